Source: an optimization exercise on an open RTL-to-GDS flow (aim: small area, a short achievable clock period and few clock cycles). Production flows keep margins and buffers that such runs may drop. Where RTL was checked, it was by simulation tests only, not by an equivalence proof against the original. Runs are listed by start time; runs that overlapped did not see each other's results, and the first one shown may already differ from the original design. Not every run is shown, and edits may drop behaviour that the tests do not exercise. For runs 1 to 5, only the layout was checked, not whether the RTL still works.

### config.mk
export PLATFORM = sky130hd
export DESIGN_NAME = rpy_core
export DESIGN_NICKNAME = rpy_core
export VERILOG_FILES = /design/flow/design.v
export SDC_FILE = /design/flow/constraint.sdc
export NUM_CORES = 4
export LEC_CHECK = 0
export CAP_MARGIN = 20
export CORE_MARGIN = 2
export CORE_UTILIZATION = 20
export GPL_ROUTABILITY_DRIVEN = 1
export PLACE_DENSITY = 0.3
export SLEW_MARGIN = 20
### constraint.sdc
create_clock -name core_clock -period 12.0 [get_ports {clk}]
set_input_delay 2.4000 -clock core_clock [delete_from_list [all_inputs] [get_ports {clk}]]
set_output_delay 2.4000 -clock core_clock [all_outputs]
set_load 0.01 [all_outputs]
### design.v
module rpy_core (
    input  wire        clk,
    input  wire        rst,
    output wire [31:0] imem_addr,
    input  wire [31:0] imem_rdata,
    output wire [31:0] dmem_addr,
    output wire [3:0]  dmem_wstrb,
    output wire [31:0] dmem_wdata,
    input  wire [31:0] dmem_rdata,
    output wire        done,
    output wire        fault,
    output wire [2:0]  fault_cause,
    output wire [31:0] fault_pc,
    output wire [31:0] fault_info,
    input  wire [4:0]  dbg_raddr,
    output wire [31:0] dbg_rdata
);
    localparam [2:0] S_FETCH = 3'd0,
                     S_EXEC  = 3'd1,
                     S_LOAD  = 3'd2,
                     S_DONE  = 3'd3,
                     S_FAULT = 3'd4;
    localparam [2:0] F_FETCH_MISALIGNED = 3'd0,
                     F_ILLEGAL          = 3'd2,
                     F_LOAD_MISALIGNED  = 3'd4,
                     F_STORE_MISALIGNED = 3'd6;
    localparam [6:0] OP_ALU  = 7'b0110011,
                     OP_ALUI = 7'b0010011,
                     OP_LOAD = 7'b0000011,
                     OP_STOR = 7'b0100011,
                     OP_BR   = 7'b1100011;
    reg [2:0]  state;
    reg [31:0] pc;
    reg [31:0] regs [1:31];
    reg [2:0]  ld_f3;
    reg [4:0]  ld_rd;
    reg [1:0]  ld_off;
    reg [2:0]  f_cause;
    reg [31:0] f_pc;
    reg [31:0] f_info;
    wire [31:0] ir  = imem_rdata;
    wire [6:0]  op  = ir[6:0];
    wire [2:0]  f3  = ir[14:12];
    wire [6:0]  f7  = ir[31:25];
    wire [4:0]  rd  = ir[11:7];
    wire [4:0]  rs1 = ir[19:15];
    wire [4:0]  rs2 = ir[24:20];
    wire [31:0] imm_i = {{20{ir[31]}}, ir[31:20]};
    wire [31:0] imm_s = {{20{ir[31]}}, ir[31:25], ir[11:7]};
    wire [31:0] imm_b = {{19{ir[31]}}, ir[31], ir[7], ir[30:25], ir[11:8], 1'b0};
    wire is_alu  = (op == OP_ALU) &&
                   ((f7 == 7'b0000000) ||
                    (f7 == 7'b0100000 && (f3 == 3'b000 || f3 == 3'b101)));
    wire is_alui = (op == OP_ALUI) &&
                   ((f3 != 3'b001 && f3 != 3'b101) ||
                    (f3 == 3'b001 && f7 == 7'b0000000) ||
                    (f3 == 3'b101 && (f7 == 7'b0000000 || f7 == 7'b0100000)));
    wire is_load = (op == OP_LOAD) &&
                   (f3 == 3'b000 || f3 == 3'b001 || f3 == 3'b010 ||
                    f3 == 3'b100 || f3 == 3'b101);
    wire is_stor = (op == OP_STOR) &&
                   (f3 == 3'b000 || f3 == 3'b001 || f3 == 3'b010);
    wire is_br   = (op == OP_BR) && (f3 != 3'b010 && f3 != 3'b011);
    wire legal   = is_alu | is_alui | is_load | is_stor | is_br;
    wire [31:0] a = (rs1 == 5'd0) ? 32'd0 : regs[rs1];
    wire [31:0] b = (rs2 == 5'd0) ? 32'd0 : regs[rs2];
    assign dbg_rdata = (dbg_raddr == 5'd0) ? 32'd0 : regs[dbg_raddr];
    wire [31:0] opb = (op == OP_ALU) ? b : imm_i;
    wire        alt = (op == OP_ALU) ? f7[5] : (f3 == 3'b101 && f7[5]);
    reg  [31:0] alu_y;
    always @* begin
        case (f3)
            3'b000: alu_y = (op == OP_ALU && alt) ? a - opb : a + opb;
            3'b001: alu_y = a << opb[4:0];
            3'b010: alu_y = ($signed(a) < $signed(opb)) ? 32'd1 : 32'd0;
            3'b011: alu_y = (a < opb) ? 32'd1 : 32'd0;
            3'b100: alu_y = a ^ opb;
            3'b101: alu_y = alt ? $unsigned($signed(a) >>> opb[4:0]) : a >> opb[4:0];
            3'b110: alu_y = a | opb;
            default: alu_y = a & opb;
        endcase
    end
    reg taken;
    always @* begin
        case (f3)
            3'b000: taken = (a == b);
            3'b001: taken = (a != b);
            3'b100: taken = ($signed(a) < $signed(b));
            3'b101: taken = ($signed(a) >= $signed(b));
            3'b110: taken = (a < b);
            default: taken = (a >= b);
        endcase
    end
    wire [31:0] br_target = pc + imm_b;
    wire [31:0] pc_next   = pc + 32'd4;
    wire [31:0] ea = a + ((op == OP_STOR) ? imm_s : imm_i);
    wire misaligned = (f3[1:0] == 2'b01 && ea[0]) ||
                      (f3[1:0] == 2'b10 && ea[1:0] != 2'b00);
    reg [3:0]  st_strb;
    reg [31:0] st_data;
    always @* begin
        case (f3[1:0])
            2'b00:   begin st_strb = 4'b0001 << ea[1:0];
                           st_data = {4{b[7:0]}}; end
            2'b01:   begin st_strb = ea[1] ? 4'b1100 : 4'b0011;
                           st_data = {2{b[15:0]}}; end
            default: begin st_strb = 4'b1111;
                           st_data = b; end
        endcase
    end
    wire exec_store = (state == S_EXEC) && (ir != 32'd0) && is_stor && !misaligned;
    assign imem_addr  = pc;
    assign dmem_addr  = ea;
    assign dmem_wstrb = exec_store ? st_strb : 4'b0000;
    assign dmem_wdata = st_data;
    wire [31:0] ld_word  = dmem_rdata >> {ld_off, 3'b000};
    reg  [31:0] ld_value;
    always @* begin
        case (ld_f3)
            3'b000:  ld_value = {{24{ld_word[7]}},  ld_word[7:0]};
            3'b001:  ld_value = {{16{ld_word[15]}}, ld_word[15:0]};
            3'b100:  ld_value = {24'd0, ld_word[7:0]};
            3'b101:  ld_value = {16'd0, ld_word[15:0]};
            default: ld_value = ld_word;
        endcase
    end
    integer i;
    always @(posedge clk) begin
        if (rst) begin
            state   <= S_FETCH;
            pc      <= 32'd0;
            ld_f3   <= 3'd0;
            ld_rd   <= 5'd0;
            ld_off  <= 2'd0;
            f_cause <= 3'd0;
            f_pc    <= 32'd0;
            f_info  <= 32'd0;
            for (i = 1; i < 32; i = i + 1)
                regs[i] <= 32'd0;
        end else begin
            case (state)
                S_FETCH: begin
                    if (pc[1:0] != 2'b00) begin
                        state   <= S_FAULT;
                        f_cause <= F_FETCH_MISALIGNED;
                        f_pc    <= pc;
                        f_info  <= pc;
                    end else begin
                        state <= S_EXEC;
                    end
                end
                S_EXEC: begin
                    if (ir == 32'd0) begin
                        state <= S_DONE;
                    end else if (!legal) begin
                        state   <= S_FAULT;
                        f_cause <= F_ILLEGAL;
                        f_pc    <= pc;
                        f_info  <= ir;
                    end else if (is_alu || is_alui) begin
                        if (rd != 5'd0)
                            regs[rd] <= alu_y;
                        pc    <= pc_next;
                        state <= S_FETCH;
                    end else if (is_br) begin
                        pc    <= taken ? br_target : pc_next;
                        state <= S_FETCH;
                    end else if (misaligned) begin
                        state   <= S_FAULT;
                        f_cause <= is_load ? F_LOAD_MISALIGNED : F_STORE_MISALIGNED;
                        f_pc    <= pc;
                        f_info  <= ea;
                    end else if (is_load) begin
                        ld_f3  <= f3;
                        ld_rd  <= rd;
                        ld_off <= ea[1:0];
                        state  <= S_LOAD;
                    end else begin
                        pc    <= pc_next;
                        state <= S_FETCH;
                    end
                end
                S_LOAD: begin
                    if (ld_rd != 5'd0)
                        regs[ld_rd] <= ld_value;
                    pc    <= pc_next;
                    state <= S_FETCH;
                end
                default: ;
            endcase
        end
    end
    assign done        = (state == S_DONE);
    assign fault       = (state == S_FAULT);
    assign fault_cause = f_cause;
    assign fault_pc    = f_pc;
    assign fault_info  = f_info;
endmodule
### run.sh
#!/bin/bash
# synth_recipe.tcl (not shown) runs the flow's synth.tcl, then flattens the netlist and writes it again
# the make line also repeats each setting of config.mk as NAME=value (left out here)
make -C /OpenROAD-flow-scripts/flow DESIGN_CONFIG=/design/flow/config.mk WORK_HOME=/design/flow/orfs CLKGATE_MAP_FILE= SYNTH_SCRIPT=/design/flow/synth_recipe.tcl finish
==> results of run 1 <==
## flip-flops by register name (all words and copies together), names as in the netlist
| register | count |
|---|---|
| state | 3 |
| ld_rd | 5 |
| ld_off | 2 |
| regs | 1024 |
| pc | 31 |
| f_cause | 2 |
| f_pc | 31 |
| f_info | 32 |
| ld_f3 | 3 |
## per-stage QoR
step / instances / hold slack [ns] / util [%] / instance area, um2 / setup slack (ns)
after floorplan: 7196 / 0.446 / - / 80900 / 2.85
after global placement: 12539 / 0.444 / 22.5 / 90800 / 0.593
after detailed placement: 12543 / 0.447 / 22.6 / 90800 / 0.677
after CTS: 12813 / 0.455 / 23.7 / 95600 / 0.665
after global routing: 12816 / 0.471 / 23.8 / 95600 / 0.310
final: 12822 / 0.452 / 23.8 / 95700 / 0.539
## worst paths after layout
check	start	endpoint	slack (ns)
worst max-delay path	imem_rdata[17]	dmem_addr[31]	0.54
worst min-delay path	f_pc[24]	f_pc[24]	0.45
worst max register to register	regs[13][13]	regs[7][31]	4.47
worst min register to register	f_pc[24]	f_pc[24]	0.45
## synthesized netlist by cell type (20+ instances only)
cell / instances / area share [%]
a21oi_1: 416 / 2.6
buf_4: 35 / 0.33
nand4_1: 35 / 0.27
a22o_1: 32 / 0.35
o21ai_0: 194 / 1.2
buf_2: 152 / 0.94
nand3_1: 119 / 0.74
or3_1: 23 / 0.18
edfxtp_1: 1024 / 38
xnor2_1: 52 / 0.56
and2_1: 28 / 0.22
buf_6: 36 / 0.50
nand2b_1: 26 / 0.20
o21ai_1: 27 / 0.17
a31oi_1: 43 / 0.33
ha_1: 191 / 3.0
o22ai_1: 74 / 0.57
mux4_2: 782 / 22
clkbuf_1: 376 / 1.7
dfxtp_1: 109 / 2.7
mux2i_1: 295 / 3.7
a21o_1: 75 / 0.70
mux2_2: 48 / 0.67
nor2b_1: 37 / 0.29
nor2_1: 1312 / 6.1
o211ai_1: 34 / 0.32
a22oi_1: 63 / 0.59
and3_1: 23 / 0.18
inv_1: 154 / 0.72
o21a_1: 22 / 0.20
nand2_1: 534 / 2.5
buf_1: 71 / 0.33
o221ai_1: 41 / 0.44
nor3_1: 169 / 1.0
a211oi_1: 51 / 0.47
inv_2: 21 / 0.098
o31ai_1: 20 / 0.19
## layout make-up
type                       instances  area (um2)
antenna                            7        17.5
clock buffer                     186        4020
clock inverter                    84         759
sequential                      1133       32900
inverter                         177         666
tap                             5405        6760
fill                           42580      307000
multi-input combinational       5201       44900
timing repair buffer             629        5640
## worst max-delay path, delay by kind of cell
| family | cells | cell delay, ns |
|---|---|---|
| compound gates | 8 | 3.36 |
| xor+xnor | 1 | 0.20 |
| fa+ha+maj | 1 | 0.38 |
| buf+inv | 4 | 1.44 |
| mux | 2 | 0.66 |
| simple gates | 3 | 0.34 |
## routing by layer
metal / vias up / GRT usage, % / share of wire, %
li1: 27773 / - / -
met1: 36482 / 31.5 / 43
met2: 3256 / 37.8 / 46
met3: 724 / 3.32 / 6.1
met4: 10 / 10.0 / 5.0
met5: - / 0 / 0.013
## cells in the final DEF, fill, tap and decap left out, types with 154 or more instances in the layout
master           Yosys  final
edfxtp_1          1024   1024
clkbuf_16            0    154
clkdlybuf4s50_1      0    248
mux2i_1            295    295
o21ai_0            194    191
nand2_1            534    471
a21oi_1            416    411
buf_4               35    342
ha_1               191    191
nor3_1             169    164
mux4_2             782    782
nor2_1            1312   1306
## cells by family after synthesis
kind of cell             after synthesis
flip-flops                          1133
AND/OR/NAND/NOR                     2407
XOR/XNOR                              71
buffers and inverters                862
adder cells (fa/ha/maj)              195
multiplexers                        1141
AO/OA/AOI/OAI                       1352
other                                  1
==> results.txt, run 1 <==
status timing/DRC/antenna clean; largest net degree at the start of global routing 80; Num CTS Buffers 153; # DRC 0; register area share after synthesis 40.8%; post-synth cell types 114; grt total ovfl 0; Crit-path slowest cell a2111oi_0; via count ~70000; Die Ht 640 um; ys async rst share 0%; Bufs on Longest Clock Path 4; gpl congestion 0.948; total clock sinks between 1000 and 1500; drt wl/cell between 30 and 40 um; nets 7561; WL final 494000 um; 1st-iter DRT viols 7903; core area between 400000 and 500000 um2; Initial Util 20.1%; IO Count 272; initial antenna violation count 38; Total Routing Usage GR a little under a quarter; largest family of logic cells by synthesized area multiplexers; CP dominant cell by count nor2_1; synthesized area per cell 11.3 um2; fmax 87.3 MHz; endpoint class of the critical path output port; I/O Buffers 268; CP max stage delay 0.86 ns; RSZ-0062 raised after global routing false; Syn Inst Count 7162; Worst R2R Path Depth 18; cell row count 233; setup TNS 0 ns; CTS tree done; global-route wire length before repair 655000 um; WP data required 9.60 ns; Netlist Area Pre-Place 80800 um2; hold depth 2; Final Hold Viols 0; adder-cell share of the synthesized area slightly above 3%; Worst-Skew Late Latency 0.88 ns; Min-Delay Path Class flip-flop to flip-flop; Final Slew Violations 0; CP Class primary input to output port; DR vias/cell ~5.3; CP Launch Type primary input; vias in the first global route between 60000 and 70000; Die Span X 640 um; WP data arrival 9.06 ns; P&R area growth vs syn 18.4%; H-Tree Depth 4; share of cells above drive strength 1 22.5%; Worst-path clk slew around 0.060 ns; ys flop type edfxtp_1; Period Utilization, post-route 95.5%; complex-gate fraction of the synthesized area between 10 and 15%; simple-gate portion of the synthesized area 12.6%; remaining antenna violation count 0; xor-xnor portion of the synthesized cell area less than 1%; clk root buf clkbuf_16; post-DP HPWL 333000 um; Seq cells post-synth about 1100; Yosys warnings 1; Rel. slew slack 19.9%; 1st-pass router iterations 6; Max Cap Violations 0; post_cts resized 0; post-cts hold buffer count 0; CP max FO 45; die area 409000 um2; Setup Viol. Count Final 0; minimum clock period about 11 ns; multiplexer share of the synthesized area 26.6%; postcts setup bufs 0; slew at the pin with the worst max-slew slack 1.19 ns; crit path cell chain clkbuf_8 > buf_12 > mux4_2 > a22o_1 > a2111oi_0 > a211o_1 > inv_1 > ha_1 > o21a_1 > o2bb2ai_1 > nor2_1 > o31a_1 > nand2_1 > o21ai_0 > o221ai_1 > mux2i_1 > nor2_1 > xnor2_1 > clkdlybuf4s50_1; Post-synth EDFFs about 1000; worst clock skew on the final layout 0.0556 ns
Power of run 1 is not shown: the default activity estimate is doubtful for this run.
==> run 2, diff against run 1 <==
==> design.v (replaced) <==
module rpy_core (
    input  wire        clk,
    input  wire        rst,
    output wire [31:0] imem_addr,
    input  wire [31:0] imem_rdata,
    output wire [31:0] dmem_addr,
    output wire [3:0]  dmem_wstrb,
    output wire [31:0] dmem_wdata,
    input  wire [31:0] dmem_rdata,
    output wire        done,
    output wire        fault,
    output wire [2:0]  fault_cause,
    output wire [31:0] fault_pc,
    output wire [31:0] fault_info,
    input  wire [4:0]  dbg_raddr,
    output wire [31:0] dbg_rdata
);
    localparam [6:0] OP_ALU  = 7'b0110011,
                     OP_ALUI = 7'b0010011,
                     OP_LOAD = 7'b0000011,
                     OP_STOR = 7'b0100011,
                     OP_BR   = 7'b1100011;
    reg        done_r, fault_r;
    wire       run = !done_r && !fault_r;
    reg [1:0]  f_code;             
    reg [31:0] f_info;
    reg [31:0] regs [1:31];
    reg [31:0] fpc;                
    reg        dv;                 
    wire [31:0] ir  = imem_rdata;
    wire [6:0]  op  = ir[6:0];
    wire [2:0]  f3  = ir[14:12];
    wire [6:0]  f7  = ir[31:25];
    wire [4:0]  rd  = ir[11:7];
    wire [4:0]  rs1 = ir[19:15];
    wire [4:0]  rs2 = ir[24:20];
    wire [31:0] imm_i = {{20{ir[31]}}, ir[31:20]};
    wire [11:0] imm_s = {ir[31:25], ir[11:7]};
    wire [31:0] imm_b = {{19{ir[31]}}, ir[31], ir[7], ir[30:25], ir[11:8], 1'b0};
    wire d_r   = (op == OP_ALU) &&
                 ((f7 == 7'b0000000) ||
                  (f7 == 7'b0100000 && (f3 == 3'b000 || f3 == 3'b101)));
    wire d_i   = (op == OP_ALUI) &&
                 ((f3 != 3'b001 && f3 != 3'b101) ||
                  (f3 == 3'b001 && f7 == 7'b0000000) ||
                  (f3 == 3'b101 && (f7 == 7'b0000000 || f7 == 7'b0100000)));
    wire d_ld  = (op == OP_LOAD) &&
                 (f3 == 3'b000 || f3 == 3'b001 || f3 == 3'b010 ||
                  f3 == 3'b100 || f3 == 3'b101);
    wire d_st  = (op == OP_STOR) && (f3 == 3'b000 || f3 == 3'b001 || f3 == 3'b010);
    wire d_br  = (op == OP_BR) && (f3 != 3'b010 && f3 != 3'b011);
    wire d_zero = (ir == 32'd0);
    wire d_ill  = !(d_r || d_i || d_ld || d_st || d_br || d_zero);
    wire [4:0]  ra  = run ? rs1 : dbg_raddr;
    wire [31:0] rfa = (ra  == 5'd0) ? 32'd0 : regs[ra];
    wire [31:0] rfb = (rs2 == 5'd0) ? 32'd0 : regs[rs2];
    assign dbg_rdata = rfa;
    reg        ev;
    reg [31:0] e_pc, e_a, e_b;
    reg [11:0] e_imm;
    reg [2:0]  e_f3;
    reg [4:0]  e_rd;
    reg        e_wr;               
    reg        e_ld, e_st, e_br, e_ill, e_zero;
    reg        e_sub, e_sra;
    reg        w_we;
    reg [4:0]  w_rd;
    reg [31:0] w_res;
    reg        w_ld;
    reg [2:0]  w_f3;
    reg [1:0]  w_off;
    wire [32:0] addsub = {1'b0, e_a} + {1'b0, e_b ^ {32{e_sub}}} + {32'd0, e_sub};
    wire [31:0] sum = addsub[31:0];
    wire ltu = !addsub[32];
    wire lts = (e_a[31] ^ e_b[31]) ? e_a[31] : sum[31];
    wire eq  = (e_a == e_b);
    function [31:0] rev32(input [31:0] x);
        integer k;
        for (k = 0; k < 32; k = k + 1) rev32[k] = x[31 - k];
    endfunction
    wire        sh_left = (e_f3 == 3'b001);
    wire [31:0] sh_in   = sh_left ? rev32(e_a) : e_a;
    wire [32:0] sh_ext  = {e_sra & e_a[31], sh_in};
    wire [32:0] sh_out  = $signed(sh_ext) >>> e_b[4:0];
    reg [31:0] alu_y;
    always @* begin
        case (e_f3)
            3'b000:  alu_y = sum;
            3'b001:  alu_y = rev32(sh_out[31:0]);
            3'b010:  alu_y = {31'd0, lts};
            3'b011:  alu_y = {31'd0, ltu};
            3'b100:  alu_y = e_a ^ e_b;
            3'b101:  alu_y = sh_out[31:0];
            3'b110:  alu_y = e_a | e_b;
            default: alu_y = e_a & e_b;
        endcase
    end
    wire taken = e_f3[2] ? ((e_f3[1] ? ltu : lts) ^ e_f3[0]) : (eq ^ e_f3[0]);
    wire [31:0] ea = e_a + {{20{e_imm[11]}}, e_imm};
    wire misaligned = (e_f3[1:0] == 2'b01 && ea[0]) ||
                      (e_f3[1:0] == 2'b10 && ea[1:0] != 2'b00);
    reg [3:0] st_strb;
    always @* begin
        case (e_f3[1:0])
            2'b00:   st_strb = 4'b0001 << ea[1:0];
            2'b01:   st_strb = ea[1] ? 4'b1100 : 4'b0011;
            default: st_strb = 4'b1111;
        endcase
    end
    wire ex        = run && ev;
    wire x_done    = ex && e_zero;
    wire x_ill     = ex && e_ill;
    wire x_mis     = ex && (e_ld || e_st) && misaligned;
    wire x_fmis    = ex && e_br && taken && (fpc[1:0] != 2'b00);
    wire x_fault   = x_ill || x_mis || x_fmis;
    wire x_halt    = x_done || x_fault;
    wire x_redir   = ex && e_br && !taken;
    wire x_store   = ex && e_st && !misaligned;
    assign dmem_addr  = ea;
    assign dmem_wstrb = x_store ? st_strb : 4'b0000;
    assign dmem_wdata = e_f3[1] ? e_b : e_f3[0] ? {2{e_b[15:0]}} : {4{e_b[7:0]}};
    wire [31:0] ld_word = dmem_rdata >> {w_off, 3'b000};
    reg  [31:0] ld_value;
    always @* begin
        case (w_f3)
            3'b000:  ld_value = {{24{ld_word[7]}},  ld_word[7:0]};
            3'b001:  ld_value = {{16{ld_word[15]}}, ld_word[15:0]};
            3'b100:  ld_value = {24'd0, ld_word[7:0]};
            3'b101:  ld_value = {16'd0, ld_word[15:0]};
            default: ld_value = ld_word;
        endcase
    end
    wire [31:0] wdata = w_ld ? ld_value : w_res;
    wire stall = ev && e_ld && (e_rd != 5'd0) && (rs1 == e_rd || rs2 == e_rd);
    wire d_go  = run && dv && !x_halt && !x_redir && !stall;
    wire [31:0] opa = (ev && e_wr && rs1 == e_rd) ? alu_y :
                      (w_we && rs1 == w_rd)       ? wdata : rfa;
    wire [31:0] opb = (ev && e_wr && rs2 == e_rd) ? alu_y :
                      (w_we && rs2 == w_rd)       ? wdata : rfb;
    wire        predict = dv && (op == OP_BR);
    reg  [31:0] next_pc;
    always @* begin
        if (x_redir)
            next_pc = e_pc + 32'd4;
        else if (dv && stall)
            next_pc = fpc;
        else if (predict)
            next_pc = fpc + imm_b;
        else
            next_pc = fpc + 32'd4;
    end
    assign imem_addr = next_pc;
    integer i;
    always @(posedge clk) begin
        if (rst) begin
            done_r  <= 1'b0;
            fault_r <= 1'b0;
            fpc     <= 32'hFFFF_FFFC;
            dv      <= 1'b0;
            ev      <= 1'b0;
            w_we    <= 1'b0;
            for (i = 1; i < 32; i = i + 1)
                regs[i] <= 32'd0;
        end else begin
            if (w_we)
                regs[w_rd] <= wdata;
            if (run) begin
                fpc <= next_pc;
                dv  <= 1'b1;
                w_we  <= ex && !x_halt && ((e_wr) || (e_ld && e_rd != 5'd0));
                w_rd  <= e_rd;
                w_res <= alu_y;
                w_ld  <= e_ld;
                w_f3  <= e_f3;
                w_off <= ea[1:0];
                ev <= d_go;
                if (d_go) begin
                    e_pc   <= fpc;
                    e_a    <= opa;
                    e_b    <= (d_r || d_st || d_br) ? opb : imm_i;
                    e_imm  <= d_st ? imm_s : ir[31:20];
                    e_f3   <= f3;
                    e_rd   <= rd;
                    e_wr   <= (d_r || d_i) && (rd != 5'd0);
                    e_ld   <= d_ld;
                    e_st   <= d_st;
                    e_br   <= d_br;
                    e_ill  <= d_ill;
                    e_zero <= d_zero;
                    e_sub  <= (d_r && f3 == 3'b000 && f7[5]) ||
                              ((d_r || d_i) && (f3 == 3'b010 || f3 == 3'b011)) ||
                              d_br;
                    e_sra  <= f3 == 3'b101 && f7[5];
                end
                if (x_ill) begin
                    f_code <= 2'd1;
                end else if (x_mis) begin
                    f_code <= e_ld ? 2'd2 : 2'd3;
                    f_info <= ea;
                end else if (x_fmis) begin
                    f_code <= 2'd0;
                    f_info <= fpc;
                    e_pc   <= fpc;
                end else begin
                    f_info <= ir;
                end
                if (x_done)  done_r  <= 1'b1;
                if (x_fault) fault_r <= 1'b1;
            end else begin
                w_we <= 1'b0;
            end
        end
    end
    assign done        = done_r;
    assign fault       = fault_r;
    assign fault_cause = {f_code, 1'b0};
    assign fault_pc    = e_pc;
    assign fault_info  = f_info;
endmodule
==> results.txt, run 2 <==
status timing/DRC/antenna clean; Total Routing Usage GR 21.2% (-2.3 points); P&R area growth vs syn 18.9%; core area 386000 um2 (-4.2%); fmax 104 MHz (+19%); Levels on crit path 15 (-4); I/O Buffers 270 (+0.75%); via count 64920 (-4.9%); postcts setup bufs 0 (unchanged); Top reg by flops regs; Min-Delay Path Class flip-flop to flip-flop; Num CTS Buffers 169 (+10%); Worst-path clk slew 0.05 ns (about the same); Max Cap Violations 0 (unchanged); Period Utilization, post-route 80.2% (-15 points); IO Count 272 (unchanged); WP data arrival 7.22 ns (-1.84 ns); global-route wire length before repair 576000 um (-12%); RSZ-0062 raised after global routing false; placed insts 12616 (+0.58%); register area share after synthesis 48.4% (+7.6 points); Commonest cells post-synth nand2_1 (1316), edfxtp_1 (1225), nor2_1 (1200); ys async rst share 0% (unchanged); hold depth 2 (unchanged); vias in the first global route 63157 (-6.3%); gr busiest metal met2; initial antenna violation count 41 (+7.9%); post-DP HPWL 277000 um (-17%); Hold Startpoint done_r; H-Tree Depth 4 (unchanged); CTS tree done; most frequent cells in the layout nand2_1 (1252), edfxtp_1 (1225), nor2_1 (1197); Initial Util 20.1% (+0.038 points); slew at the pin with the worst max-slew slack 1.32 ns (+0.131 ns); remaining antenna violation count 0 (unchanged); most frequent cell after synthesis nand2_1; CP Class primary input to output port; grt total ovfl 0 (unchanged); Die Span X 627 um (-2.0%); WP buf/inv 3 (-1); Worst-Skew Late Latency 0.89 ns (about the same); Die Ht 627 um (-2.0%); CP Launch Type primary input; clk root buf clkbuf_16; total clock sinks 1262 (+11%); CP max stage delay 0.57 ns (-0.29 ns); met1 Resource Use GR 29.9% (-1.6 points); worst clock skew on the final layout 0.0824 ns (+0.0268 ns); GR Util met2 33.7% (-4.2 points); largest net degree at the start of global routing 102 (+28%); endpoint class of the critical path output port; cell taking the most area after synthesis edfxtp_1; Crit-path slowest cell clkdlybuf4s50_1; 1st-iter DRT viols 7117 (-9.9%); Finished Layout Cells 12920 (+0.76%); Syn Inst Count 7567 (+5.7%); ys flop type edfxtp_1; nets 7847 (+3.8%); # DRC 0 (unchanged); cell row count 228 (-2.1%); post-synth cell types 111 (-2.6%); post-cts hold buffer count 0 (unchanged); crit path cell chain clkdlybuf4s50_1 > ha_1 > inv_1 > fa_1 > nor2b_1 > o21ai_0 > o21ai_0 > o2111ai_1 > a211oi_1 > o41ai_1 > o211a_1 > a211oi_1 > mux2_2 > nor2_1 > clkdlybuf4s50_1; minimum clock period 9.62 ns (-1.84 ns); Yosys top cell area share 47.4% (+9.4 points); Rel. slew slack 9.45% (-10 points); worst r2r src e_sub; Setup Viol. Count Final 0 (unchanged); CP max FO 5 (-89%); synthesized area per cell 10.2 um2 (-9.2%); share of cells above drive strength 1 14.5% (-8.0 points); Synth area leaders edfxtp_1 (47%), mux4_2 (11%), nand2_1 (6.4%); Netlist Area Pre-Place 77500 um2 (-4.0%); CP Launch Point imem_rdata[8]; drt wl/cell 33.1 um (-14%); post_cts resized 0 (unchanged); crit-path leading delay family compound AO/OA/AOI/OAI gates; 1st-pass router iterations 6 (unchanged); Post-synth EDFFs 1225 (+20%); WP data required 9.60 ns (about the same); Seq cells post-synth 1262 (+11%); die area 393000 um2 (-4.0%); Yosys warnings 1 (unchanged); max FFs per register 1024 (unchanged); Bufs on Longest Clock Path 4 (unchanged); Final Hold Viols 0 (unchanged); setup TNS 0 ns (unchanged); gpl congestion 0.883 (-6.9%); Worst R2R Path Depth 14 (-4); M3 GR Usage 2.93% (-0.40 points); WL final 428000 um (-13%); commonest non-fill, non-tap cell in the layout nand2_1; Final Slew Violations 0 (unchanged); DR vias/cell 5.02 (-5.6%)
-- run 2: changes by cell type after synthesis, sizes merged, moves of 106 or more --
cell	before	now
nand2	536	1316
nand3	120	554
mux4	794	377
edfxtp	1024	1225
a21oi	420	284
clkbuf	377	512
buf	308	175
nor2	1331	1201
nor3	172	45
a311oi	12	132
mux2i	298	192
-- run 2: final timing paths --
| kind | to | slack, ns |
|---|---|---|
| hold / removal | done_r | 0.56 |
| setup reg to reg | e_a[15] | 5.18 |
| hold reg to reg | done_r | 0.56 |
| setup / recovery | imem_addr[31] | 2.38 |
-- run 2: metrics by stage --
step	util (%)	hold slack (ns)	setup WS, ns	instance area, um2
global placement	22.6	0.527	2.17	87000
CTS	23.9	0.551	2.35	92200
floorplan	-	0.451	4.37	77500
finish	23.9	0.557	2.38	92200
detailed placement	22.6	0.538	2.39	87000
global route	23.9	0.593	2.03	92200
-- run 2: layout make-up --
class | count | area (um2)
antenna | 5 | 12.5
clock buffer | 215 | 4560
clock inverter | 84 | 583
fill | 40976 | 293000
inverter | 148 | 559
multi-input combinational | 5470 | 37500
sequential | 1262 | 37500
tap | 5175 | 6470
timing repair buffer | 561 | 5030
-- run 2: per-layer routing --
layer | wire (um) | vias up
li1 | - | 27825
met1 | 194000 | 33959
met2 | 194000 | 2676
met3 | 26500 | 454
met4 | 13400 | 6
met5 | 39 | -
-- run 2: logic make-up after synthesis --
family                   synth area share [%]
AO/OA/AOI/OAI                            10.0
XOR/XNOR                                 1.83
adder cells (fa/ha/maj)                  2.68
buffers and inverters                    4.36
flip-flops                               48.4
multiplexers                             14.4
other                                 0.00484
AND/OR/NAND/NOR                          18.3
-- run 2: worst register-to-register path: cells and delay by family (launching register included) --
kind / cells / cell delay [ns]
AO/OA/AOI/OAI: 8 / 2.80
XOR/XNOR: 1 / 0.25
adder cells (fa/ha/maj): 1 / 0.39
buffers and inverters: 3 / 1.75
flip-flops: 1 / 0.32
AND/OR/NAND/NOR: 1 / 0.80
Power of run 2 is not shown: the default activity estimate is doubtful for this run.
==> run 3, diff against run 2 <==
--- a/design.v
+++ b/design.v
@@ -25,6 +25,8 @@
     reg [1:0]  f_code;             
     reg [31:0] f_info;
     reg [31:0] regs [1:31];
+    reg [31:1] rv;                 
+    wire [31:0] rvz = {rv, 1'b0};
     reg [31:0] fpc;                
     reg        dv;                 
     wire [31:0] ir  = imem_rdata;
@@ -52,8 +54,8 @@
     wire d_zero = (ir == 32'd0);
     wire d_ill  = !(d_r || d_i || d_ld || d_st || d_br || d_zero);
     wire [4:0]  ra  = run ? rs1 : dbg_raddr;
-    wire [31:0] rfa = (ra  == 5'd0) ? 32'd0 : regs[ra];
-    wire [31:0] rfb = (rs2 == 5'd0) ? 32'd0 : regs[rs2];
+    wire [31:0] rfa = rvz[ra]  ? regs[ra]  : 32'd0;
+    wire [31:0] rfb = rvz[rs2] ? regs[rs2] : 32'd0;
     assign dbg_rdata = rfa;
     reg        ev;
     reg [31:0] e_pc, e_a, e_b;
@@ -138,6 +140,12 @@
     wire [31:0] opb = (ev && e_wr && rs2 == e_rd) ? alu_y :
                       (w_we && rs2 == w_rd)       ? wdata : rfb;
     wire        predict = dv && (op == OP_BR);
+    wire [11:0] tg_lo  = {1'b0, fpc[11:1]} + {1'b0, imm_b[11:1]};
+    wire [19:0] hi_inc = fpc[31:12] + 20'd1;
+    wire [19:0] hi_dec = fpc[31:12] - 20'd1;
+    wire [19:0] tg_hi  = (imm_b[12] == tg_lo[11]) ? fpc[31:12] :
+                         tg_lo[11] ? hi_inc : hi_dec;
+    wire [31:0] target = {tg_hi, tg_lo[10:0], fpc[0]};
     reg  [31:0] next_pc;
     always @* begin
         if (x_redir)
@@ -145,13 +153,50 @@
         else if (dv && stall)
             next_pc = fpc;
         else if (predict)
-            next_pc = fpc + imm_b;
+            next_pc = target;
         else
             next_pc = fpc + 32'd4;
     end
     assign imem_addr = next_pc;
-    integer i;
     always @(posedge clk) begin
+        if (w_we)
+            regs[w_rd] <= wdata;
+    end
+    always @(posedge clk) begin
+        e_a    <= opa;
+        e_b    <= (d_r || d_st || d_br) ? opb : imm_i;
+        e_imm  <= d_st ? imm_s : ir[31:20];
+        e_f3   <= f3;
+        e_rd   <= rd;
+        e_wr   <= (d_r || d_i) && (rd != 5'd0);
+        e_ld   <= d_ld;
+        e_st   <= d_st;
+        e_br   <= d_br;
+        e_ill  <= d_ill;
+        e_zero <= d_zero;
+        e_sub  <= (d_r && f3 == 3'b000 && f7[5]) ||
+                  ((d_r || d_i) && (f3 == 3'b010 || f3 == 3'b011)) ||
+                  d_br;
+        e_sra  <= f3 == 3'b101 && f7[5];
+        w_rd  <= e_rd;
+        w_res <= alu_y;
+        w_ld  <= e_ld;
+        w_f3  <= e_f3;
+        w_off <= ea[1:0];
+        if (run && !x_ill && !x_mis)
+            e_pc <= fpc;
+        if (run && !x_ill) begin
+            if (x_mis) begin
+                f_code <= e_ld ? 2'd2 : 2'd3;
+                f_info <= ea;
+            end else if (x_fmis) begin
+                f_code <= 2'd0;
+                f_info <= fpc;
+            end else begin
+                f_code <= 2'd1;
+                f_info <= ir;
+            end
+        end
         if (rst) begin
             done_r  <= 1'b0;
             fault_r <= 1'b0;
@@ -159,56 +204,16 @@
             dv      <= 1'b0;
             ev      <= 1'b0;
             w_we    <= 1'b0;
-            for (i = 1; i < 32; i = i + 1)
-                regs[i] <= 32'd0;
+            rv      <= 31'd0;
         end else begin
+            fpc  <= next_pc;
+            dv   <= 1'b1;
+            ev   <= d_go;
+            w_we <= ex && !x_halt && (e_wr || (e_ld && e_rd != 5'd0));
             if (w_we)
-                regs[w_rd] <= wdata;
-            if (run) begin
-                fpc <= next_pc;
-                dv  <= 1'b1;
-                w_we  <= ex && !x_halt && ((e_wr) || (e_ld && e_rd != 5'd0));
-                w_rd  <= e_rd;
-                w_res <= alu_y;
-                w_ld  <= e_ld;
-                w_f3  <= e_f3;
-                w_off <= ea[1:0];
-                ev <= d_go;
-                if (d_go) begin
-                    e_pc   <= fpc;
-                    e_a    <= opa;
-                    e_b    <= (d_r || d_st || d_br) ? opb : imm_i;
-                    e_imm  <= d_st ? imm_s : ir[31:20];
-                    e_f3   <= f3;
-                    e_rd   <= rd;
-                    e_wr   <= (d_r || d_i) && (rd != 5'd0);
-                    e_ld   <= d_ld;
-                    e_st   <= d_st;
-                    e_br   <= d_br;
-                    e_ill  <= d_ill;
-                    e_zero <= d_zero;
-                    e_sub  <= (d_r && f3 == 3'b000 && f7[5]) ||
-                              ((d_r || d_i) && (f3 == 3'b010 || f3 == 3'b011)) ||
-                              d_br;
-                    e_sra  <= f3 == 3'b101 && f7[5];
-                end
-                if (x_ill) begin
-                    f_code <= 2'd1;
-                end else if (x_mis) begin
-                    f_code <= e_ld ? 2'd2 : 2'd3;
-                    f_info <= ea;
-                end else if (x_fmis) begin
-                    f_code <= 2'd0;
-                    f_info <= fpc;
-                    e_pc   <= fpc;
-                end else begin
-                    f_info <= ir;
-                end
-                if (x_done)  done_r  <= 1'b1;
-                if (x_fault) fault_r <= 1'b1;
-            end else begin
-                w_we <= 1'b0;
-            end
+                rv[w_rd] <= 1'b1;
+            if (x_done)  done_r  <= 1'b1;
+            if (x_fault) fault_r <= 1'b1;
         end
     end
     assign done        = done_r;
--- a/config.mk
+++ b/config.mk
@@ -7,7 +7,8 @@
 export LEC_CHECK = 0
 export CAP_MARGIN = 20
 export CORE_MARGIN = 2
-export CORE_UTILIZATION = 20
+export CORE_UTILIZATION = 40
 export GPL_ROUTABILITY_DRIVEN = 1
-export PLACE_DENSITY = 0.3
+export PLACE_DENSITY = 0.55
+export SETUP_SLACK_MARGIN = 4
 export SLEW_MARGIN = 20
==> results.txt, run 3 <==
post-cts hold buffer count 0 (unchanged); clk root buf clkbuf_16; CP Class primary input to output port; P&R area growth vs syn 18.9% (about the same); post-synth cell types 89 (-20%); Seq cells post-synth 1261 (-0.079%); Netlist Area Pre-Place 71100 um2 (-8.3%); Cell Area, Placed 76600 um2 (-12%); ys flop type edfxtp_1; Yosys warnings 1 (unchanged); fmax 114 MHz (+9.9%); 1st-iter DRT viols 9295 (+31%); Worst-Skew Late Latency 0.84 ns (-0.05 ns); Post-synth EDFFs 1058 (-14%); Worst Hold End w_rd[3]; Die Span X 426 um (-32%); worst clock skew on the final layout 0.0521 ns (-0.0302 ns); largest net degree at the start of global routing 94 (-7.8%); global-route wire length before repair 437000 um (-24%); synthesized area per cell 11.0 um2 (+7.0%); most frequent cells in the layout edfxtp_1 (1058), nand2_1 (1048), nor2_1 (332); commonest non-fill, non-tap cell in the layout edfxtp_1; Top reg by flops regs; Max Cap Violations 0 (unchanged); Rel. slew slack 16.0% (+6.5 points); post-DP HPWL 185000 um (-33%); total clock sinks 1261 (-0.079%); hold depth 0 (-2); share of cells above drive strength 1 16.8% (+2.3 points); DR vias/cell 6.59 (+31%); Die Ht 426 um (-32%); ys async rst share 0% (unchanged); cell taking the most area after synthesis edfxtp_1; Bufs on Longest Clock Path 3 (-1); gpl congestion 1.02 (+16%); Setup Viol. Count Final 0 (unchanged); slew at the pin with the worst max-slew slack 1.26 ns (-0.0601 ns); IO Count 272 (unchanged); Final Slew Violations 0 (unchanged); # DRC 0 (unchanged); initial antenna violation count 25 (-39%); WP data required 9.60 ns (about the same); Crit Reg-Reg Endpoint f_info[25]; Hold WS 0.440 ns (-0.118 ns); endpoint class of the critical path output port; Period Utilization, post-route 72.9% (-7.2 points); vias in the first global route 56761 (-10%); Synth area leaders edfxtp_1 (45%), mux4_2 (8.9%), dfxtp_1 (5.7%); RSZ-0062 raised after global routing true; CP Launch Type primary input; remaining antenna violation count 0 (unchanged); setup TNS 0 ns (unchanged); CTS tree done; 1st-pass router iterations 7 (+1); register area share after synthesis 50.4% (+2.0 points); dpl ws 1.93 ns (-0.456 ns); Final Instance Area 84500 um2 (-8.3%); WP data arrival 6.35 ns (-0.87 ns); Num CTS Buffers 143 (-15%); WL final 317000 um (-26%); CP Launch Point imem_rdata[11]; minimum clock period 8.75 ns (-0.867 ns); Yosys top cell area share 44.7% (-2.7 points); Total Routing Usage GR 34.0% (+13 points); via count 60503 (-6.8%); most frequent cell after synthesis edfxtp_1; I/O Buffers 270 (unchanged); nets 6956 (-11%); drt wl/cell 34.6 um (+4.4%); setup slack after layout 3.25 ns (+0.867 ns); Syn Inst Count 6481 (-14%); die area 181000 um2 (-54%); # fillers 15869 (-61%); Final Hold Viols 0 (unchanged); worst r2r src e_a[12]; cell row count 154 (-32%); H-Tree Depth 4 (unchanged); max FFs per register 992 (-3.1%); Worst-path clk slew 0.06 ns (about the same); Commonest cells post-synth edfxtp_1 (1058), nand2_1 (1053), a21oi_1 (374); CP max FO 6 (+1); Min-Delay Path Class flip-flop to flip-flop; Reg2Reg Setup Slack 7.11 ns (+1.93 ns); status timing/DRC/antenna clean; Hold Startpoint e_rd[3]; core area 176000 um2 (-54%); Initial Util 40.3% (+20 points); grt total ovfl 0 (unchanged); Worst R2R Path Depth 12 (-2)
## run 3: cell count changes after synthesis, moves of 166 or more
cell,change
nand2_1,-263
clkbuf_1,-168
dfxtp_1,+166
nand3_1,-268
nor2_1,-839
edfxtp_1,-167
## run 3: kinds of logic after synthesis
family,after synthesis,synth area share (%)
adders and majority gates,174,3.10
AOI/OAI and AO/OA,1462,13.8
other,1,0.00527
xor gates and xnor gates,167,2.06
muxes,558,12.9
buffers and inverters,637,3.76
DFF,1261,50.4
and+or+nand+nor,2221,13.9
## run 3: critical path, stage by stage
cell and delay, ns:
buf_8 0.10, ha_4 0.20, a21o_1 0.18, a21o_1 0.17, or4_4 0.51, a311oi_4 0.36
nor2_4 0.13, inv_8 0.12, ha_4 0.21, a211oi_4 0.27, buf_4 0.16, nor2_4 0.03
o21ai_2 0.17, buf_4 0.13, buf_4 0.09, buf_4 0.09, buf_4 0.10, buf_6 0.08
a211oi_2 0.06, xnor2_1 0.16, nand3_1 0.11, a21oi_2 0.08, o31ai_2 0.27, buf_2 0.19
## run 3: repair_timing
| item | in CTS | in global routing |
|---|---|---|
| pin swaps | 76 | 40 |
| hold endpoints to repair | 0 | 0 |
| gates cloned | 31 | 3 |
| endpoints found under the setup margin | 64 | 52 |
| setup buffers | 89 | 24 |
| resized for setup | 350 | 77 |
## run 3: worst max path at each step
stage                          to  slack (ns)  cells past startpoint
floorplan           imem_addr[31]        3.71                     18
global placement    imem_addr[31]        1.97                     20
detailed placement  imem_addr[31]        1.93                     20
CTS                 imem_addr[31]        3.23                     20
global route        imem_addr[29]        3.12                     21
finish              imem_addr[19]        3.25                     24
## run 3: cell type report
cell class / instances / area [um2] / area share, %
Antenna cell: 8 / 20.0 / 0.0237
Clock buffer: 182 / 3800 / 4.50
Clock inverter: 80 / 1070 / 1.26
Inverter: 135 / 517 / 0.611
Multi-Input combinational cell: 4594 / 34200 / 40.5
Sequential cell: 1261 / 35900 / 42.4
Tap cell: 2340 / 2930 / 3.46
Timing Repair Buffer: 575 / 6100 / 7.21
Timing Repair inverter: 1 / 6.26 / 0.00740
## run 3: per-layer routing
metal / up-vias / GRT usage, % / share of wire (%)
met5: - / 0 / 0.029
met4: 14 / 21.1 / 7.3
met3: 955 / 8.28 / 11
met2: 4197 / 52.1 / 44
met1: 30035 / 43.2 / 37
li1: 25302 / - / -
## run 3: metrics by stage
stage | cells | utilization (%)
3_5_place_dp | 8759 | 43.5
4_1_cts | 9141 | 47.6
5_1_grt | 9173 | 47.9
2_1_floorplan | 6481 | -
3_3_place_gp | 8759 | 43.5
6_report | 9176 | 47.9
Power of run 3 is not shown: the default activity estimate is doubtful for this run.
==> run 4, diff against run 3 <==
--- a/config.mk
+++ b/config.mk
@@ -7,8 +7,7 @@
 export LEC_CHECK = 0
 export CAP_MARGIN = 20
 export CORE_MARGIN = 2
-export CORE_UTILIZATION = 40
+export CORE_UTILIZATION = 20
 export GPL_ROUTABILITY_DRIVEN = 1
-export PLACE_DENSITY = 0.55
-export SETUP_SLACK_MARGIN = 4
+export PLACE_DENSITY = 0.3
 export SLEW_MARGIN = 20
==> results.txt, run 4 <==
P&R area growth vs syn 19.9%; multiplexer share of the synthesized area 12.9% (unchanged); simple-gate portion of the synthesized area 13.9% (unchanged); Num CTS Buffers 163 (+14%); Crit-path slowest cell clkdlybuf4s50_1; 1st-iter DRT viols 5688 (-39%); post_cts resized 0 (-100%); ys flop type edfxtp_1; Syn Inst Count 6481 (unchanged); CP max stage delay 0.61 ns (+0.10 ns); commonest non-fill, non-tap cell in the layout edfxtp_1; Worst-Skew Late Latency 0.87 ns (+0.03 ns); largest family of logic cells by synthesized area simple AND/OR/NAND/NOR gates; via count 57916 (-4.3%); # DRC 0 (unchanged); IO Count 272 (unchanged); CP Class primary input to output port; post-synth cell types 89 (unchanged); Top reg by flops regs; most frequent cell after synthesis edfxtp_1; post-DP HPWL 239000 um (+30%); die area 360000 um2 (+99%); Final Slew Violations 0 (unchanged); WL final 371000 um (+17%); initial antenna violation count 30 (+20%); Initial Util 20.1% (-20 points); Yosys top cell area share 44.7% (unchanged); adder-cell share of the synthesized area 3.10% (unchanged); share of cells above drive strength 1 13.2% (-3.6 points); worst clock skew on the final layout 0.0563 ns (+0.00419 ns); Total Routing Usage GR 20.0% (-14 points); Bufs on Longest Clock Path 4 (+1); Die Ht 600 um (+41%); WP data required 9.60 ns (about the same); global-route wire length before repair 503000 um (+15%); endpoint class of the critical path output port; slew at the pin with the worst max-slew slack 1.27 ns (+0.0110 ns); Period Utilization, post-route 91.4% (+18 points); status timing/DRC/antenna clean; cell row count 218 (+42%); Die Span X 600 um (+41%); 1st-pass router iterations 8 (+1); CTS tree done; largest net degree at the start of global routing 105 (+12%); DR vias/cell 5.03 (-24%); Max Cap Violations 0 (unchanged); nets 6899 (-0.82%); CP Launch Type primary input; Final Hold Viols 0 (unchanged); Post-synth EDFFs 1058 (unchanged); most frequent cells in the layout edfxtp_1 (1058), nand2_1 (1050), a21oi_1 (374); minimum clock period 10.97 ns (+2.21 ns); crit path cell chain clkdlybuf4s50_1 > ha_1 > a21o_1 > a21o_1 > or4_1 > a311oi_1 > nor2_1 > inv_1 > ha_1 > nor2b_1 > o31a_1 > o22ai_1 > o21ai_0 > o41ai_1 > nand2_1 > o211ai_1 > a21oi_1 > o31ai_1 > clkdlybuf4s50_1; Rel. slew slack 15.2% (-0.74 points); Worst-path clk slew 0.06 ns (about the same); drt wl/cell 32.2 um (-6.9%); clk root buf clkbuf_16; Setup Viol. Count Final 0 (unchanged); fmax 91.2 MHz (-20%); setup TNS 0 ns (unchanged); I/O Buffers 270 (unchanged); grt total ovfl 0 (unchanged); Synth area leaders edfxtp_1 (45%), mux4_2 (8.9%), dfxtp_1 (5.7%); xor-xnor portion of the synthesized cell area 2.06% (unchanged); gpl congestion 0.929 (-9.1%); Yosys warnings 1 (unchanged); Commonest cells post-synth edfxtp_1 (1058), nand2_1 (1053), a21oi_1 (374); CP max FO 18 (+12); H-Tree Depth 4 (unchanged); RSZ-0062 raised after global routing false; synthesized area per cell 11.0 um2 (unchanged); core area 353000 um2 (+100%); remaining antenna violation count 0 (unchanged); cell taking the most area after synthesis edfxtp_1; ys async rst share 0% (unchanged); Seq cells post-synth 1261 (unchanged); vias in the first global route 57535 (+1.4%); complex-gate fraction of the synthesized area 13.8% (unchanged); register area share after synthesis 50.4% (unchanged); WP data arrival 8.57 ns (+2.22 ns); max FFs per register 992 (unchanged); total clock sinks 1261 (unchanged); postcts setup bufs 0 (-100%); post-cts hold buffer count 0 (unchanged); Netlist Area Pre-Place 71100 um2 (unchanged); Min-Delay Path Class flip-flop to flip-flop
-- run 4: critical path, delay by kind of cell --
family,cells,cell delay [ns]
compound gates,10,2.79
buf+inv,3,1.72
fa+ha+maj,2,0.81
simple gates,4,0.83
-- run 4: path summary, 6_finish.rpt --
path | end | slack [ns] | start | depth (start not counted)
worst min register to register | w_rd[3] | 0.43 | e_rd[3] | 0
worst min-delay path | w_rd[3] | 0.43 | e_rd[3] | 0
worst max register to register | fpc[30] | 6.27 | fpc[4] | 18
worst max-delay path | imem_addr[30] | 1.03 | imem_rdata[11] | 19
-- run 4: per-layer routing --
metal / GRT usage [%] / vias to the layer above / routed length, um
met2: 33.4 / 2055 / 174000
met1: 26.4 / 30210 / 162000
met5: 0 / - / 28
li1: - / 25170 / -
met4: 6.80 / 4 / 13400
met3: 2.91 / 477 / 20900
-- run 4: kinds of logic (layout without fill, tap and decap cells) --
group,after synthesis,count (layout)
DFF,1261,1261
buffers and inverters,637,941
adders and majority gates,174,174
muxes,558,558
and+or+nand+nor,2221,2221
other,1,11
AOI/OAI and AO/OA,1462,1462
xor gates and xnor gates,167,167
-- run 4: per-stage QoR --
step / cells / utilization (%) / cell area, um2 / setup WS [ns] / hold slack (ns)
CTS: 11514 / 24.1 / 85200 / 1.04 / 0.424
detailed placement: 11218 / 22.7 / 80000 / 1.06 / 0.413
global route: 11518 / 24.1 / 85300 / 0.489 / 0.439
floorplan: 6481 / - / 71100 / 3.12 / 0.326
finish: 11525 / 24.1 / 85300 / 1.03 / 0.425
global placement: 11217 / 22.6 / 80000 / 0.984 / 0.424
-- run 4: area by class of cell --
| type | instances | area [um2] |
|---|---|---|
| Clock buffer | 206 | 4380 |
| Inverter | 135 | 510 |
| Antenna cell | 10 | 25.0 |
| Sequential cell | 1261 | 35800 |
| Tap cell | 4730 | 5920 |
| Clock inverter | 90 | 847 |
| Multi-Input combinational cell | 4583 | 33000 |
| Fill cell | 37274 | 268000 |
| Timing Repair Buffer | 510 | 4740 |
Power of run 4 is not shown: the default activity estimate is doubtful for this run.
==> run 5, diff against run 4 <==
--- a/design.v
+++ b/design.v
@@ -54,8 +54,20 @@
     wire d_zero = (ir == 32'd0);
     wire d_ill  = !(d_r || d_i || d_ld || d_st || d_br || d_zero);
     wire [4:0]  ra  = run ? rs1 : dbg_raddr;
-    wire [31:0] rfa = rvz[ra]  ? regs[ra]  : 32'd0;
-    wire [31:0] rfb = rvz[rs2] ? regs[rs2] : 32'd0;
+    wire [1023:0] rflat;
+    genvar g;
+    generate
+        for (g = 0; g < 32; g = g + 1) begin : g_flat
+            if (g == 0) begin : g_zero
+                assign rflat[31:0] = 32'd0;
+            end else begin : g_reg
+                assign rflat[32*g +: 32] = regs[g];
+            end
+        end
+    endgenerate
+    wire [31:0] rfa, rfb;
+    rpy_rfread u_rda (.q(rflat), .v(rvz), .sel(ra),  .y(rfa));
+    rpy_rfread u_rdb (.q(rflat), .v(rvz), .sel(rs2), .y(rfb));
     assign dbg_rdata = rfa;
     reg        ev;
     reg [31:0] e_pc, e_a, e_b;
@@ -139,24 +151,17 @@
                       (w_we && rs1 == w_rd)       ? wdata : rfa;
     wire [31:0] opb = (ev && e_wr && rs2 == e_rd) ? alu_y :
                       (w_we && rs2 == w_rd)       ? wdata : rfb;
-    wire        predict = dv && (op == OP_BR);
-    wire [11:0] tg_lo  = {1'b0, fpc[11:1]} + {1'b0, imm_b[11:1]};
+    wire [31:0] fpc4   = fpc + 32'd4;
     wire [19:0] hi_inc = fpc[31:12] + 20'd1;
     wire [19:0] hi_dec = fpc[31:12] - 20'd1;
-    wire [19:0] tg_hi  = (imm_b[12] == tg_lo[11]) ? fpc[31:12] :
-                         tg_lo[11] ? hi_inc : hi_dec;
-    wire [31:0] target = {tg_hi, tg_lo[10:0], fpc[0]};
-    reg  [31:0] next_pc;
-    always @* begin
-        if (x_redir)
-            next_pc = e_pc + 32'd4;
-        else if (dv && stall)
-            next_pc = fpc;
-        else if (predict)
-            next_pc = target;
-        else
-            next_pc = fpc + 32'd4;
-    end
+    wire [31:0] base_pc = x_redir ? e_pc + 32'd4 : fpc4;
+    wire        e_ldnz  = ev && e_ld && (e_rd != 5'd0);
+    wire [31:0] next_pc;
+    rpy_nextpc u_npc (
+        .ir(ir), .dv(dv), .x_redir(x_redir), .e_ldnz(e_ldnz), .e_rd(e_rd),
+        .fpc(fpc), .hi_inc(hi_inc), .hi_dec(hi_dec), .base_pc(base_pc),
+        .next_pc(next_pc)
+    );
     assign imem_addr = next_pc;
     always @(posedge clk) begin
         if (w_we)
@@ -222,3 +227,35 @@
     assign fault_pc    = e_pc;
     assign fault_info  = f_info;
 endmodule
+module rpy_rfread (
+    input  wire [1023:0] q,
+    input  wire [31:0]   v,
+    input  wire [4:0]    sel,
+    output wire [31:0]   y
+);
+    wire [31:0] w = q[32*sel +: 32];
+    assign y = v[sel] ? w : 32'd0;
+endmodule
+module rpy_nextpc (
+    input  wire [31:0] ir,
+    input  wire        dv,
+    input  wire        x_redir,
+    input  wire        e_ldnz,
+    input  wire [4:0]  e_rd,
+    input  wire [31:0] fpc,
+    input  wire [19:0] hi_inc,
+    input  wire [19:0] hi_dec,
+    input  wire [31:0] base_pc,
+    output wire [31:0] next_pc
+);
+    wire [12:0] imm_b = {ir[31], ir[7], ir[30:25], ir[11:8], 1'b0};
+    wire [11:0] tg_lo = {1'b0, fpc[11:1]} + {1'b0, imm_b[11:1]};
+    wire [19:0] tg_hi = (imm_b[12] == tg_lo[11]) ? fpc[31:12] :
+                        tg_lo[11] ? hi_inc : hi_dec;
+    wire [31:0] target = {tg_hi, tg_lo[10:0], fpc[0]};
+    wire hold    = dv && e_ldnz && (ir[19:15] == e_rd || ir[24:20] == e_rd);
+    wire predict = dv && (ir[6:0] == 7'b1100011);
+    assign next_pc = x_redir ? base_pc :
+                     hold    ? fpc :
+                     predict ? target : base_pc;
+endmodule
--- a/config.mk
+++ b/config.mk
@@ -7,7 +7,10 @@
 export LEC_CHECK = 0
 export CAP_MARGIN = 20
 export CORE_MARGIN = 2
-export CORE_UTILIZATION = 20
+export CORE_UTILIZATION = 40
 export GPL_ROUTABILITY_DRIVEN = 1
-export PLACE_DENSITY = 0.3
+export PLACE_DENSITY = 0.55
+export SETUP_SLACK_MARGIN = 5
 export SLEW_MARGIN = 20
+export SYNTH_HIERARCHICAL = 1
+export SYNTH_MINIMUM_KEEP_SIZE = 0
==> results.txt, run 5 <==
RSZ-0062 raised after global routing true; CP Launch Point e_b[2]; register area share after synthesis 49.9% (-0.51 points); cell row count 155 (-29%); grt total ovfl 0 (unchanged); commonest non-fill, non-tap cell in the layout edfxtp_1; clk root buf clkbuf_16; Final Hold Viols 0 (unchanged); die area 183000 um2 (-49%); remaining antenna violation count 0 (unchanged); Netlist Area Pre-Place 71800 um2 (+1.0%); largest net degree at the start of global routing 106 (+0.95%); WL final 301000 um (-19%); Bufs on Longest Clock Path 3 (-1); Crit Reg-Reg Endpoint fpc[28]; Commonest cells post-synth edfxtp_1 (1058), mux2i_1 (682), nor2_1 (343); most frequent cells in the layout edfxtp_1 (1058), mux2i_1 (669), mux4_2 (311); Setup Viol. Count Final 0 (unchanged); post-synth cell types 103 (+16%); Die Span X 428 um (-29%); initial antenna violation count 14 (-53%); cell taking the most area after synthesis edfxtp_1; Min-Delay Path Class flip-flop to flip-flop; via count 56902 (-1.8%); share of cells above drive strength 1 21.3% (+8.1 points); Cell Area, Placed 77000 um2 (-3.7%); nets 6432 (-6.8%); Worst-path clk slew 0.06 ns (about the same); gpl congestion 1.00 (+7.7%); Rel. slew slack 27.3% (+12 points); Top reg by flops regs; CP max FO 29 (+11); Reg2Reg Setup Slack 6.37 ns (+0.10 ns); ys flop type edfxtp_1; Num CTS Buffers 145 (-11%); minimum clock period 8.58 ns (-2.39 ns); end point of the critical path imem_addr[28]; WP data required 9.60 ns (about the same); Die Ht 428 um (-29%); P&R area growth vs syn 19.5%; worst r2r src e_b[2]; ys async rst share 0% (unchanged); 1st-iter DRT viols 7098 (+25%); max FFs per register 992 (unchanged); Seq cells post-synth 1261 (unchanged); Period Utilization, post-route 71.5% (-20 points); CP Class flip-flop to output port; synthesized area per cell 12.3 um2 (+12%); worst clock skew on the final layout 0.0464 ns (-0.00992 ns); core area 178000 um2 (-49%); post-DP HPWL 174000 um (-27%); drt wl/cell 34.7 um (+7.7%); CP Launch Type flip-flop; Synth area leaders edfxtp_1 (44%), mux4_2 (9.8%), mux2i_1 (9.5%); Hold WS 0.461 ns (+0.0356 ns); slew at the pin with the worst max-slew slack 1.09 ns (-0.180 ns); setup slack after layout 3.42 ns (+2.39 ns); Worst-Skew Late Latency 0.79 ns (-0.08 ns); CTS tree done; setup TNS 0 ns (unchanged); endpoint class of the critical path output port; Initial Util 40.3% (+20 points); I/O Buffers 270 (unchanged); most frequent cell after synthesis edfxtp_1; status timing/DRC/antenna clean; Yosys top cell area share 44.2% (-0.46 points); global-route wire length before repair 415000 um (-17%); vias in the first global route 54959 (-4.5%); IO Count 272 (unchanged); Syn Inst Count 5833 (-10%); Post-synth EDFFs 1058 (unchanged); Max Cap Violations 0 (unchanged); 1st-pass router iterations 6 (-2); Final Slew Violations 0 (unchanged); fmax 117 MHz (+28%); # DRC 0 (unchanged); dpl ws 2.30 ns (+1.24 ns); WP data arrival 6.18 ns (-2.39 ns); DR vias/cell 6.55 (+30%); Final Instance Area 85800 um2 (+0.62%); total clock sinks 1261 (unchanged); Yosys warnings 7 (+6); H-Tree Depth 4 (unchanged); Total Routing Usage GR 32.0% (+12 points); Worst R2R Path Depth 22 (+4)
-- run 5: critical path: stages (launching register included) --
cell and delay (ns):
dfxtp_1 0.50, buf_4 0.46, inv_4 0.26, ha_1 0.38, nor4_1 0.24, nand4_1 0.18, nor3_1 0.25, inv_1 0.16
and3_4 0.21, nor4b_4 0.50, buf_12 0.22, mux2_4 0.18, ha_4 0.22, nand2_4 0.09, nor3_4 0.17, nand2_2 0.09
o31ai_4 0.09, nand3_2 0.18, xor2_2 0.19, nor3_2 0.22, a211oi_1 0.07, a221o_1 0.37, buf_2 0.15
-- run 5: cells by family after synthesis --
kind of cell	after synthesis	share of synthesized area (%)
AO/OA/AOI/OAI	1310	12.5
flip-flops	1261	49.9
AND/OR/NAND/NOR	1256	8.42
XOR/XNOR	203	2.48
other	1	0.00522
buffers and inverters	611	4.08
multiplexers	1036	19.9
adder cells (fa/ha/maj)	155	2.73
-- run 5: worst min path at each step --
stage,from,to,slack (ns),cells after the start
6_report,e_ld,w_ld,0.46,0
5_1_grt,e_ld,w_ld,0.49,0
4_1_cts,e_ld,w_ld,0.47,0
3_5_place_dp,e_ld,w_ld,0.45,0
3_3_place_gp,rv[6],rv[6],0.46,2
2_1_floorplan,e_f3[2],w_f3[2],0.33,0
-- run 5: area by class of cell --
cell class	count	area [um2]
antenna	7	17.5
clock buffer	179	3880
clock inverter	82	759
fill	15878	92600
inverter	151	601
multi-input combinational	4043	35300
sequential	1261	35900
tap	2355	2950
timing repair buffer	600	6360
timing repair inverter	4	53.8
-- run 5: routing by layer --
layer	track usage [%]	part of all wire, %	vias up
met2	51.0	45	3241
li1	-	-	23649
met1	40.8	39	29164
met4	17.4	6.8	8
met3	6.88	9.2	840
met5	0	0.023	-
-- run 5: per-module statistics from Yosys (local to each module, per instance) --
module | cells inside | copies in the design
rpy_nextpc | 336 | 1
rpy_rfread | 921 | 2
rpy_core | 3655 | 1
-- run 5: repair_timing --
| item | CTS | global route |
|---|---|---|
| setup endpoints to repair | 86 | 70 |
| hold buffers | 0 | 0 |
| pin swaps | 106 | 71 |
| gates resized for setup | 664 | 142 |
| gates cloned | 37 | 4 |
| setup buffers | 130 | 36 |
-- run 5: per-stage QoR --
step	util, %	std cells
final	48.1	8682
after global routing	48.1	8676
after CTS	47.6	8635
after detailed placement	43.2	8207
after global placement	43.2	8207
after floorplan	-	5899
Power of run 5 is not shown: the default activity estimate is doubtful for this run.
==> run 6, diff against run 5 <==
==> design.v (replaced) <==
module rpy_core (
    input  wire        clk,
    input  wire        rst,
    output wire [31:0] imem_addr,
    input  wire [31:0] imem_rdata,
    output wire [31:0] dmem_addr,
    output wire [3:0]  dmem_wstrb,
    output wire [31:0] dmem_wdata,
    input  wire [31:0] dmem_rdata,
    output wire        done,
    output wire        fault,
    output wire [2:0]  fault_cause,
    output wire [31:0] fault_pc,
    output wire [31:0] fault_info,
    input  wire [4:0]  dbg_raddr,
    output wire [31:0] dbg_rdata
);
    localparam [6:0] OP_ALU  = 7'b0110011,
                     OP_ALUI = 7'b0010011,
                     OP_LOAD = 7'b0000011,
                     OP_STOR = 7'b0100011,
                     OP_BR   = 7'b1100011;
    reg        done_r, fault_r;
    wire       run = !done_r && !fault_r;
    reg [1:0]  f_code;             
    reg [31:0] f_info;
    reg [31:0] regs [1:31];
    reg [31:0] fpc;                
    reg        dv;                 
    wire [31:0] ir  = imem_rdata;
    wire [6:0]  op  = ir[6:0];
    wire [2:0]  f3  = ir[14:12];
    wire [6:0]  f7  = ir[31:25];
    wire [4:0]  rd  = ir[11:7];
    wire [4:0]  rs1 = ir[19:15];
    wire [4:0]  rs2 = ir[24:20];
    wire [31:0] imm_i = {{20{ir[31]}}, ir[31:20]};
    wire [11:0] imm_s = {ir[31:25], ir[11:7]};
    wire d_r   = (op == OP_ALU) &&
                 ((f7 == 7'b0000000) ||
                  (f7 == 7'b0100000 && (f3 == 3'b000 || f3 == 3'b101)));
    wire d_i   = (op == OP_ALUI) &&
                 ((f3 != 3'b001 && f3 != 3'b101) ||
                  (f3 == 3'b001 && f7 == 7'b0000000) ||
                  (f3 == 3'b101 && (f7 == 7'b0000000 || f7 == 7'b0100000)));
    wire d_ld  = (op == OP_LOAD) &&
                 (f3 == 3'b000 || f3 == 3'b001 || f3 == 3'b010 ||
                  f3 == 3'b100 || f3 == 3'b101);
    wire d_st  = (op == OP_STOR) && (f3 == 3'b000 || f3 == 3'b001 || f3 == 3'b010);
    wire d_br  = (op == OP_BR) && (f3 != 3'b010 && f3 != 3'b011);
    wire d_zero = (ir == 32'd0);
    wire d_ill  = !(d_r || d_i || d_ld || d_st || d_br || d_zero);
    wire [4:0]    ra = run ? rs1 : dbg_raddr;
    wire [1023:0] rflat;
    genvar g;
    generate
        for (g = 0; g < 32; g = g + 1) begin : g_flat
            if (g == 0) begin : g_zero
                assign rflat[31:0] = 32'd0;
            end else begin : g_reg
                assign rflat[32*g +: 32] = regs[g];
            end
        end
    endgenerate
    wire [31:0] rfa, rfb;
    rpy_rfread u_rda (.q(rflat), .sel(ra),  .y(rfa));
    rpy_rfread u_rdb (.q(rflat), .sel(rs2), .y(rfb));
    assign dbg_rdata = rfa;
    reg        ev;
    reg [31:0] e_pc4;              
    reg [31:0] e_a, e_b;
    reg [11:0] e_imm;
    reg [2:0]  e_f3;
    reg [4:0]  e_rd;
    reg        e_wr;               
    reg        e_ld, e_st, e_br, e_ill, e_zero;
    reg        e_sub, e_sra;
    reg        w_we;
    reg [4:0]  w_rd;
    reg [31:0] w_res;
    reg        w_ld;
    reg [2:0]  w_f3;
    reg [1:0]  w_off;
    wire [31:0] alu_y;
    rpy_alu u_alu (.a(e_a), .b(e_b), .f3(e_f3), .sub(e_sub), .sra(e_sra), .y(alu_y));
    wire taken;
    rpy_brcmp u_brc (.a(e_a), .b(e_b), .f3(e_f3), .taken(taken));
    wire        ex       = run && ev;
    wire [31:0] ea;
    wire        misaligned;
    rpy_agu u_agu (
        .a(e_a), .imm(e_imm), .f3(e_f3[1:0]), .st(ex && e_st),
        .ea(ea), .misaligned(misaligned), .wstrb(dmem_wstrb)
    );
    wire x_done    = ex && e_zero;
    wire x_ill     = ex && e_ill;
    wire x_mis     = ex && (e_ld || e_st) && misaligned;
    wire x_fmis    = ex && e_br && taken && (fpc[1:0] != 2'b00);
    wire x_fault   = x_ill || x_mis || x_fmis;
    wire x_halt    = x_done || x_fault;
    wire x_redir   = ex && e_br && !taken;
    assign dmem_addr  = ea;
    assign dmem_wdata = e_f3[1] ? e_b : e_f3[0] ? {2{e_b[15:0]}} : {4{e_b[7:0]}};
    wire [31:0] ld_value;
    rpy_ldext u_ldx (.rdata(dmem_rdata), .off(w_off), .f3(w_f3), .y(ld_value));
    wire [31:0] wdata = w_ld ? ld_value : w_res;
    wire e_ldnz = ev && e_ld && (e_rd != 5'd0);
    wire stall  = e_ldnz && (rs1 == e_rd || rs2 == e_rd);
    wire d_go   = run && dv && !x_halt && !x_redir && !stall;
    wire [31:0] opa = (ev && e_wr && rs1 == e_rd) ? alu_y :
                      (w_we && rs1 == w_rd)       ? wdata : rfa;
    wire [31:0] opb = (ev && e_wr && rs2 == e_rd) ? alu_y :
                      (w_we && rs2 == w_rd)       ? wdata : rfb;
    wire [31:0] fpc4   = fpc + 32'd4;
    wire [19:0] hi_inc = fpc[31:12] + 20'd1;
    wire [19:0] hi_dec = fpc[31:12] - 20'd1;
    rpy_nextpc u_npc (
        .ir(ir), .dv(dv), .br_e(ex && e_br), .taken(taken), .e_ldnz(e_ldnz),
        .e_rd(e_rd), .fpc(fpc), .fpc4(fpc4), .hi_inc(hi_inc), .hi_dec(hi_dec),
        .e_pc4(e_pc4), .next_pc(imem_addr)
    );
    wire [31:0] rf_wd = wdata & {32{!rst}};
    generate
        for (g = 1; g < 32; g = g + 1) begin : g_rf
            always @(posedge clk)
                if (rst || (w_we && w_rd == g))
                    regs[g] <= rf_wd;
        end
    endgenerate
    always @(posedge clk) begin
        e_a    <= opa;
        e_b    <= (d_r || d_st || d_br) ? opb : imm_i;
        e_imm  <= d_st ? imm_s : ir[31:20];
        e_f3   <= f3;
        e_rd   <= rd;
        e_wr   <= (d_r || d_i) && (rd != 5'd0);
        e_ld   <= d_ld;
        e_st   <= d_st;
        e_br   <= d_br;
        e_ill  <= d_ill;
        e_zero <= d_zero;
        e_sub  <= (d_r && f3 == 3'b000 && f7[5]) ||
                  ((d_r || d_i) && (f3 == 3'b010 || f3 == 3'b011));
        e_sra  <= f3 == 3'b101 && f7[5];
        w_rd  <= e_rd;
        w_res <= alu_y;
        w_ld  <= e_ld;
        w_f3  <= e_f3;
        w_off <= ea[1:0];
        if (run && !x_ill && !x_mis)
            e_pc4 <= fpc4;
        if (run && !x_ill) begin
            if (x_mis) begin
                f_code <= e_ld ? 2'd2 : 2'd3;
                f_info <= ea;
            end else if (x_fmis) begin
                f_code <= 2'd0;
                f_info <= fpc;
            end else begin
                f_code <= 2'd1;
                f_info <= ir;
            end
        end
        if (rst) begin
            done_r  <= 1'b0;
            fault_r <= 1'b0;
            fpc     <= 32'hFFFF_FFFC;
            dv      <= 1'b0;
            ev      <= 1'b0;
            w_we    <= 1'b0;
        end else begin
            fpc  <= imem_addr;
            dv   <= 1'b1;
            ev   <= d_go;
            w_we <= ex && !x_halt && (e_wr || (e_ld && e_rd != 5'd0));
            if (x_done)  done_r  <= 1'b1;
            if (x_fault) fault_r <= 1'b1;
        end
    end
    assign done        = done_r;
    assign fault       = fault_r;
    assign fault_cause = {f_code, 1'b0};
    assign fault_pc    = e_pc4 - 32'd4;
    assign fault_info  = f_info;
endmodule
module rpy_rfread (
    input  wire [1023:0] q,
    input  wire [4:0]    sel,
    output wire [31:0]   y
);
    wire [31:0] hot = 32'd1 << sel;
    reg  [31:0] acc;
    integer k;
    always @* begin
        acc = 32'd0;
        for (k = 1; k < 32; k = k + 1)
            acc = acc | (q[32*k +: 32] & {32{hot[k]}});
    end
    assign y = acc;
endmodule
module rpy_alu (
    input  wire [31:0] a,
    input  wire [31:0] b,
    input  wire [2:0]  f3,
    input  wire        sub,        
    input  wire        sra,        
    output reg  [31:0] y
);
    wire [32:0] addsub = {1'b0, a} + {1'b0, b ^ {32{sub}}} + {32'd0, sub};
    wire [31:0] sum = addsub[31:0];
    wire ltu = !addsub[32];
    wire lts = (a[31] ^ b[31]) ? a[31] : sum[31];
    function [31:0] rev32(input [31:0] x);
        integer k;
        for (k = 0; k < 32; k = k + 1) rev32[k] = x[31 - k];
    endfunction
    wire        sh_left = (f3 == 3'b001);
    wire [31:0] sh_in   = sh_left ? rev32(a) : a;
    wire [32:0] sh_ext  = {sra & a[31], sh_in};
    wire [32:0] sh_out  = $signed(sh_ext) >>> b[4:0];
    always @* begin
        case (f3)
            3'b000:  y = sum;
            3'b001:  y = rev32(sh_out[31:0]);
            3'b010:  y = {31'd0, lts};
            3'b011:  y = {31'd0, ltu};
            3'b100:  y = a ^ b;
            3'b101:  y = sh_out[31:0];
            3'b110:  y = a | b;
            default: y = a & b;
        endcase
    end
endmodule
module rpy_brcmp (
    input  wire [31:0] a,
    input  wire [31:0] b,
    input  wire [2:0]  f3,
    output wire        taken
);
    wire eq  = (a == b);
    wire ltu = (a < b);
    wire lts = (a[31] ^ b[31]) ? a[31] : ltu;
    assign taken = f3[2] ? ((f3[1] ? ltu : lts) ^ f3[0]) : (eq ^ f3[0]);
endmodule
module rpy_agu (
    input  wire [31:0] a,
    input  wire [11:0] imm,
    input  wire [1:0]  f3,
    input  wire        st,         
    output wire [31:0] ea,
    output wire        misaligned,
    output reg  [3:0]  wstrb
);
    assign ea = a + {{20{imm[11]}}, imm};
    assign misaligned = (f3 == 2'b01 && ea[0]) || (f3 == 2'b10 && ea[1:0] != 2'b00);
    always @* begin
        if (!st || misaligned)
            wstrb = 4'b0000;
        else case (f3)
            2'b00:   wstrb = 4'b0001 << ea[1:0];
            2'b01:   wstrb = ea[1] ? 4'b1100 : 4'b0011;
            default: wstrb = 4'b1111;
        endcase
    end
endmodule
module rpy_ldext (
    input  wire [31:0] rdata,
    input  wire [1:0]  off,
    input  wire [2:0]  f3,
    output reg  [31:0] y
);
    wire [31:0] w = rdata >> {off, 3'b000};
    always @* begin
        case (f3)
            3'b000:  y = {{24{w[7]}},  w[7:0]};
            3'b001:  y = {{16{w[15]}}, w[15:0]};
            3'b100:  y = {24'd0, w[7:0]};
            3'b101:  y = {16'd0, w[15:0]};
            default: y = w;
        endcase
    end
endmodule
module rpy_nextpc (
    input  wire [31:0] ir,
    input  wire        dv,
    input  wire        br_e,       
    input  wire        taken,
    input  wire        e_ldnz,     
    input  wire [4:0]  e_rd,
    input  wire [31:0] fpc,
    input  wire [31:0] fpc4,
    input  wire [19:0] hi_inc,
    input  wire [19:0] hi_dec,
    input  wire [31:0] e_pc4,
    output wire [31:0] next_pc
);
    wire [12:0] imm_b = {ir[31], ir[7], ir[30:25], ir[11:8], 1'b0};
    wire [11:0] tg_lo = {1'b0, fpc[11:1]} + {1'b0, imm_b[11:1]};
    wire [19:0] tg_hi = (imm_b[12] == tg_lo[11]) ? fpc[31:12] :
                        tg_lo[11] ? hi_inc : hi_dec;
    wire [31:0] target = {tg_hi, tg_lo[10:0], fpc[0]};
    wire hold    = dv && e_ldnz && (ir[19:15] == e_rd || ir[24:20] == e_rd);
    wire predict = dv && (ir[6:0] == 7'b1100011);
    wire [31:0] d_next = hold ? fpc : predict ? target : fpc4;
    assign next_pc = (br_e && !taken) ? e_pc4 : d_next;
endmodule
==> results.txt, run 6 <==
total clock sinks 1230 (-2.5%); FF/Latch Area 35300 um2 (-1.7%); setup TNS 0 ns (unchanged); status timing/DRC/antenna clean; cell taking the most area after synthesis edfxtp_1; Yosys top cell area share 46.7% (+2.5 points); global-route wire length before repair 499000 um (+20%); via count 65698 (+15%); multi-input logic area 33000 um2 (-6.5%); IO Count 272 (unchanged); Worst Hold End w_ld; Crit Reg-Reg Endpoint e_a[22]; endpoint class of the critical path output port; most frequent cells in the layout edfxtp_1 (1058), a22oi_1 (552), buf_4 (426); Total Routing Usage GR 41.6% (+9.6 points); worst r2r src fault_r; core area 169000 um2 (-5.1%); Post-synth EDFFs 1058 (unchanged); Initial Util 40.2% (-0.057 points); CP max stage delay 0.70 ns (+0.20 ns); drt wl/cell 42.0 um (+21%); H-Tree Depth 4 (unchanged); grt total ovfl 0 (unchanged); Worst-path clk slew 0.07 ns (about the same); share of cells above drive strength 1 24.2% (+2.9 points); Final Hold Viols 0 (unchanged); CTS tree done; Num CTS Buffers 141 (-2.8%); RSZ-0062 raised after global routing true; Top reg by flops regs; most frequent cell after synthesis edfxtp_1; WL final 378000 um (+26%); ys async rst share 0% (unchanged); 1st-iter DRT viols 13679 (+93%); WP data required 9.60 ns (about the same); Syn Inst Count 5995 (+2.8%); Worst R2R Path Depth 15 (-32%); initial antenna violation count 37 (+23); crit path cell chain buf_12 > mux2_8 > buf_6 > buf_12 > nor2b_4 > buf_12 > buf_6 > a22o_1 > a22oi_2 > nand4_1 > or4b_4 > buf_6; # DRC 0 (unchanged); Yosys warnings 12 (+5); Final Slew Violations 0 (unchanged); largest net degree at the start of global routing 68 (-36%); Min-Delay Path Class flip-flop to flip-flop; Final Instance Area 85900 um2 (+0.11%); CP max FO 7 (-76%); Die Span X 416 um (-2.6%); Netlist Area Pre-Place 68000 um2 (-5.3%); setup slack after layout 4.41 ns (+0.985 ns); Reg2Reg Setup Slack 6.96 ns (+0.59 ns); hold depth 0 (unchanged); Crit-path slowest cell or4b_4; Seq cells post-synth 1230 (-2.5%); minimum clock period 7.59 ns (-0.985 ns); post-DP HPWL 227000 um (+30%); Cell Area, Placed 73800 um2 (-4.3%); dpl ws 1.93 ns (-0.369 ns); die area 173000 um2 (-5.2%); post-cts hold buffer count 0 (unchanged); Setup Viol. Count Final 0 (unchanged); CP Class primary input to output port; Max Cap Violations 0 (unchanged); Rel. slew slack 8.75% (-19 points); Worst-Skew Late Latency 0.82 ns (+0.03 ns); fmax 132 MHz (+13%); DR vias/cell 7.31 (+11%); nets 6868 (+6.8%); Die Ht 416 um (-2.6%); slew at the pin with the worst max-slew slack 1.37 ns (+0.276 ns); vias in the first global route 58980 (+7.3%); clk root buf clkbuf_16; 1st-pass router iterations 11 (+5); Synth area leaders edfxtp_1 (47%), a22oi_1 (6.6%), dfxtp_1 (5.1%); cell row count 151 (-2.6%); register area share after synthesis 51.7% (+1.9 points); I/O Buffers 270 (unchanged); Bufs on Longest Clock Path 3 (unchanged); P&R area growth vs syn 26.2%; synthesized area per cell 11.4 um2 (-7.8%); remaining antenna violation count 0 (unchanged); post-synth cell types 126 (+22%); gpl congestion 1.01 (+0.90%); Hold Startpoint e_ld; worst clock skew on the final layout 0.0524 ns (+0.00605 ns); Period Utilization, post-route 63.3% (-8.2 points); WP data arrival 5.19 ns (-0.99 ns); max FFs per register 992 (unchanged); # fillers 14696 (-7.4%); CP Launch Type primary input; commonest non-fill, non-tap cell in the layout edfxtp_1; Commonest cells post-synth edfxtp_1 (1058), a22oi_1 (600), nand2_1 (402); ys flop type edfxtp_1
==> run 6: metrics by stage <==
stage	hold WS (ns)	instances	util, %
after floorplan	0.365	5995	-
after global placement	0.444	8251	43.5
after detailed placement	0.435	8254	43.6
after CTS	0.464	8831	49.5
after global routing	0.477	8954	50.7
final	0.467	8992	50.7
==> run 6: cells by family after synthesis <==
| logic type | Yosys count | synth area share (%) |
|---|---|---|
| AOI/OAI and AO/OA | 1688 | 18.3 |
| xor gates and xnor gates | 217 | 2.82 |
| adders and majority gates | 179 | 3.32 |
| buffers and inverters | 583 | 4.02 |
| DFF | 1230 | 51.7 |
| muxes | 382 | 6.58 |
| other | 1 | 0.00551 |
| and+or+nand+nor | 1715 | 13.2 |
==> run 6: per-module statistics from Yosys (local to each module, per instance) <==
module	area, um2	cells inside	flops+latches	copies in the design
rpy_ldext	694	107	0	1
rpy_brcmp	877	121	0	1
rpy_nextpc	2250	330	0	1
rpy_alu	6600	879	0	1
rpy_core	41400	2264	1230	1
rpy_agu	2100	296	0	1
rpy_rfread	7040	999	0	2
==> run 6: repair_timing <==
action,in CTS,in global routing
setup endpoints to repair,64,65
gates cloned,20,5
hold endpoints to repair,0,0
gates resized for setup,839,235
pin swaps,184,151
setup buffers,300,112
==> run 6: worst max-delay path by stage <==
stage              startpoint            end  slack [ns]  cells past startpoint
5_1_grt        imem_rdata[15]   dbg_rdata[1]        4.52                     12
6_report       imem_rdata[15]   dbg_rdata[1]        4.41                     12
4_1_cts          dbg_raddr[3]   dbg_rdata[9]        4.53                     10
3_5_place_dp   imem_rdata[19]   dbg_rdata[0]        1.93                      9
2_1_floorplan  imem_rdata[18]  dbg_rdata[27]        5.30                      9
3_3_place_gp   imem_rdata[19]  dbg_rdata[31]        2.04                      9
==> run 6: critical path, delay by kind of cell <==
family,cells,cell delay [ns]
AND/OR/NAND/NOR,3,1.14
buffers and inverters,6,0.84
AO/OA/AOI/OAI,2,0.39
multiplexers,1,0.38
==> run 6: metal layers <==
| metal | GRT usage (%) | part of all wire, % |
|---|---|---|
| met5 | 1.22 | 0.23 |
| met4 | 30.2 | 9.7 |
| met3 | 19.9 | 16 |
| met2 | 58.4 | 40 |
| met1 | 49.5 | 34 |
==> run 6: final cells by class <==
type                            instances  share of cell area (%)
Timing Repair Buffer                  912                    11.1
Antenna cell                           42                   0.122
Inverter                              140                   0.616
Sequential cell                      1230                    41.1
Multi-Input combinational cell       4193                    38.4
Tap cell                             2218                    3.23
Clock buffer                          166                    4.40
Clock inverter                         91                    1.08
Testbench counts for the RTL of run 6, summed over its fixed seeds: cycles 165,346.
Power of run 6 is not shown: the default activity estimate is doubtful for this run.
==> run 7, diff against run 6 <==
--- a/config.mk
+++ b/config.mk
@@ -7,9 +7,11 @@
 export LEC_CHECK = 0
 export CAP_MARGIN = 20
 export CORE_MARGIN = 2
-export CORE_UTILIZATION = 40
+export CORE_UTILIZATION = 30
+export CTS_CLUSTER_DIAMETER = 80
+export CTS_CLUSTER_SIZE = 24
 export GPL_ROUTABILITY_DRIVEN = 1
-export PLACE_DENSITY = 0.55
+export PLACE_DENSITY = 0.45
 export SETUP_SLACK_MARGIN = 5
 export SLEW_MARGIN = 20
 export SYNTH_HIERARCHICAL = 1
==> results.txt, run 7 <==
status timing/DRC/antenna clean; cell row count 174 (+15%); slew at the pin with the worst max-slew slack 1.30 ns (-0.0702 ns); worst clock skew on the final layout 0.0560 ns (+0.00359 ns); core area 225000 um2 (+33%); fmax 134 MHz (+2.1%); most frequent cell after synthesis edfxtp_1; Yosys warnings 12 (unchanged); remaining antenna violation count 0 (unchanged); minimum clock period 7.44 ns (-0.154 ns); RSZ-0062 raised after global routing true; global-route wire length before repair 524000 um (+4.9%); CTS tree done; CP Launch Type primary input; P&R area growth vs syn 25.1%; hold depth 0 (unchanged); Netlist Area Pre-Place 68000 um2 (unchanged); Initial Util 30.2% (-10 points); Num CTS Buffers 91 (-35%); 1st-pass router iterations 12 (+1); most frequent cells in the layout edfxtp_1 (1058), a22oi_1 (559), nand2_1 (389); vias in the first global route 58425 (-0.94%); Die Span X 480 um (+15%); CP Class primary input to output port; setup TNS 0 ns (unchanged); Synth area leaders edfxtp_1 (47%), a22oi_1 (6.6%), dfxtp_1 (5.1%); gpl congestion 0.971 (-3.8%); DR vias/cell 6.59 (-9.7%); Final Hold Viols 0 (unchanged); end point of the critical path dbg_rdata[17]; share of cells above drive strength 1 23.6% (-0.54 points); Total Routing Usage GR 33.2% (-8.5 points); WL final 399000 um (+5.5%); largest net degree at the start of global routing 68 (unchanged); I/O Buffers 270 (unchanged); die area 231000 um2 (+33%); post-DP HPWL 246000 um (+8.6%); setup slack after layout 4.56 ns (+0.154 ns); Hold Startpoint e_rd[0]; WP data arrival 5.04 ns (-0.15 ns); 1st-iter DRT viols 11645 (-15%); nets 6764 (-1.5%); WP data required 9.60 ns (about the same); register area share after synthesis 51.7% (unchanged); Period Utilization, post-route 62.0% (-1.3 points); Crit Reg-Reg Endpoint e_b[0]; via count 63290 (-3.7%); post-synth cell types 126 (unchanged); Worst R2R Path Depth 14 (-1); H-Tree Depth 3 (-1); endpoint class of the critical path output port; Die Ht 480 um (+15%); Seq cells post-synth 1230 (unchanged); ys async rst share 0% (unchanged); synthesized area per cell 11.4 um2 (unchanged); Worst-path clk slew 0.08 ns (about the same); drt wl/cell 41.6 um (-1.1%); CP max FO 7 (unchanged); cell taking the most area after synthesis edfxtp_1; CP Launch Point imem_rdata[18]; worst r2r src e_b[0]; clk root buf clkbuf_16; ys flop type edfxtp_1; commonest non-fill, non-tap cell in the layout edfxtp_1; Final Slew Violations 0 (unchanged); Rel. slew slack 13.4% (+4.7 points); dpl ws 2.33 ns (+0.397 ns); max FFs per register 992 (unchanged); Reg2Reg Setup Slack 6.99 ns (+0.03 ns); Post-synth EDFFs 1058 (unchanged); Syn Inst Count 5995 (unchanged); # DRC 0 (unchanged); Cell Area, Placed 74900 um2 (+1.5%); Worst-Skew Late Latency 0.79 ns (-0.03 ns); Yosys top cell area share 46.7% (unchanged); Setup Viol. Count Final 0 (unchanged); Bufs on Longest Clock Path 3 (unchanged); initial antenna violation count 36 (-2.7%); Top reg by flops regs; Max Cap Violations 0 (unchanged); total clock sinks 1230 (unchanged); Commonest cells post-synth edfxtp_1 (1058), a22oi_1 (600), nand2_1 (402); grt total ovfl 0 (unchanged); Final Instance Area 85100 um2 (-0.92%); IO Count 272 (unchanged); Min-Delay Path Class flip-flop to flip-flop
-- run 7: cell types whose count changed in the layout (fill, tap and decap cells not counted), moves of 14 or more --
cell       change
clkbuf_16     -54
buf_4         -40
clkinv_1      -27
diode_2       -27
clkinv_2      -22
buf_8         -17
clkbuf_2      -15
clkinv_8      +14
inv_8         +14
-- run 7: critical path, stage by stage --
cell	delay [ns]
buf_16	0.10
mux2_4	0.29
buf_6	0.18
buf_12	0.12
buf_16	0.13
nor3b_4	0.07
buf_6	0.16
and3_1	0.22
a2111oi_4	0.43
nand3_2	0.17
or4_4	0.55
buf_6	0.17
-- run 7: area by class of cell --
cell class | count | area, um2
fillers | 21697 | 140000
flip-flops and latches | 1230 | 35300
multi-input cells | 4196 | 33100
repair buffers | 855 | 9140
well taps | 2992 | 3740
clock buffers | 95 | 2330
clock inverters | 74 | 971
inverters | 140 | 529
diodes | 15 | 37.5
-- run 7: metal layers --
metal | wire length, um | vias to the layer above | GRT usage [%] | share of wire [%]
li1 | - | 24651 | - | -
met1 | 148000 | 31541 | 41.4 | 37
met3 | 54600 | 1538 | 12.1 | 14
met4 | 31800 | 39 | 21.2 | 8.0
met2 | 165000 | 5521 | 48.2 | 41
met5 | 319 | - | 0 | 0.080
-- run 7: worst min path at each step --
stage	endpoint	slack [ns]
after global routing	w_ld	0.48
after CTS	w_rd[0]	0.47
final	w_rd[0]	0.47
after detailed placement	w_ld	0.45
after global placement	w_ld	0.45
after floorplan	w_ld	0.36
-- run 7: cell families (layout without fill, tap and decap cells) --
logic type                 count (synthesis)  in the layout  share of synthesized area (%)
AOI/OAI and AO/OA                       1688           1688                           18.3
adders and majority gates                179            179                           3.32
and+or+nand+nor                         1715           1723                           13.2
other                                      1             16                        0.00551
DFF                                     1230           1230                           51.7
buffers and inverters                    583           1164                           4.02
muxes                                    382            388                           6.58
xor gates and xnor gates                 217            217                           2.82
-- run 7: Yosys stat by module (local to each module, per instance), a selection --
module / flip-flops and latches / cells
rpy_core: 1230 / 2264
rpy_nextpc: 0 / 330
rpy_agu: 0 / 296
rpy_brcmp: 0 / 121
rpy_alu: 0 / 879
rpy_rfread: 0 / 999
-- run 7: repair_timing --
item / 4_1_cts / 5_1_grt
setup buffers: 293 / 38
hold buffers: 0 / 0
cloned: 28 / 3
resized for setup: 984 / 111
endpoints found under the hold margin: 0 / 0
endpoints found under the setup margin: 64 / 64
pin swaps: 221 / 113
-- run 7: metrics by stage --
stage | std cells | utilization (%) | hold slack [ns]
CTS | 9540 | 37.4 | 0.467
floorplan | 5995 | - | 0.365
global route | 9583 | 37.8 | 0.479
global placement | 9048 | 33.2 | 0.452
finish | 9597 | 37.8 | 0.469
detailed placement | 9050 | 33.3 | 0.450
Power of run 7 is not shown: the default activity estimate is doubtful for this run.
==> run 8, diff against run 7 <==
==> flow/run.sh (new file) <==
#!/bin/bash
set -euo pipefail
bash standard.sh \
  "BUFFER_PORTS_ARGS=-buffer_cell sky130_fd_sc_hd__buf_1" \
  "CTS_ARGS=-sink_clustering_enable -repair_clock_nets -sink_clustering_size 24 -sink_clustering_max_diameter 80 -dont_use_dummy_load" \
  finish > standard_flow.log 2>&1
==> standard.sh (new file) <==
#!/bin/bash
# synth_recipe.tcl (not shown) runs the flow's synth.tcl, then flattens the netlist and writes it again
# the make line also repeats each setting of config.mk as NAME=value (left out here)
make -C /OpenROAD-flow-scripts/flow DESIGN_CONFIG=/design/flow/config.mk WORK_HOME=/design/flow/orfs CLKGATE_MAP_FILE= SYNTH_SCRIPT=/design/flow/synth_recipe.tcl "${@:-finish}"
removed: run.sh
==> results.txt, run 8 <==
status timing/DRC/antenna clean; total clock sinks 1230 (unchanged); Top reg by flops regs; drt wl/cell 42.0 um (+0.96%); P&R area growth vs syn 21.9%; RSZ-0062 raised after global routing true; global-route wire length before repair 522000 um (-0.32%); most frequent cell after synthesis edfxtp_1; cell taking the most area after synthesis edfxtp_1; worst clock skew on the final layout 0.111 ns (+0.0550 ns); Post-synth EDFFs 1058 (unchanged); clk root buf clkbuf_16; Final Hold Viols 0 (unchanged); I/O Buffers 270 (unchanged); Num CTS Buffers 94 (+3.3%); gpl congestion 0.998 (+2.8%); Setup Viol. Count Final 0 (unchanged); CP max FO 8 (+1); fmax 134 MHz (about the same); initial antenna violation count 35 (-2.8%); CP max stage delay 0.67 ns (+0.12 ns); Commonest cells post-synth edfxtp_1 (1058), a22oi_1 (600), nand2_1 (402); Final Instance Area 82900 um2 (-2.6%); Period Utilization, post-route 62.0% (about the same); WP data arrival 5.04 ns (about the same); die area 231000 um2 (unchanged); WP data required 9.60 ns (about the same); register area share after synthesis 51.7% (unchanged); core area 225000 um2 (unchanged); via count 63214 (-0.12%); Syn Inst Count 5995 (unchanged); grt total ovfl 0 (unchanged); Total Routing Usage GR 33.1% (-0.036 points); CTS tree done; share of cells above drive strength 1 21.9% (-1.7 points); Final Slew Violations 0 (unchanged); 1st-pass router iterations 12 (unchanged); Initial Util 30.2% (unchanged); Crit-path slowest cell or4_4; post-synth cell types 126 (unchanged); Max Cap Violations 0 (unchanged); vias in the first global route 57702 (-1.2%); setup TNS 0 ns (unchanged); H-Tree Depth 3 (unchanged); endpoint class of the critical path output port; IO Count 272 (unchanged); most frequent cells in the layout edfxtp_1 (1058), a22oi_1 (549), nand2_1 (390); CP Launch Type primary input; slew at the pin with the worst max-slew slack 1.35 ns (+0.0535 ns); CP Class primary input to output port; ys async rst share 0% (unchanged); 1st-iter DRT viols 11800 (+1.3%); ys flop type edfxtp_1; Die Span X 480 um (unchanged); Cell Area, Placed 73400 um2 (-2.0%); Min-Delay Path Class flip-flop to flip-flop; largest net degree at the start of global routing 68 (unchanged); CP dominant cell by count buf_12; Rel. slew slack 9.87% (-3.6 points); remaining antenna violation count 0 (unchanged); post-DP HPWL 248000 um (+0.72%); crit path cell chain buf_12 > mux2_4 > buf_12 > or3b_4 > nor2_4 > buf_12 > buf_6 > a22oi_1 > nand3_1 > or4_4 > buf_6; Netlist Area Pre-Place 68000 um2 (unchanged); max FFs per register 992 (unchanged); Seq cells post-synth 1230 (unchanged); Yosys top cell area share 46.7% (unchanged); Worst-Skew Late Latency 0.80 ns (about the same); minimum clock period 7.44 ns (+0.00195 ns); synthesized area per cell 11.4 um2 (unchanged); commonest non-fill, non-tap cell in the layout edfxtp_1; Worst-path clk slew 0.09 ns (about the same); # DRC 0 (unchanged); cell row count 174 (unchanged); DR vias/cell 6.64 (+0.66%); Yosys warnings 12 (unchanged); Die Ht 480 um (unchanged); Synth area leaders edfxtp_1 (47%), a22oi_1 (6.6%), dfxtp_1 (5.1%); Bufs on Longest Clock Path 3 (unchanged); nets 6758 (-0.089%); WL final 400000 um (+0.18%)
[run 8: cell families after synthesis]
group                    after synthesis  share of synthesized area, %
AO/OA/AOI/OAI                       1688                          18.3
multiplexers                         382                          6.58
flip-flops                          1230                          51.7
XOR/XNOR                             217                          2.82
other                                  1                       0.00551
AND/OR/NAND/NOR                     1715                          13.2
adder cells (fa/ha/maj)              179                          3.32
buffers and inverters                583                          4.02
[run 8: worst paths after layout]
path / start / endpoint / slack, ns / depth (start not counted)
worst min-delay path: e_ld / w_ld / 0.43 / 0
worst max-delay path: imem_rdata[19] / dbg_rdata[0] / 4.56 / 11
worst min register to register: e_ld / w_ld / 0.43 / 0
worst max register to register: e_f3[0] / e_b[14] / 7.08 / 12
[run 8: critical path: cells and delay by family]
| kind | cells | cell delay, ns |
|---|---|---|
| compound gates | 1 | 0.22 |
| buf+inv | 5 | 0.75 |
| mux | 1 | 0.38 |
| simple gates | 4 | 1.26 |
[run 8: Yosys stat by module, one instance, submodules excluded]
| module | copies in the design | cell area (um2) | cells | flip-flops and latches |
|---|---|---|---|---|
| rpy_agu | 1 | 2100 | 296 | 0 |
| rpy_alu | 1 | 6600 | 879 | 0 |
| rpy_brcmp | 1 | 877 | 121 | 0 |
| rpy_core | 1 | 41400 | 2264 | 1230 |
| rpy_ldext | 1 | 694 | 107 | 0 |
| rpy_nextpc | 1 | 2250 | 330 | 0 |
| rpy_rfread | 2 | 7040 | 999 | 0 |
[run 8: through the flow]
step | util (%) | cells | setup WS, ns | hold slack (ns)
final | 36.8 | 9523 | 4.56 | 0.427
after global routing | 36.8 | 9504 | 4.57 | 0.427
after CTS | 36.1 | 9434 | 4.65 | 0.419
after detailed placement | 32.6 | 9066 | 2.78 | 0.450
after global placement | 32.6 | 9061 | 2.78 | 0.444
after floorplan | - | 5995 | 5.30 | 0.365
[run 8: repair_timing]
| item | CTS | global route |
|---|---|---|
| endpoints found under the setup margin | 64 | 58 |
| setup buffers | 243 | 59 |
| cloned | 31 | 4 |
| gates resized for setup | 593 | 178 |
| pin swaps | 175 | 126 |
| hold buffers | 0 | 0 |
[run 8: per-layer routing]
metal,up-vias,track usage (%),part of all wire (%),wire (um)
met1,31380,41.4,37,147000
met4,28,20.5,7.9,31500
met2,5693,47.9,41,165000
li1,24546,-,-,-
met5,-,1.35,0.13,522
met3,1567,12.4,14,55600
[run 8: final cells by class]
class                           instances  area [um2]
Antenna cell                           25        62.6
Clock buffer                           94        2350
Fill cell                           21971      142000
Inverter                              140         529
Multi-Input combinational cell       4194       33000
Sequential cell                      1230       35300
Tap cell                             2992        3740
Timing Repair Buffer                  848        8030
Power of run 8 is not shown: the default activity estimate is doubtful for this run.
==> run 9, diff against run 8 <==
--- a/design.v
+++ b/design.v
@@ -50,7 +50,10 @@
     wire d_br  = (op == OP_BR) && (f3 != 3'b010 && f3 != 3'b011);
     wire d_zero = (ir == 32'd0);
     wire d_ill  = !(d_r || d_i || d_ld || d_st || d_br || d_zero);
-    wire [4:0]    ra = run ? rs1 : dbg_raddr;
+    wire [31:0] hot_a;
+    wire [31:0] hot_b;
+    rpy_dec2 u_deca (.sel_a(rs1), .en_a(run), .sel_b(dbg_raddr), .en_b(!run), .hot(hot_a));
+    rpy_dec1 u_decb (.sel(rs2), .hot(hot_b));
     wire [1023:0] rflat;
     genvar g;
     generate
@@ -63,8 +66,8 @@
         end
     endgenerate
     wire [31:0] rfa, rfb;
-    rpy_rfread u_rda (.q(rflat), .sel(ra),  .y(rfa));
-    rpy_rfread u_rdb (.q(rflat), .sel(rs2), .y(rfb));
+    rpy_rfread u_rda (.q(rflat), .hot(hot_a), .y(rfa));
+    rpy_rfread u_rdb (.q(rflat), .hot(hot_b), .y(rfb));
     assign dbg_rdata = rfa;
     reg        ev;
     reg [31:0] e_pc4;              
@@ -183,12 +186,26 @@
     assign fault_pc    = e_pc4 - 32'd4;
     assign fault_info  = f_info;
 endmodule
+module rpy_dec2 (
+    input  wire [4:0]  sel_a,
+    input  wire        en_a,
+    input  wire [4:0]  sel_b,
+    input  wire        en_b,
+    output wire [31:0] hot
+);
+    assign hot = ((32'd1 << sel_a) & {32{en_a}}) | ((32'd1 << sel_b) & {32{en_b}});
+endmodule
+module rpy_dec1 (
+    input  wire [4:0]  sel,
+    output wire [31:0] hot
+);
+    assign hot = 32'd1 << sel;
+endmodule
 module rpy_rfread (
     input  wire [1023:0] q,
-    input  wire [4:0]    sel,
+    input  wire [31:0]   hot,
     output wire [31:0]   y
 );
-    wire [31:0] hot = 32'd1 << sel;
     reg  [31:0] acc;
     integer k;
     always @* begin
==> results.txt, run 9 <==
status timing/DRC/antenna clean; Syn Inst Count 5561 (-7.2%); initial antenna violation count 17 (-51%); met1 Resource Use GR 33.6% (-7.9 points); grt total ovfl 0 (unchanged); IO Count 272 (unchanged); remaining antenna violation count 0 (unchanged); hold depth 2 (+2); Total Routing Usage GR 26.6% (-6.6 points); fmax 139 MHz (+3.7%); WL final 305000 um (-24%); Die Span X 470 um (-2.0%); Hold Startpoint e_wr; max FFs per register 992 (unchanged); Num CTS Buffers 84 (-11%); WP data arrival 4.78 ns (-0.26 ns); Initial Util 30.1% (-0.12 points); minimum clock period 7.18 ns (-0.265 ns); most frequent cells in the layout edfxtp_1 (1058), a22oi_1 (768), nand2_1 (316); Bufs on Longest Clock Path 3 (unchanged); Setup Viol. Count Final 0 (unchanged); worst clock skew on the final layout 0.103 ns (-0.00828 ns); 1st-iter DRT viols 7991 (-32%); Worst R2R Path Depth 13 (+1); Period Utilization, post-route 59.8% (-2.2 points); H-Tree Depth 3 (unchanged); synthesized area per cell 11.7 um2 (+3.4%); I/O Buffers 270 (unchanged); endpoint class of the critical path output port; drt wl/cell 35.2 um (-16%); RSZ-0062 raised after global routing true; CP max FO 32 (+24); setup TNS 0 ns (unchanged); via count 53893 (-15%); CP Launch Type primary input; Reg2Reg Setup Slack 6.83 ns (-0.25 ns); 1st-pass router iterations 10 (-2); GR Util met2 42.3% (-5.6 points); # fillers 21288 (-3.1%); Worst Hold End w_we; WP data required 9.60 ns (about the same); commonest non-fill, non-tap cell in the layout edfxtp_1; Crit Reg-Reg Endpoint e_b[28]; Rel. slew slack 21.2% (+11 points); Final Hold Viols 0 (unchanged); core area 217000 um2 (-3.7%); largest net degree at the start of global routing 68 (unchanged); gr busiest metal met2; post-cts hold buffer count 0 (unchanged); Die Ht 470 um (-2.0%); # DRC 0 (unchanged); total clock sinks 1230 (unchanged); CTS tree done; P&R area growth vs syn 15.1%; die area 221000 um2 (-4.1%); Worst-Skew Late Latency 0.81 ns (about the same); Netlist Area Pre-Place 65300 um2 (-4.1%); slew at the pin with the worst max-slew slack 1.18 ns (-0.168 ns); vias in the first global route 51801 (-10%); global-route wire length before repair 418000 um (-20%); clk root buf clkbuf_16; Final Slew Violations 0 (unchanged); cell row count 171 (-1.7%); post-DP HPWL 192000 um (-22%); nets 6053 (-10%); Yosys warnings 12 (unchanged); CP Class primary input to output port; gpl congestion 0.944 (-5.4%); M3 GR Usage 5.54% (-6.9 points); Top reg by flops regs; DR vias/cell 6.21 (-6.5%); Max Cap Violations 0 (unchanged); Worst-path clk slew 0.09 ns (about the same); share of cells above drive strength 1 15.8% (-6.1 points); Min-Delay Path Class flip-flop to flip-flop; worst r2r src e_f3[0]
==> run 9: through the flow <==
stage	cell area (um2)	worst slack, ns	utilization, %	std cells	hold WS, ns
6_report	75100	4.82	34.7	8680	0.490
5_1_grt	75100	4.81	34.6	8673	0.495
4_1_cts	74500	4.88	34.4	8643	0.471
3_5_place_dp	70600	3.87	32.6	8478	0.458
3_3_place_gp	70600	3.91	32.6	8477	0.468
2_1_floorplan	65300	5.34	-	5561	0.364
==> run 9: routing by layer <==
metal,vias to the layer above,wire (um)
li1,22629,-
met3,665,27900
met5,-,28
met2,3218,140000
met1,27377,119000
met4,4,18800
==> run 9: final cells by class <==
class | instances | area (um2) | share of cell area, %
well taps | 2854 | 3570 | 4.75
diodes | 25 | 62.6 | 0.0833
clock buffers | 84 | 2100 | 2.80
multi-input cells | 3784 | 29500 | 39.3
inverters | 150 | 563 | 0.750
flip-flops and latches | 1230 | 35200 | 46.9
repair buffers | 553 | 4080 | 5.43
==> run 9: worst max path at each step <==
stage / from / to / slack [ns] / cells past startpoint
2_1_floorplan: imem_rdata[8] / imem_addr[9] / 5.34 / 9
3_3_place_gp: imem_rdata[19] / dbg_rdata[6] / 3.91 / 9
3_5_place_dp: imem_rdata[19] / dbg_rdata[6] / 3.87 / 9
4_1_cts: imem_rdata[19] / dbg_rdata[18] / 4.88 / 12
5_1_grt: imem_rdata[19] / dbg_rdata[18] / 4.81 / 12
6_report: imem_rdata[18] / dbg_rdata[7] / 4.82 / 10
==> run 9: what timing repair did <==
action                     CTS  global route
cloned                      12             3
setup endpoints to repair   63            62
pin swaps                   90            64
setup buffers               69             9
resized for setup          230            89
==> run 9: critical path, stage by stage <==
cell and delay [ns]:
buf_6 0.12, clkbuf_4 0.23, nand3b_1 0.17, buf_4 0.14, o22ai_4 0.07, buf_12 0.19, a22oi_1 0.27, nand4_1 0.28
or4_4 0.63, buf_6 0.15
Testbench counts for the RTL of run 9, summed over its fixed seeds: cycles 165,346.
Power of run 9 is not shown: the default activity estimate is doubtful for this run.
==> run 10, diff against run 9 <==
==> run.sh (new file) <==
#!/bin/bash
# synth_recipe.tcl (not shown) runs the flow's synth.tcl, then flattens the netlist and writes it again
# the make line also repeats each setting of config.mk as NAME=value (left out here)
make -C /OpenROAD-flow-scripts/flow DESIGN_CONFIG=/design/flow/config.mk WORK_HOME=/design/flow/orfs CLKGATE_MAP_FILE= SYNTH_SCRIPT=/design/flow/synth_recipe.tcl finish
removed: flow/run.sh
removed: standard.sh
==> results.txt, run 10 <==
Max Cap Violations 0 (unchanged); 1st-pass router iterations 10 (unchanged); via count 54832 (+1.7%); Hold Startpoint e_wr; Yosys warnings 12 (unchanged); Bufs on Longest Clock Path 3 (unchanged); worst clock skew on the final layout 0.0641 ns (-0.0387 ns); Top reg by flops regs; core area 217000 um2 (unchanged); Min-Delay Path Class flip-flop to flip-flop; IO Count 272 (unchanged); grt total ovfl 0 (unchanged); Num CTS Buffers 85 (+1.2%); clk root buf clkbuf_16; Die Ht 470 um (unchanged); largest net degree at the start of global routing 68 (unchanged); fmax 138 MHz (-0.78%); Total Routing Usage GR 27.1% (+0.56 points); endpoint class of the critical path output port; WL final 313000 um (+2.4%); most frequent cells in the layout edfxtp_1 (1058), a22oi_1 (766), nand2_1 (305); I/O Buffers 270 (unchanged); Rel. slew slack 15.1% (-6.1 points); Final Hold Viols 0 (unchanged); global-route wire length before repair 424000 um (+1.6%); Final Slew Violations 0 (unchanged); Worst-path clk slew 0.09 ns (about the same); slew at the pin with the worst max-slew slack 1.26 ns (+0.0795 ns); max FFs per register 992 (unchanged); Netlist Area Pre-Place 65300 um2 (unchanged); H-Tree Depth 3 (unchanged); CP Class primary input to output port; remaining antenna violation count 0 (unchanged); dpl ws 3.03 ns (-0.840 ns); Setup Viol. Count Final 0 (unchanged); Die Span X 470 um (unchanged); Period Utilization, post-route 60.3% (+0.47 points); cell row count 171 (unchanged); CP Launch Type primary input; # DRC 0 (unchanged); minimum clock period 7.23 ns (+0.0568 ns); DR vias/cell 6.20 (-0.13%); worst r2r src e_f3[0]; Initial Util 30.1% (unchanged); 1st-iter DRT viols 7962 (-0.36%); total clock sinks 1230 (unchanged); RSZ-0062 raised after global routing true; setup slack after layout 4.77 ns (-0.0568 ns); share of cells above drive strength 1 19.9% (+4.0 points); Hold WS 0.449 ns (-0.0404 ns); gpl congestion 0.923 (-2.3%); P&R area growth vs syn 21.6%; CP max FO 5 (-84%); nets 6151 (+1.6%); CP Launch Point imem_rdata[19]; synthesized area per cell 11.7 um2 (unchanged); post-DP HPWL 195000 um (+1.3%); Syn Inst Count 5561 (unchanged); die area 221000 um2 (unchanged); initial antenna violation count 15 (-2); setup TNS 0 ns (unchanged); status timing/DRC/antenna clean; commonest non-fill, non-tap cell in the layout edfxtp_1; CTS tree done; Worst-Skew Late Latency 0.79 ns (-0.02 ns); WP data required 9.60 ns (about the same); WP data arrival 4.83 ns (+0.05 ns); drt wl/cell 35.4 um (+0.50%); vias in the first global route 51600 (-0.39%)
run 10: critical path: stages:
cell      delay (ns)
buf_6           0.08
buf_12          0.12
nand3b_1        0.12
buf_6           0.13
buf_8           0.10
o22ai_4         0.15
buf_6           0.20
buf_16          0.14
a22o_1          0.23
a221oi_2        0.17
nand3_1         0.17
or4_4           0.62
buf_6           0.16
run 10: through the flow:
stage / utilization [%] / std cells / cell area, um2
global route: 36.6 / 8838 / 79400
global placement: 33.3 / 8470 / 72200
CTS: 36.2 / 8806 / 78600
floorplan: - / 5561 / 65300
finish: 36.6 / 8843 / 79400
detailed placement: 33.3 / 8470 / 72200
run 10: worst paths after layout:
kind / cells after the start / slack (ns) / endpoint
worst max-delay path: 13 / 4.77 / dbg_rdata[10]
worst min-delay path: 2 / 0.45 / w_we
worst max register to register: 15 / 6.49 / e_b[3]
worst min register to register: 2 / 0.45 / w_we
run 10: final cells by class:
class	instances	area, um2
antenna	20	50.0
sequential	1230	35200
clock inverter	61	845
fill	20947	137000
multi-input combinational	3786	30200
clock buffer	94	2260
tap	2854	3570
timing repair buffer	648	6680
inverter	150	563
run 10: per-layer routing:
metal | up-vias | GRT usage (%) | routed length (um)
met1 | 27840 | 35.2 | 123000
met4 | 0 | 13.9 | 17700
met5 | - | 0 | 0
met3 | 662 | 5.98 | 30500
li1 | 22908 | - | -
met2 | 3422 | 42.4 | 141000
run 10: what timing repair did:
item                                   4_1_cts  5_1_grt
hold buffers                                 0        0
gates cloned                                26        1
pin swaps                                  159      109
endpoints found under the hold margin        0        0
gates resized for setup                    689      130
setup endpoints to repair                   64       64
setup buffers                              155       16
Power of run 10 is not shown: the default activity estimate is doubtful for this run.

re-timing with driven ports:
The flow's constraints put no driver on any port. The routed layouts listed below were extracted and timed again, unchanged, in two steps. Step 1 assumes that a clkbuf_16 drives the clock port and a buf_2 every other input. Step 2 adds t to the input delays and takes it off the output delays; t is the mean of the earliest and latest rising clock arrival at the registers after step 1. Input paths then give back, and output paths get back, about the clock's delay inside the block. Three values: ideal ports, drivers, drivers and shift; two values: the first two.
| run | t (ns) | setup slack, ns | worst setup path at the end |
|---|---|---|---|
| run 1 | 0.951 | 0.539 / 0.499 / 0.499 | input to output |
| run 2 | 0.954 | 2.381 / 2.295 / 2.295 | input to output |
| run 3 | 0.893 | 3.247 / 3.184 / 3.184 | input to output |
| run 4 | 0.950 | 1.034 / 0.934 / 0.934 | input to output |
| run 5 | 0.857 | 3.420 / 3.335 / 4.031 | input to output |
| run 6 | 0.892 | 4.405 / 4.356 / 4.356 | input to output |
| run 7 | 0.876 | 4.559 / 4.426 / 4.426 | input to output |
| run 8 | 0.843 | 4.558 / 4.473 / 4.473 | input to output |
| run 9 | 0.837 | 4.822 / 4.615 / 4.615 | input to output |
| run 10 | 0.851 | 4.766 / 4.626 / 4.626 | input to output |
After both steps every run listed still meets setup and hold. For run 9, which loses most, drivers alone change the setup slack by -0.207 ns; drivers and shift together by -0.207 ns.
